What follows belongs to an exercise in optimizing a design on an open flow for a short achievable clock period and few clock cycles per item; a production flow would make more cautious choices. Function was checked by simulation only, so behaviour that the tests miss may differ from the original. Order is by start time. A run may have started before the one above it ended, and the first run may already hold edits. Some runs may be left out. An edit can pass the tests and still lose a function that they never use. Power is estimated from default activity; no workload was simulated.

## design/flow/design.v

```verilog
module frame_codec (
    input  wire        clk,
    input  wire        rst,
    input  wire        cmd_valid,
    output wire        cmd_ready,
    input  wire [31:0] cmd_word,
    input  wire        cmd_has_data,
    input  wire [15:0] cmd_len,
    input  wire        cmd_has_cap,
    input  wire [15:0] cmd_cap,
    input  wire        in_valid,
    output wire        in_ready,
    input  wire [7:0]  in_data,
    output wire        out_valid,
    input  wire        out_ready,
    output wire [7:0]  out_data,
    output wire        rsp_valid,
    input  wire        rsp_ready,
    output wire [7:0]  rsp_status,
    output wire [15:0] rsp_topic,
    output wire [15:0] rsp_tag,
    output wire [31:0] rsp_value
);
    localparam [31:0] PREAMBLE       = 32'h52534B31;
    localparam integer MAX_FRAME_SIZE = 100;
    localparam integer HEADER_SIZE    = 12;
    localparam [7:0] ST_OK          = 8'h00;
    localparam [7:0] ST_MALFORMED   = 8'h02;
    localparam [7:0] ST_CHECKSUM    = 8'h03;
    localparam [7:0] ST_BUF_SMALL   = 8'h06;
    localparam [7:0] ST_NULL_INPUT  = 8'h09;
    localparam [7:0] ST_ENCODE_ERR  = 8'h0A;
    localparam [7:0] ST_ILLEGAL     = 8'h0C;
    localparam [1:0] OP_CRC = 2'd1, OP_GEN = 2'd2, OP_PARSE = 2'd3;
    localparam [2:0] S_IDLE = 3'd0, S_RECV = 3'd1, S_FINAL = 3'd2,
                     S_EMIT = 3'd3, S_RESP = 3'd4;
    reg  [2:0]  state;
    reg  [1:0]  op;
    reg  [15:0] tag;
    reg  [15:0] len;         
    reg  [15:0] idx;         
    reg         fail;        
    reg  [7:0]  status;
    reg  [31:0] crc;
    reg         pre_bad;     
    reg  [31:0] rx_chk;      
    reg  [15:0] rx_topic;    
    reg  [15:0] rx_tag;      
    reg  [15:0] out_len;
    reg  [7:0]  buffer [0:MAX_FRAME_SIZE-1];
    reg  [7:0]  r_status;
    reg  [15:0] r_topic;
    reg  [15:0] r_tag;
    reg  [31:0] r_value;
    function [31:0] crc_byte;
        input [31:0] c_in;
        input [7:0]  b;
        integer k;
        reg [31:0] c;
        begin
            c = c_in ^ {24'd0, b};
            for (k = 0; k < 8; k = k + 1)
                c = c[0] ? ((c >> 1) ^ 32'hEDB88320) : (c >> 1);
            crc_byte = c;
        end
    endfunction
    wire [7:0]  c_opc = cmd_word[31:24];
    wire [7:0]  c_rsv = cmd_word[23:16];
    wire [15:0] c_imm = cmd_word[15:0];
    wire        c_legal = (c_rsv == 8'd0) &&
                          ((c_opc == 8'h01 && c_imm == 16'd0) ||
                           (c_opc == 8'h02) ||
                           (c_opc == 8'h03 && c_imm == 16'd0));
    wire [16:0] c_gen_size = {1'b0, cmd_len} + HEADER_SIZE;
    reg         d_fail;
    reg  [7:0]  d_status;
    always @(*) begin
        d_fail   = 1'b0;
        d_status = ST_OK;
        if (!c_legal) begin
            d_fail = 1'b1; d_status = ST_ILLEGAL;
        end else if (!cmd_has_data) begin
            d_fail = 1'b1; d_status = ST_NULL_INPUT;
        end else if (c_opc == 8'h02) begin
            if (!cmd_has_cap) begin
                d_fail = 1'b1; d_status = ST_NULL_INPUT;
            end else if (cmd_len > MAX_FRAME_SIZE) begin
                d_fail = 1'b1; d_status = ST_ENCODE_ERR;
            end else if (c_gen_size > {1'b0, cmd_cap}) begin
                d_fail = 1'b1; d_status = ST_ENCODE_ERR;
            end
        end else if (c_opc == 8'h03) begin
            if (cmd_len > HEADER_SIZE + MAX_FRAME_SIZE) begin
                d_fail = 1'b1; d_status = ST_BUF_SMALL;
            end else if (cmd_len < HEADER_SIZE) begin
                d_fail = 1'b1; d_status = ST_MALFORMED;
            end
        end
    end
    wire [31:0] crc_final = crc ^ 32'hFFFFFFFF;
    reg  [7:0]  hdr_byte;
    always @(*) begin
        case (idx[3:0])
            4'd0:  hdr_byte = PREAMBLE[7:0];
            4'd1:  hdr_byte = PREAMBLE[15:8];
            4'd2:  hdr_byte = PREAMBLE[23:16];
            4'd3:  hdr_byte = PREAMBLE[31:24];
            4'd4:  hdr_byte = crc_final[7:0];
            4'd5:  hdr_byte = crc_final[15:8];
            4'd6:  hdr_byte = crc_final[23:16];
            4'd7:  hdr_byte = crc_final[31:24];
            4'd8:  hdr_byte = tag[15:8];      
            4'd9:  hdr_byte = 8'h00;          
            4'd10: hdr_byte = tag[7:0];
            default: hdr_byte = tag[15:8];
        endcase
    end
    wire [15:0] buf_rd_idx = (op == OP_GEN) ? idx - HEADER_SIZE : idx;
    wire [7:0]  buf_rd     = buffer[buf_rd_idx[6:0]];
    wire [7:0]  emit_byte  = (op == OP_GEN && idx < HEADER_SIZE) ? hdr_byte : buf_rd;
    assign cmd_ready  = (state == S_IDLE);
    assign in_ready   = (state == S_RECV);
    assign out_valid  = (state == S_EMIT);
    assign out_data   = emit_byte;
    assign rsp_valid  = (state == S_RESP);
    assign rsp_status = r_status;
    assign rsp_topic  = r_topic;
    assign rsp_tag    = r_tag;
    assign rsp_value  = r_value;
    wire in_fire  = in_valid  && in_ready;
    wire out_fire = out_valid && out_ready;
    wire [7:0] pre_byte = (idx[1:0] == 2'd0) ? PREAMBLE[7:0]   :
                          (idx[1:0] == 2'd1) ? PREAMBLE[15:8]  :
                          (idx[1:0] == 2'd2) ? PREAMBLE[23:16] : PREAMBLE[31:24];
    always @(posedge clk) begin
        if (rst) begin
            state <= S_IDLE;
        end else begin
            case (state)
                S_IDLE: if (cmd_valid) begin
                    op       <= cmd_word[25:24];
                    tag      <= c_imm;
                    len      <= cmd_len;
                    idx      <= 16'd0;
                    fail     <= d_fail;
                    status   <= d_status;
                    crc      <= 32'hFFFFFFFF;
                    pre_bad  <= 1'b0;
                    if (cmd_has_data && cmd_len != 16'd0)
                        state <= S_RECV;
                    else
                        state <= S_FINAL;
                end
                S_RECV: if (in_fire) begin
                    idx <= idx + 16'd1;
                    if (!fail) begin
                        case (op)
                            OP_CRC: crc <= crc_byte(crc, in_data);
                            OP_GEN: begin
                                crc <= crc_byte(crc, in_data);
                                buffer[idx[6:0]] <= in_data;
                            end
                            default: begin  
                                if (idx < 16'd4) begin
                                    if (in_data != pre_byte) pre_bad <= 1'b1;
                                end else if (idx < 16'd8) begin
                                    rx_chk <= {in_data, rx_chk[31:8]};
                                end else if (idx < 16'd10) begin
                                    rx_topic <= {in_data, rx_topic[15:8]};
                                end else if (idx < 16'd12) begin
                                    rx_tag <= {in_data, rx_tag[15:8]};
                                end else begin
                                    crc <= crc_byte(crc, in_data);
                                    buffer[idx[6:0] - 7'd12] <= in_data;
                                end
                            end
                        endcase
                    end
                    if (idx == len - 16'd1)
                        state <= S_FINAL;
                end
                S_FINAL: begin
                    idx     <= 16'd0;
                    r_topic <= 16'd0;
                    r_tag   <= 16'd0;
                    r_value <= 32'd0;
                    out_len <= 16'd0;
                    state   <= S_RESP;
                    if (fail) begin
                        r_status <= status;
                    end else begin
                        case (op)
                            OP_CRC: begin
                                r_status <= ST_OK;
                                r_value  <= crc_final;
                            end
                            OP_GEN: begin
                                r_status <= ST_OK;
                                out_len  <= len + HEADER_SIZE;
                                state    <= S_EMIT;
                            end
                            default: begin
                                if (pre_bad) begin
                                    r_status <= ST_MALFORMED;
                                end else if (rx_chk != crc_final) begin
                                    r_status <= ST_CHECKSUM;
                                end else begin
                                    r_status <= ST_OK;
                                    r_topic  <= rx_topic;
                                    r_tag    <= rx_tag;
                                    out_len  <= len - HEADER_SIZE;
                                    if (len != HEADER_SIZE)
                                        state <= S_EMIT;
                                end
                            end
                        endcase
                    end
                end
                S_EMIT: if (out_fire) begin
                    idx <= idx + 16'd1;
                    if (idx == out_len - 16'd1)
                        state <= S_RESP;
                end
                S_RESP: if (rsp_ready) begin
                    state <= S_IDLE;
                end
                default: state <= S_IDLE;
            endcase
        end
    end
endmodule
```

## design/flow/run.sh

```bash
#!/bin/bash
# synth_recipe.tcl (not shown) runs the flow's synth.tcl, then flattens the netlist and writes it again
# the make line also repeats each setting of config.mk as NAME=value (left out here)
make -C /OpenROAD-flow-scripts/flow DESIGN_CONFIG=/design/flow/config.mk WORK_HOME=/design/flow/orfs CLKGATE_MAP_FILE= SYNTH_SCRIPT=/design/flow/synth_recipe.tcl finish
```

## design/flow/config.mk

```make
export PLATFORM = sky130hd
export DESIGN_NAME = frame_codec
export DESIGN_NICKNAME = frame_codec
export VERILOG_FILES = /design/flow/design.v
export SDC_FILE = /design/flow/constraint.sdc
export NUM_CORES = 4
export LEC_CHECK = 0
export CAP_MARGIN = 20
export CORE_MARGIN = 2
export CORE_UTILIZATION = 40
export PLACE_DENSITY = 0.6
export SLEW_MARGIN = 20
```

## design/flow/constraint.sdc

```tcl
create_clock -name core_clock -period 8.0 [get_ports {clk}]
set_input_delay 1.6000 -clock core_clock [delete_from_list [all_inputs] [get_ports {clk}]]
set_output_delay 1.6000 -clock core_clock [all_outputs]
set_load 0.01 [all_outputs]
```

==> reports/qor.yml, run 1 <==
clock_tree:
  htree_levels: 3
  worstSkewPairLatency_ps: 680
  cts-root-buf: "clkbuf_16"
  cts_buffers: 103
  cts_setup_buffers: 0
  tritoncts: "done"
  clock_path_buffers: 3
  cts.sinks: 1039
  cts_resized: 0
  holdBufCountCts: 0
  clkTransAtPathRegs_ps: 60
timing:
  rsz0062_at_grt: "no"
  finalCritPeriodShare_pct: 83.6
  tightestPinTransition_ps: 1100
  max_freq_ghz: 0.149
  finalHoldViolations: 0
  setup_viol: 0
  setup_ws_ps: 1310
  period_needed_ps: 6690
  tns_ps: 0
  drv_slew: 0
  skew_ps: 22.2
  whs_ps: 438
  maxSlewHeadroom_pct: 26.3
layout:
  drive_gt1_share_pct: 17.8
  multi_input_area_um2: 12100
  mostFrequentLayoutCell: "edfxtp_1"
  ff_latch_area_um2: 31200
  layout.nets: 2755
  antennaDiodeCount: 0
  fillers: 9101
  layoutNonFillerInstCount: 4137
  area_growth_pct: 15.2
  final_cell_mix: "1036 x edfxtp_1, 248 x mux4_2, 226 x nor2_1"
worst_hold_path:
  min_path_type: "reg2reg"
worst_setup_path:
  worst-path-buf-inv: 3
  crit_family: "buffers and inverters"
  critPathLaunchType: "flop"
  crit_chain: "inv_1 -> ha_1 -> mux2i_4 -> buf_4 -> mux4_2 -> mux2i_1 -> o22ai_1 -> nor3_1 -> a31oi_1 -> clkdlybuf4s50_1"
  slowest_delay_ps: 710
  cp_slowest_cell: "edfxtp_1"
  cp.required_ps: 6400
  critPathKind: "reg2out"
  arrival_ps: 5090
  crit_fanout: 48
  cp-end-kind: "primary output"
placed_design:
  dp_hpwl_um: 71100
  pre_cts_slack_ps: 2000
  numPortBuffers: 159
  place.gp.congestion: 0.912
  place_inst: 3946
routing:
  dr.pass1.iters: 5
  vias: 23290
  initialDrtViolationCount: 2355
  ant_nets: 0
  via_per_inst: 5.63
  drt_wl_total_um: 109000
  routedWlPerCell_um: 26.3
  drc_errors: 0
yosys:
  synth_warnings: 1
  synth_cells: 2457
  yosysSeqAreaShare_pct: 71.2
  ys_ff_latch: 1039
  syn_area_um2: 43800
  synth_cell_type_count: 76
  synth_ff_type: "edfxtp_1"
  syn_area_per_cell_um2: 17.8
  synthArstFlopShare_pct: 0
  synth_edf_count: 1036
power:
  power_uw: 14400
  p_leak_uw: 0.0156
  peakVddDrop_mv: 0.194
  cellPowerDensity_nw_per_um2: 285
die:
  die_h_um: 335
  row_count: 121
  die-area_um2: 112000
  start_util_pct: 40.3
  die_w_um: 335
  io_pins: 164
  core_area_um2: 109000
grt:
  grt_pass1_vias: 23769
  grt_antenna_before_repair: 5
  grt_max_degree: 92
  grt_pass1_wl_um: 161000
  grt_remaining_overflow: 0
  grt_usage_pct: 19.4
flow_run:
  drv_cap: 0
status:
  outcome: "complete, no violations"
metrics by stage:
step / cell area, um2 / utilization, %
floorplan: 43800 / -
global placement: 47100 / 43.3
detailed placement: 47100 / 43.3
CTS: 50400 / 46.4
global route: 50500 / 46.4
finish: 50500 / 46.4
worst register-to-register path: stages (launching register included):
cell and delay, ps:
edfxtp_1 610, nor4_1 730, nand4_1 390, o211ai_1 790, nand3_1 250, mux2i_1 440, nand3_1 860, nor2_1 890
cells by family after synthesis:
kind of cell | synth area share [%]
buffers and inverters | 1.60
DFF | 71.2
adders and majority gates | 1.06
AOI/OAI and AO/OA | 2.89
xor gates and xnor gates | 3.62
and+or+nand+nor | 6.29
muxes | 13.4
other | 0.00856
sequential cells by signal (all words and copies together) (netlist names), 4 cells and up:
register and flops:
buffer 800, rx_tag 16, r_value 32, out_len 16, crc 32, r_status 4, rx_topic 16, status 4
r_tag 16, rx_chk 32, idx 16, len 16, r_topic 16, tag 16
area by class of cell:
type                            count  share of cell area, %
Timing Repair Buffer              195                   3.80
Clock inverter                     71                   1.45
Multi-Input combinational cell   1254                   23.9
Sequential cell                  1039                   61.8
Tap cell                         1414                   3.51
Clock buffer                      119                   5.23
Inverter                           45                  0.335
cells in the mapped netlist (all sizes together), types with 3 or more instances:
master  count  area (um2)
edfxtp   1036       31100
mux4      248        5590
nor2      227         852
xnor2     139        1220
nand2     104         390
clkbuf     74         278
buf        48         253
inv        44         165
and2       42         263
xor2       41         367
nor3       39         195
ha         37         463
o21ai      37         185
nand3      31         155
a21oi      30         150
nor4       26         190
mux2i      25         254
o22ai      25         156
a211oi     21         158
nand2b     19         119
a31oi      17         113
nand4      14        87.6
and3       11        68.8
a21o        9        67.6
a221oi      9        78.8
nor2b       9        56.3
or3         9        56.3
nor4b       8        85.1
or4         8        63.8
nor3b       6        50.1
o21a        6        45.0
o31ai       6        45.0
o211ai      5        42.5
or2         5        31.3
a32o        3        30.0
dfxtp       3        60.1
layer usage:
metal / share of wire (%) / wire (um) / up-vias / GRT usage (%)
li1: - / - / 10102 / -
met2: 48 / 52200 / 955 / 31.6
met4: 2.4 / 2620 / 4 / 5.31
met1: 43 / 46400 / 12083 / 27.2
met5: 0.026 / 28 / - / 0
met3: 6.9 / 7500 / 146 / 2.94
worst paths after layout:
check	from	slack, ps	endpoint	depth (start not counted)
setup reg to reg	idx[9]$_SDFFCE_PN0P_	2680	buffer[91][2]$_DFFE_PP_	7
setup / recovery	idx[2]$_SDFFCE_PN0P_	1310	out_data[3]	10
hold / removal	rx_tag[10]$_DFFE_PP_	440	rx_tag[2]$_DFFE_PP_	0
hold reg to reg	rx_tag[10]$_DFFE_PP_	440	rx_tag[2]$_DFFE_PP_	0
power breakdown:
group,total (uW),internal [uW],leakage (uW),switching (uW)
clock,4830,2790,0.00165,2050
sequential,6350,6160,0.00932,193
combinational,3200,1400,0.00464,1800
Testbench counts, summed over its fixed seeds: cycles 276,526, items 2,400.
==> run 2, diff against run 1 <==
==> design/flow/design.v (replaced) <==
module frame_codec (
    input  wire        clk,
    input  wire        rst,
    input  wire        cmd_valid,
    output wire        cmd_ready,
    input  wire [31:0] cmd_word,
    input  wire        cmd_has_data,
    input  wire [15:0] cmd_len,
    input  wire        cmd_has_cap,
    input  wire [15:0] cmd_cap,
    input  wire        in_valid,
    output wire        in_ready,
    input  wire [7:0]  in_data,
    output wire        out_valid,
    input  wire        out_ready,
    output wire [7:0]  out_data,
    output wire        rsp_valid,
    input  wire        rsp_ready,
    output wire [7:0]  rsp_status,
    output wire [15:0] rsp_topic,
    output wire [15:0] rsp_tag,
    output wire [31:0] rsp_value
);
    localparam [31:0] PREAMBLE = 32'h52534B31;
    localparam [7:0] ST_OK          = 8'h00;
    localparam [7:0] ST_MALFORMED   = 8'h02;
    localparam [7:0] ST_CHECKSUM    = 8'h03;
    localparam [7:0] ST_BUF_SMALL   = 8'h06;
    localparam [7:0] ST_NULL_INPUT  = 8'h09;
    localparam [7:0] ST_ENCODE_ERR  = 8'h0A;
    localparam [7:0] ST_ILLEGAL     = 8'h0C;
    localparam [1:0] OP_CRC = 2'd1, OP_GEN = 2'd2, OP_PARSE = 2'd3;
    localparam integer BUFN = 128;    
    function [31:0] crc_byte;
        input [31:0] c_in;
        input [7:0]  b;
        integer k;
        reg [31:0] c;
        begin
            c = c_in ^ {24'd0, b};
            for (k = 0; k < 8; k = k + 1)
                c = c[0] ? ((c >> 1) ^ 32'hEDB88320) : (c >> 1);
            crc_byte = c;
        end
    endfunction
    reg        cmd_ready_r;
    reg        r_v;
    reg [31:0] r_word;
    reg        r_hd;
    reg [15:0] r_len;
    reg        r_hc;
    reg [15:0] r_cap;
    reg        dq0_v, dq1_v;
    reg [1:0]  dq0_op,  dq1_op;
    reg        dq0_fail, dq1_fail;
    reg [7:0]  dq0_st,  dq1_st;
    reg        dq0_nob, dq1_nob;
    reg [15:0] dq0_len, dq1_len;
    reg        dq0_r1,  dq1_r1;
    reg [15:0] dq0_tag, dq1_tag;
    reg [6:0]  dq0_pl,  dq1_pl;
    wire [7:0]  r_opc = r_word[31:24];
    wire [7:0]  r_rsv = r_word[23:16];
    wire [15:0] r_imm = r_word[15:0];
    wire        r_legal = (r_rsv == 8'd0) &&
                          ((r_opc == 8'h01 && r_imm == 16'd0) ||
                           (r_opc == 8'h02) ||
                           (r_opc == 8'h03 && r_imm == 16'd0));
    wire [16:0] r_gen_size = {1'b0, r_len} + 17'd12;
    reg        d_fail;
    reg [7:0]  d_st;
    always @(*) begin
        d_fail = 1'b0;
        d_st   = ST_OK;
        if (!r_legal) begin
            d_fail = 1'b1; d_st = ST_ILLEGAL;
        end else if (!r_hd) begin
            d_fail = 1'b1; d_st = ST_NULL_INPUT;
        end else if (r_opc == 8'h02) begin
            if (!r_hc) begin
                d_fail = 1'b1; d_st = ST_NULL_INPUT;
            end else if (r_len > 16'd100) begin
                d_fail = 1'b1; d_st = ST_ENCODE_ERR;
            end else if (r_gen_size > {1'b0, r_cap}) begin
                d_fail = 1'b1; d_st = ST_ENCODE_ERR;
            end
        end else if (r_opc == 8'h03) begin
            if (r_len > 16'd112) begin
                d_fail = 1'b1; d_st = ST_BUF_SMALL;
            end else if (r_len < 16'd12) begin
                d_fail = 1'b1; d_st = ST_MALFORMED;
            end
        end
    end
    wire        d_nob = !r_hd || (r_len == 16'd0);
    wire [15:0] d_len = r_hd ? r_len : 16'd0;
    wire        d_r1  = r_hd && (r_len == 16'd1);
    wire [6:0]  d_pl  = (r_opc == 8'h02) ? r_len[6:0] : (r_len[6:0] - 7'd12);
    reg        in_ready_r;
    reg        i0_v, i1_v;
    reg [7:0]  i0_d, i1_d;
    reg        ctx_v;
    reg [1:0]  c_op;
    reg        c_fail;
    reg [7:0]  c_st;
    reg        c_nob;
    reg [15:0] c_rem;
    reg        c_r1;
    reg [15:0] c_tag;
    reg [6:0]  c_pl;
    reg [3:0]  c_pidx;
    reg        c_prebad;
    reg [31:0] c_chk;
    reg [15:0] c_topic;
    reg [15:0] c_rtag;
    reg [31:0] crc;
    reg        space_ok;
    reg        rq_ok;
    reg        s1_st;
    reg [7:0]  s1_d;
    reg        f_v;
    reg [1:0]  f_op;
    reg        f_fail;
    reg [7:0]  f_st;
    reg [31:0] f_crc;
    reg        f_prebad;
    reg [31:0] f_chk;
    reg [15:0] f_topic;
    reg [15:0] f_rtag;
    reg [15:0] f_tag;
    reg [6:0]  f_pl;
    wire b_gen = (c_op == OP_GEN);
    wire b_par = (c_op == OP_PARSE);
    wire b_crc = (c_op == OP_CRC);
    wire [7:0] b = i0_d;
    wire in_pl = b_par && (c_pidx == 4'd12);
    wire take = ctx_v && !c_nob && i0_v && space_ok && (!c_r1 || rq_ok);
    wire fin  = (take && c_r1) || (ctx_v && c_nob && rq_ok);
    wire ld   = dq0_v && (!ctx_v || fin);
    wire [31:0] crc_upd = crc_byte(crc, b);
    wire        crc_use = b_crc || b_gen || in_pl;
    wire [31:0] crc_new = (take && crc_use) ? crc_upd : crc;
    wire [7:0] pre_byte = (c_pidx[1:0] == 2'd0) ? PREAMBLE[7:0]   :
                          (c_pidx[1:0] == 2'd1) ? PREAMBLE[15:8]  :
                          (c_pidx[1:0] == 2'd2) ? PREAMBLE[23:16] : PREAMBLE[31:24];
    wire        rx_hdr  = take && b_par;
    wire        prebad_new = c_prebad || (rx_hdr && c_pidx < 4'd4 && b != pre_byte);
    wire [31:0] chk_new = (rx_hdr && c_pidx[3:2] == 2'b01) ? {b, c_chk[31:8]} : c_chk;
    wire [15:0] topic_new = (rx_hdr && c_pidx[3:1] == 3'b100) ? {b, c_topic[15:8]} : c_topic;
    wire [15:0] rtag_new  = (rx_hdr && c_pidx[3:1] == 3'b101) ? {b, c_rtag[15:8]} : c_rtag;
    wire        store = take && !c_fail && (b_gen || (in_pl && !c_prebad));
    reg [7:0]  cnt;       
    reg [7:0]  ccnt;      
    reg [8*BUFN-1:0] mem;
    reg [2:0]  rq_w, rq_p, rq_r;
    reg [7:0]  rq_st   [0:3];
    reg        rq_gen  [0:3];
    reg        rq_hasb [0:3];
    reg [6:0]  rq_pl   [0:3];
    reg [15:0] rq_topic[0:3];
    reg [15:0] rq_tag  [0:3];
    reg [31:0] rq_val  [0:3];
    wire f_crcok  = (f_chk == ~f_crc);
    wire f_hdrok  = (f_op == OP_PARSE) && !f_fail && !f_prebad;
    wire f_parok  = f_hdrok && f_crcok;
    wire rollback = f_v && f_hdrok && !f_crcok;
    wire f_gen    = (f_op == OP_GEN) && !f_fail;
    reg [7:0] f_status;
    always @(*) begin
        if (f_fail)                 f_status = f_st;
        else if (f_op == OP_PARSE)  f_status = f_prebad ? ST_MALFORMED :
                                               (!f_crcok ? ST_CHECKSUM : ST_OK);
        else                        f_status = ST_OK;
    end
    wire        f_hasb  = f_gen || (f_parok && f_pl != 7'd0);
    wire [15:0] f_otopic = f_parok ? f_topic : 16'd0;
    wire [15:0] f_otag   = f_parok ? f_rtag : (f_gen ? f_tag : 16'd0);
    wire [31:0] f_oval   = ((f_op == OP_CRC || f_op == OP_GEN) && !f_fail) ? ~f_crc : 32'd0;
    reg        p_act;
    reg [3:0]  p_hcnt;
    reg [6:0]  p_prem;
    reg [95:0] p_hdr;
    reg        p_first;
    reg [2:0]  p_idx;
    reg        out_valid_r;
    reg [7:0]  out_data_r;
    reg        o0_last;
    reg        o1_v;
    reg [7:0]  o1_d;
    reg        o1_first, o1_last;
    reg [2:0]  o1_idx;
    reg        rsp_valid_r;
    reg [7:0]  rsp_status_r;
    reg [15:0] rsp_topic_r, rsp_tag_r;
    reg [31:0] rsp_value_r;
    wire push   = p_act && !o1_v;
    wire p_inh  = (p_hcnt != 4'd0);
    wire pop    = push && !p_inh;
    wire [7:0] push_d = p_inh ? p_hdr[7:0] : mem[7:0];
    wire push_last = (p_hcnt == 4'd1 && p_prem == 7'd0) ||
                     (p_hcnt == 4'd0 && p_prem == 7'd1);
    wire       fire0  = out_valid_r && out_ready;
    wire       free0  = !out_valid_r || fire0;
    wire       rsp_fire = rsp_valid_r && rsp_ready;
    wire       rsp_free = !rsp_valid_r || rsp_fire;
    wire       cand_v     = o1_v || push;
    wire [7:0] cand_d     = o1_v ? o1_d     : push_d;
    wire       cand_first = o1_v ? o1_first : p_first;
    wire       cand_last  = o1_v ? o1_last  : push_last;
    wire [2:0] cand_idx   = o1_v ? o1_idx   : p_idx;
    wire       allow  = !cand_first || ((rq_r == cand_idx) && rsp_free);
    wire       ld0    = free0 && cand_v && allow;
    wire [1:0] rr = rq_r[1:0];
    wire       rq_ne  = (rq_r != rq_w);
    wire       load_n = rsp_free && rq_ne && !rq_hasb[rr];
    wire       load_b = fire0 && o0_last;
    wire       lrsp   = load_n || load_b;
    wire [1:0] pp = rq_p[1:0];
    wire dq_pop  = ld;
    wire r_push  = r_v && (!dq1_v || dq_pop);
    wire cmd_fire = cmd_valid && cmd_ready_r;
    wire r_v_n   = cmd_fire || (r_v && !r_push);
    reg  dq1_v_n;
    always @(*) begin
        if (dq0_v && !dq_pop)
            dq1_v_n = dq1_v || r_push;
        else if (dq1_v)
            dq1_v_n = r_push;
        else
            dq1_v_n = 1'b0;
    end
    always @(posedge clk) begin
        if (!(r_v && !r_push)) begin
            r_word <= cmd_word; r_hd <= cmd_has_data; r_len <= cmd_len;
            r_hc <= cmd_has_cap; r_cap <= cmd_cap;
        end
        if (rst) begin
            r_v <= 1'b0;
            cmd_ready_r <= 1'b1;
        end else begin
            r_v <= r_v_n;
            cmd_ready_r <= !(r_v_n && dq1_v_n);
        end
    end
    always @(posedge clk) begin
        if (dq0_v && !dq_pop) begin
            if (!dq1_v && r_push) begin
                dq1_op <= r_word[25:24]; dq1_fail <= d_fail; dq1_st <= d_st;
                dq1_nob <= d_nob; dq1_len <= d_len; dq1_r1 <= d_r1;
                dq1_tag <= r_imm; dq1_pl <= d_pl;
            end
        end else if (dq1_v) begin
            dq0_op <= dq1_op; dq0_fail <= dq1_fail; dq0_st <= dq1_st;
            dq0_nob <= dq1_nob; dq0_len <= dq1_len; dq0_r1 <= dq1_r1;
            dq0_tag <= dq1_tag; dq0_pl <= dq1_pl;
            dq1_op <= r_word[25:24]; dq1_fail <= d_fail; dq1_st <= d_st;
            dq1_nob <= d_nob; dq1_len <= d_len; dq1_r1 <= d_r1;
            dq1_tag <= r_imm; dq1_pl <= d_pl;
        end else begin
            dq0_op <= r_word[25:24]; dq0_fail <= d_fail; dq0_st <= d_st;
            dq0_nob <= d_nob; dq0_len <= d_len; dq0_r1 <= d_r1;
            dq0_tag <= r_imm; dq0_pl <= d_pl;
        end
        if (rst) begin
            dq0_v <= 1'b0; dq1_v <= 1'b0;
        end else begin
            if (dq0_v && !dq_pop)
                dq0_v <= 1'b1;
            else
                dq0_v <= dq1_v || r_push;
            dq1_v <= dq1_v_n;
        end
    end
    wire in_fire = in_valid && in_ready_r;
    reg  i1_v_n;
    always @(*) begin
        if (i0_v && !take)
            i1_v_n = i1_v || in_fire;
        else if (i1_v)
            i1_v_n = in_fire;
        else
            i1_v_n = 1'b0;
    end
    always @(posedge clk) begin
        if (i0_v && !take) begin
            if (!i1_v) i1_d <= in_data;
        end else if (i1_v) begin
            i0_d <= i1_d;
            i1_d <= in_data;
        end else begin
            i0_d <= in_data;
        end
        if (rst) begin
            i0_v <= 1'b0; i1_v <= 1'b0; in_ready_r <= 1'b1;
        end else begin
            if (i0_v && !take)
                i0_v <= 1'b1;
            else
                i0_v <= i1_v || in_fire;
            i1_v <= i1_v_n;
            in_ready_r <= !i1_v_n;
        end
    end
    always @(posedge clk) begin
        if (ld) begin
            c_op <= dq0_op; c_fail <= dq0_fail; c_st <= dq0_st; c_nob <= dq0_nob;
            c_rem <= dq0_len; c_r1 <= dq0_r1; c_tag <= dq0_tag; c_pl <= dq0_pl;
            c_pidx <= 4'd0; c_prebad <= 1'b0;
            crc <= 32'hFFFFFFFF;
        end else if (take) begin
            c_rem <= c_rem - 16'd1;
            c_r1 <= (c_rem == 16'd2);
            if (c_pidx != 4'd12) c_pidx <= c_pidx + 4'd1;
            c_prebad <= prebad_new;
            crc <= crc_new;
        end
        c_chk <= chk_new; c_topic <= topic_new; c_rtag <= rtag_new;
        if (rst)
            ctx_v <= 1'b0;
        else if (ld)
            ctx_v <= 1'b1;
        else if (fin)
            ctx_v <= 1'b0;
        s1_d <= b;
        if (rst) s1_st <= 1'b0; else s1_st <= store;
        if (fin) begin
            f_op <= c_op; f_fail <= c_fail; f_st <= c_st; f_crc <= crc_new;
            f_prebad <= prebad_new; f_chk <= chk_new; f_topic <= topic_new;
            f_rtag <= rtag_new; f_tag <= c_tag; f_pl <= c_pl;
        end
        if (rst) f_v <= 1'b0; else f_v <= fin;
    end
    wire [7:0] cnt_nr  = cnt + {7'd0, s1_st} - {7'd0, pop};
    wire [7:0] ccnt_np = ccnt - {7'd0, pop};
    genvar gi;
    generate
        for (gi = 0; gi < BUFN; gi = gi + 1) begin : g_buf
            wire sel_here = s1_st && (pop ? (cnt == gi + 1) : (cnt == gi));
            wire [7:0] nxt;
            if (gi == BUFN - 1) begin : g_last
                assign nxt = mem[8*gi +: 8];
            end else begin : g_mid
                assign nxt = pop ? mem[8*(gi+1) +: 8] : mem[8*gi +: 8];
            end
            always @(posedge clk)
                mem[8*gi +: 8] <= sel_here ? s1_d : nxt;
        end
    endgenerate
    always @(posedge clk) begin
        if (rst) begin
            cnt <= 8'd0; ccnt <= 8'd0; space_ok <= 1'b1;
        end else begin
            if (rollback) begin
                cnt <= ccnt_np; ccnt <= ccnt_np;
            end else if (f_v) begin
                cnt <= cnt_nr; ccnt <= cnt_nr;
            end else begin
                cnt <= cnt_nr; ccnt <= ccnt_np;
            end
            space_ok <= (cnt_nr <= 8'd126);
        end
    end
    wire [2:0] rq_w_n = rq_w + {2'd0, f_v};
    always @(posedge clk) begin
        if (f_v) begin
            rq_st[rq_w[1:0]]    <= f_status;
            rq_gen[rq_w[1:0]]   <= f_gen;
            rq_hasb[rq_w[1:0]]  <= f_hasb;
            rq_pl[rq_w[1:0]]    <= f_pl;
            rq_topic[rq_w[1:0]] <= f_otopic;
            rq_tag[rq_w[1:0]]   <= f_otag;
            rq_val[rq_w[1:0]]   <= f_oval;
        end
        if (rst) begin
            rq_w <= 3'd0; rq_ok <= 1'b1;
        end else begin
            rq_w <= rq_w_n;
            rq_ok <= ((rq_w_n - rq_r) + {2'd0, fin}) <= 3'd3;
        end
    end
    wire p_load = !p_act && (rq_p != rq_w);
    always @(posedge clk) begin
        if (p_load) begin
            p_hcnt  <= rq_gen[pp] ? 4'd12 : 4'd0;
            p_prem  <= rq_pl[pp];
            p_hdr   <= {rq_tag[pp][15:8], rq_tag[pp][7:0], 8'h00, rq_tag[pp][15:8],
                        rq_val[pp], PREAMBLE};
            p_first <= 1'b1;
            p_idx   <= rq_p;
        end else if (push) begin
            p_first <= 1'b0;
            if (p_inh) begin
                p_hcnt <= p_hcnt - 4'd1;
                p_hdr  <= {8'h00, p_hdr[95:8]};
            end else begin
                p_prem <= p_prem - 7'd1;
            end
        end
        if (rst) begin
            p_act <= 1'b0; rq_p <= 3'd0;
        end else begin
            if (p_load) begin
                rq_p  <= rq_p + 3'd1;
                p_act <= rq_hasb[pp];
            end else if (push && push_last) begin
                p_act <= 1'b0;
            end
        end
    end
    always @(posedge clk) begin
        if (ld0) begin
            out_data_r <= cand_d;
            o0_last    <= cand_last;
        end
        if (!o1_v) begin
            o1_d <= push_d; o1_first <= p_first; o1_last <= push_last; o1_idx <= p_idx;
        end
        if (rst) begin
            out_valid_r <= 1'b0; o1_v <= 1'b0;
        end else begin
            out_valid_r <= ld0 || (out_valid_r && !fire0);
            if (o1_v)
                o1_v <= !ld0;
            else
                o1_v <= push && !ld0;
        end
    end
    always @(posedge clk) begin
        if (lrsp) begin
            rsp_status_r <= rq_st[rr];
            rsp_topic_r  <= rq_topic[rr];
            rsp_tag_r    <= rq_gen[rr] ? 16'd0 : rq_tag[rr];
            rsp_value_r  <= rq_gen[rr] ? 32'd0 : rq_val[rr];
        end
        if (rst) begin
            rsp_valid_r <= 1'b0; rq_r <= 3'd0;
        end else begin
            if (lrsp) begin
                rsp_valid_r <= 1'b1;
                rq_r <= rq_r + 3'd1;
            end else if (rsp_fire) begin
                rsp_valid_r <= 1'b0;
            end
        end
    end
    assign cmd_ready  = cmd_ready_r;
    assign in_ready   = in_ready_r;
    assign out_valid  = out_valid_r;
    assign out_data   = out_data_r;
    assign rsp_valid  = rsp_valid_r;
    assign rsp_status = rsp_status_r;
    assign rsp_topic  = rsp_topic_r;
    assign rsp_tag    = rsp_tag_r;
    assign rsp_value  = rsp_value_r;
endmodule
--- a/design/flow/config.mk
+++ b/design/flow/config.mk
@@ -6,7 +6,9 @@
 export NUM_CORES = 4
 export LEC_CHECK = 0
+export ABC_CLOCK_PERIOD_IN_PS = 2500
 export CAP_MARGIN = 20
 export CORE_MARGIN = 2
 export CORE_UTILIZATION = 40
 export PLACE_DENSITY = 0.6
+export SETUP_SLACK_MARGIN = 5
 export SLEW_MARGIN = 20
==> reports/qor.yml, run 2 <==
yosys:
  yosysMostFrequentCell: "edfxtp_1"  # unchanged
  synth_edf_count: 1832  # was 1036
  yosys.area.top_type: "edfxtp_1"  # unchanged
  yosysSeqAreaShare_pct: 69.1  # was 71.2%
  synth_warnings: 1  # unchanged
  synth_cells: 5072  # was 2457
  synthTopCellsByArea: "edfxtp_1 64%, mux2_2 15%, dfxtp_1 4.9%, mux4_2 3.3%, xnor2_1 1.2%"  # was edfxtp_1 71%, mux4_2 13%, xnor2_1 2.8%, nor2_1 1.9%, ha_1 1.1%
  synth_cell_type_count: 80  # was 76
  synth_ff_type: "edfxtp_1"  # unchanged
  netlist.area_leader.share_pct: 64.2  # was 71.0%
  synthArstFlopShare_pct: 0  # unchanged
  syn_area_per_cell_um2: 16.9  # was 17.8 um2
  ys_ff_latch: 2040  # was 1039
  synthTopCellsByCount: "1832 x edfxtp_1, 1145 x mux2_2, 255 x nand2_1"  # was 1036 x edfxtp_1, 248 x mux4_2, 227 x nor2_1
  syn_area_um2: 85700  # was 43800 um2
clock_tree:
  cts-root-buf: "clkbuf_16"  # unchanged
  cts.sinks: 2040  # was 1039
  clock_path_buffers: 3  # unchanged
  worstSkewPairLatency_ps: 870  # was 680 ps
  clkTransAtPathRegs_ps: 60  # about the same
  cts_buffers: 212  # was 103
  htree_levels: 4  # was 3
  holdBufCountCts: 0  # unchanged
  tritoncts: "done"  # unchanged
worst_setup_path:
  arrival_ps: 3880  # was 5090 ps
  r2r-start: "r_len[5]$_DFFE_PN_"  # was idx[9]$_SDFFCE_PN0P_
  cp.required_ps: 8560  # was 6400 ps
  crit_fanout: 4  # was 48
  critPathKind: "reg2reg"  # was reg2out
  reg2reg_depth: 13  # was 7
  critPathLaunchType: "flop"  # unchanged
  reg2reg_slack_ps: 4690  # was 2680 ps
  r2r-end: "dq0_st[3]$_DFFE_PN_"  # was buffer[91][2]$_DFFE_PP_
  cp-end-kind: "flop"  # was primary output
timing:
  max_freq_ghz: 0.302  # was 0.149 GHz
  setup_ws_ps: 4690  # was 1310 ps
  tns_ps: 0  # unchanged
  setup_viol: 0  # unchanged
  rsz0062_at_grt: "yes"  # was no
  finalCritPeriodShare_pct: 41.4  # was 83.6%
  period_needed_ps: 3310  # was 6690 ps
  skew_ps: 58.9  # was 22.2 ps
  tightestPinTransition_ps: 1110  # was 1100 ps
  drv_slew: 0  # unchanged
  maxSlewHeadroom_pct: 25.9  # was 26.3%
  finalHoldViolations: 0  # unchanged
layout:
  mostFrequentLayoutCell: "edfxtp_1"  # unchanged
  layout.nets: 5461  # was 2755
  final_cell_mix: "1832 x edfxtp_1, 1129 x mux2_2, 229 x nand2_1"  # was 1036 x edfxtp_1, 248 x mux4_2, 226 x nor2_1
  fin_util_pct: 46.6  # was 46.4%
  drive_gt1_share_pct: 39.4  # was 17.8%
  area_growth_pct: 15.7  # was 15.2%
  largest_reg_flops: 1024  # was 800
die:
  die-area_um2: 218000  # was 112000 um2
  row_count: 169  # was 121
  start_util_pct: 40.3  # about the same
  io_pins: 164  # unchanged
  die_h_um: 467  # was 335 um
  die_w_um: 467  # was 335 um
  core_area_um2: 213000  # was 109000 um2
routing:
  via_per_inst: 5.22  # was 5.63
  ant_nets: 0  # unchanged
  dr.pass1.iters: 5  # unchanged
  initialDrtViolationCount: 3577  # was 2355
  vias: 43480  # was 23290
  drt_wl_total_um: 188000  # was 109000 um
  routedWlPerCell_um: 22.6  # was 26.3 um
  drc_errors: 0  # unchanged
grt:
  grt_antenna_before_repair: 11  # was 5
  grt_pass1_vias: 45170  # was 23769
  grt_usage_pct: 17.2  # was 19.4%
  grt_remaining_overflow: 0  # unchanged
  grt_pass1_wl_um: 284000  # was 161000 um
  grt_max_degree: 89  # was 92
worst_hold_path:
  min_path_type: "reg2reg"  # unchanged
  holdPathStages: 0  # unchanged
  min_to: "f_st[3]$_DFFE_PP_"  # was rx_tag[2]$_DFFE_PP_
  hp-start: "c_st[3]$_DFFE_PP_"  # was rx_tag[10]$_DFFE_PP_
placed_design:
  pre_cts_slack_ps: 2490  # was 2000 ps
  place.gp.congestion: 0.771  # was 0.912
  numPortBuffers: 159  # unchanged
  dp_hpwl_um: 111000  # was 71100 um
flow_run:
  drv_cap: 0  # unchanged
power:
  p_leak_uw: 0.0333  # was 0.0156 uW
  peakVddDrop_mv: 0.253  # was 0.194 mV
  cellPowerDensity_nw_per_um2: 256  # was 285 nW/um2
status:
  outcome: "complete, no violations"  # unchanged
[run 2: cell types whose count changed after synthesis, moves of 39 or more]
cell and change:
nand2_1 +151, clkbuf_1 +156, mux4_2 -123, mux2_2 +1143, nor2_1 -120, edfxtp_1 +796
o21ai_0 +122, dfxtp_1 +205, nor2b_1 +49, nor2_2 +66, a22o_1 +39
[run 2: kinds of logic after synthesis]
| family | Yosys count | synth area share [%] |
|---|---|---|
| fa+ha+maj | 64 | 0.947 |
| other cells | 1 | 0.00438 |
| xor+xnor | 176 | 2.01 |
| flops | 2040 | 69.1 |
| simple gates | 787 | 5.00 |
| buf+inv | 375 | 1.80 |
| mux | 1310 | 18.9 |
| compound gates | 319 | 2.29 |
[run 2: through the flow]
step	instances	power [uW]	hold slack (ps)	cell area, um2
after floorplan	5075	14500	346	85800
after global placement	7826	15400	401	90200
after detailed placement	7826	15400	405	90200
after CTS	8304	25600	387	98500
after global routing	8329	26300	397	99100
final	8331	25300	384	99100
[run 2: report_power, final]
part,internal (uW),switching [uW]
logic,1070,1630
registers,12200,381
clock network,5850,4180
total,19200,6190
[run 2: critical path, stage by stage, from the launching register on]
cell	delay, ps
edfxtp_1	440
buf_6	130
nand4_1	110
and4bb_2	380
nand2_1	80
xnor2_1	140
ha_1	320
nand3_2	90
or3_4	380
a41oi_2	190
a41oi_2	210
a211oi_4	320
buf_4	180
a21oi_2	50
[run 2: timing repair]
item                        CTS  global route
gates resized for setup     575            83
gates cloned                  2             1
setup buffers                76            21
setup endpoints to repair  2464          1650
pin swaps                    33            15
[run 2: cell type report]
type,instances,area [um2]
multi-input cells,2663,26100
diodes,5,12.5
repair buffers,320,2780
well taps,2821,3530
inverters,82,329
clock inverters,127,1470
fillers,17976,113000
clock buffers,273,5720
flip-flops and latches,2040,59200
[run 2: routing by layer]
metal	GRT usage [%]	vias to the layer above	part of all wire, %	routed length [um]
met5	0	-	0.0069	13
met3	3.14	252	5.9	11000
li1	-	19849	-	-
met1	24.3	22307	45	84900
met2	27.0	1070	47	87400
met4	5.21	2	2.4	4540
[run 2: worst max path at each step]
stage / start / slack (ps) / depth (start not counted) / to
3_3_place_gp: p_hcnt[0]$_SDFFCE_PP0P_ / 2620 / 8 / mem[562]$_DFFE_PP_
2_1_floorplan: rsp_ready / 3990 / 5 / rq_r[2]$_SDFFE_PP0N_
6_report: r_len[5]$_DFFE_PN_ / 4690 / 13 / dq0_st[3]$_DFFE_PN_
4_1_cts: r_len[5]$_DFFE_PN_ / 4670 / 13 / dq0_fail$_DFFE_PN_
3_5_place_dp: p_hcnt[0]$_SDFFCE_PP0P_ / 2490 / 8 / mem[981]$_DFFE_PP_
5_1_grt: r_len[5]$_DFFE_PN_ / 4570 / 14 / dq0_st[3]$_DFFE_PN_
Testbench counts for the RTL of run 2, summed over its fixed seeds: cycles 165,958, items 2,400.
==> run 3, diff against run 2 <==
--- a/design/flow/design.v
+++ b/design/flow/design.v
@@ -51,13 +51,4 @@
     reg        r_hc;
     reg [15:0] r_cap;
-    reg        dq0_v, dq1_v;
-    reg [1:0]  dq0_op,  dq1_op;
-    reg        dq0_fail, dq1_fail;
-    reg [7:0]  dq0_st,  dq1_st;
-    reg        dq0_nob, dq1_nob;
-    reg [15:0] dq0_len, dq1_len;
-    reg        dq0_r1,  dq1_r1;
-    reg [15:0] dq0_tag, dq1_tag;
-    reg [6:0]  dq0_pl,  dq1_pl;
     wire [7:0]  r_opc = r_word[31:24];
     wire [7:0]  r_rsv = r_word[23:16];
@@ -68,33 +59,46 @@
                            (r_opc == 8'h03 && r_imm == 16'd0));
     wire [16:0] r_gen_size = {1'b0, r_len} + 17'd12;
-    reg        d_fail;
-    reg [7:0]  d_st;
+    localparam integer DQW = 52;
+    wire [DQW-1:0] r_chk;
+    assign r_chk[0]     = r_legal;
+    assign r_chk[1]     = r_hd;
+    assign r_chk[2]     = r_hc;
+    assign r_chk[3]     = (r_opc == 8'h02);
+    assign r_chk[4]     = (r_opc == 8'h03);
+    assign r_chk[5]     = (r_len > 16'd100);
+    assign r_chk[6]     = (r_gen_size > {1'b0, r_cap});
+    assign r_chk[7]     = (r_len > 16'd112);
+    assign r_chk[8]     = (r_len < 16'd12);
+    assign r_chk[9]     = !r_hd || (r_len == 16'd0);
+    assign r_chk[10]    = r_hd && (r_len == 16'd1);
+    assign r_chk[26:11] = r_hd ? r_len : 16'd0;
+    assign r_chk[42:27] = r_imm;
+    assign r_chk[49:43] = (r_opc == 8'h02) ? r_len[6:0] : (r_len[6:0] - 7'd12);
+    assign r_chk[51:50] = r_word[25:24];
+    reg            dq0_v, dq1_v;
+    reg [DQW-1:0]  dq0, dq1;
+    reg        q_fail;
+    reg [7:0]  q_st;
     always @(*) begin
-        d_fail = 1'b0;
-        d_st   = ST_OK;
-        if (!r_legal) begin
-            d_fail = 1'b1; d_st = ST_ILLEGAL;
-        end else if (!r_hd) begin
-            d_fail = 1'b1; d_st = ST_NULL_INPUT;
-        end else if (r_opc == 8'h02) begin
-            if (!r_hc) begin
-                d_fail = 1'b1; d_st = ST_NULL_INPUT;
-            end else if (r_len > 16'd100) begin
-                d_fail = 1'b1; d_st = ST_ENCODE_ERR;
-            end else if (r_gen_size > {1'b0, r_cap}) begin
-                d_fail = 1'b1; d_st = ST_ENCODE_ERR;
+        q_fail = 1'b0;
+        q_st   = ST_OK;
+        if (!dq0[0]) begin
+            q_fail = 1'b1; q_st = ST_ILLEGAL;
+        end else if (!dq0[1]) begin
+            q_fail = 1'b1; q_st = ST_NULL_INPUT;
+        end else if (dq0[3]) begin
+            if (!dq0[2]) begin
+                q_fail = 1'b1; q_st = ST_NULL_INPUT;
+            end else if (dq0[5] || dq0[6]) begin
+                q_fail = 1'b1; q_st = ST_ENCODE_ERR;
             end
-        end else if (r_opc == 8'h03) begin
-            if (r_len > 16'd112) begin
-                d_fail = 1'b1; d_st = ST_BUF_SMALL;
-            end else if (r_len < 16'd12) begin
-                d_fail = 1'b1; d_st = ST_MALFORMED;
+        end else if (dq0[4]) begin
+            if (dq0[7]) begin
+                q_fail = 1'b1; q_st = ST_BUF_SMALL;
+            end else if (dq0[8]) begin
+                q_fail = 1'b1; q_st = ST_MALFORMED;
             end
         end
     end
-    wire        d_nob = !r_hd || (r_len == 16'd0);
-    wire [15:0] d_len = r_hd ? r_len : 16'd0;
-    wire        d_r1  = r_hd && (r_len == 16'd1);
-    wire [6:0]  d_pl  = (r_opc == 8'h02) ? r_len[6:0] : (r_len[6:0] - 7'd12);
     reg        in_ready_r;
     reg        i0_v, i1_v;
@@ -117,6 +121,6 @@
     reg        space_ok;
     reg        rq_ok;
-    reg        s1_st;
-    reg [7:0]  s1_d;
+    reg        s1_st, s2_st;
+    reg [7:0]  s1_d, s2_d;
     reg        f_v;
     reg [1:0]  f_op;
@@ -130,4 +134,5 @@
     reg [15:0] f_tag;
     reg [6:0]  f_pl;
+    reg        f2_v, f2_rb;
     wire b_gen = (c_op == OP_GEN);
     wire b_par = (c_op == OP_PARSE);
@@ -150,6 +155,5 @@
     wire [15:0] rtag_new  = (rx_hdr && c_pidx[3:1] == 3'b101) ? {b, c_rtag[15:8]} : c_rtag;
     wire        store = take && !c_fail && (b_gen || (in_pl && !c_prebad));
-    reg [7:0]  cnt;       
-    reg [7:0]  ccnt;      
+    reg [BUFN:0]     oh_c, oh_cc;
     reg [8*BUFN-1:0] mem;
     reg [2:0]  rq_w, rq_p, rq_r;
@@ -164,5 +168,4 @@
     wire f_hdrok  = (f_op == OP_PARSE) && !f_fail && !f_prebad;
     wire f_parok  = f_hdrok && f_crcok;
-    wire rollback = f_v && f_hdrok && !f_crcok;
     wire f_gen    = (f_op == OP_GEN) && !f_fail;
     reg [7:0] f_status;
@@ -177,5 +180,7 @@
     wire [15:0] f_otag   = f_parok ? f_rtag : (f_gen ? f_tag : 16'd0);
     wire [31:0] f_oval   = ((f_op == OP_CRC || f_op == OP_GEN) && !f_fail) ? ~f_crc : 32'd0;
-    reg        p_act;
+    reg        p_act;     
+    reg        p_inh;     
+    reg        p_inpl;    
     reg [3:0]  p_hcnt;
     reg [6:0]  p_prem;
@@ -195,9 +200,7 @@
     reg [31:0] rsp_value_r;
     wire push   = p_act && !o1_v;
-    wire p_inh  = (p_hcnt != 4'd0);
-    wire pop    = push && !p_inh;
+    wire pop    = p_inpl && !o1_v;
     wire [7:0] push_d = p_inh ? p_hdr[7:0] : mem[7:0];
-    wire push_last = (p_hcnt == 4'd1 && p_prem == 7'd0) ||
-                     (p_hcnt == 4'd0 && p_prem == 7'd1);
+    wire push_last = p_inh ? (p_hcnt == 4'd1 && p_prem == 7'd0) : (p_prem == 7'd1);
     wire       fire0  = out_valid_r && out_ready;
     wire       free0  = !out_valid_r || fire0;
@@ -213,5 +216,5 @@
     wire [1:0] rr = rq_r[1:0];
     wire       rq_ne  = (rq_r != rq_w);
-    wire       load_n = rsp_free && rq_ne && !rq_hasb[rr];
+    wire       load_n = !rsp_valid_r && rq_ne && !rq_hasb[rr];
     wire       load_b = fire0 && o0_last;
     wire       lrsp   = load_n || load_b;
@@ -245,20 +248,10 @@
     always @(posedge clk) begin
         if (dq0_v && !dq_pop) begin
-            if (!dq1_v && r_push) begin
-                dq1_op <= r_word[25:24]; dq1_fail <= d_fail; dq1_st <= d_st;
-                dq1_nob <= d_nob; dq1_len <= d_len; dq1_r1 <= d_r1;
-                dq1_tag <= r_imm; dq1_pl <= d_pl;
-            end
+            if (!dq1_v) dq1 <= r_chk;
         end else if (dq1_v) begin
-            dq0_op <= dq1_op; dq0_fail <= dq1_fail; dq0_st <= dq1_st;
-            dq0_nob <= dq1_nob; dq0_len <= dq1_len; dq0_r1 <= dq1_r1;
-            dq0_tag <= dq1_tag; dq0_pl <= dq1_pl;
-            dq1_op <= r_word[25:24]; dq1_fail <= d_fail; dq1_st <= d_st;
-            dq1_nob <= d_nob; dq1_len <= d_len; dq1_r1 <= d_r1;
-            dq1_tag <= r_imm; dq1_pl <= d_pl;
-        end else begin
-            dq0_op <= r_word[25:24]; dq0_fail <= d_fail; dq0_st <= d_st;
-            dq0_nob <= d_nob; dq0_len <= d_len; dq0_r1 <= d_r1;
-            dq0_tag <= r_imm; dq0_pl <= d_pl;
+            dq0 <= dq1;
+            dq1 <= r_chk;
+        end else begin
+            dq0 <= r_chk;
         end
         if (rst) begin
@@ -304,6 +297,7 @@
     always @(posedge clk) begin
         if (ld) begin
-            c_op <= dq0_op; c_fail <= dq0_fail; c_st <= dq0_st; c_nob <= dq0_nob;
-            c_rem <= dq0_len; c_r1 <= dq0_r1; c_tag <= dq0_tag; c_pl <= dq0_pl;
+            c_op <= dq0[51:50]; c_fail <= q_fail; c_st <= q_st; c_nob <= dq0[9];
+            c_rem <= dq0[26:11]; c_r1 <= dq0[10]; c_tag <= dq0[42:27];
+            c_pl <= dq0[49:43];
             c_pidx <= 4'd0; c_prebad <= 1'b0;
             crc <= 32'hFFFFFFFF;
@@ -323,5 +317,10 @@
             ctx_v <= 1'b0;
         s1_d <= b;
-        if (rst) s1_st <= 1'b0; else s1_st <= store;
+        s2_d <= s1_d;
+        if (rst) begin
+            s1_st <= 1'b0; s2_st <= 1'b0;
+        end else begin
+            s1_st <= store; s2_st <= s1_st;
+        end
         if (fin) begin
             f_op <= c_op; f_fail <= c_fail; f_st <= c_st; f_crc <= crc_new;
@@ -329,12 +328,19 @@
             f_rtag <= rtag_new; f_tag <= c_tag; f_pl <= c_pl;
         end
-        if (rst) f_v <= 1'b0; else f_v <= fin;
+        if (rst) begin
+            f_v <= 1'b0; f2_v <= 1'b0; f2_rb <= 1'b0;
+        end else begin
+            f_v <= fin;
+            f2_v <= f_v;
+            f2_rb <= f_v && f_hdrok && !f_crcok;
+        end
     end
-    wire [7:0] cnt_nr  = cnt + {7'd0, s1_st} - {7'd0, pop};
-    wire [7:0] ccnt_np = ccnt - {7'd0, pop};
+    wire [BUFN:0] oh_c_n  = (s2_st && !pop) ? {oh_c[BUFN-1:0], 1'b0} :
+                            (!s2_st && pop) ? {1'b0, oh_c[BUFN:1]} : oh_c;
+    wire [BUFN:0] oh_cc_n = pop ? {1'b0, oh_cc[BUFN:1]} : oh_cc;
     genvar gi;
     generate
         for (gi = 0; gi < BUFN; gi = gi + 1) begin : g_buf
-            wire sel_here = s1_st && (pop ? (cnt == gi + 1) : (cnt == gi));
+            wire sel_here = s2_st && (pop ? oh_c[gi+1] : oh_c[gi]);
             wire [7:0] nxt;
             if (gi == BUFN - 1) begin : g_last
@@ -344,19 +350,21 @@
             end
             always @(posedge clk)
-                mem[8*gi +: 8] <= sel_here ? s1_d : nxt;
+                mem[8*gi +: 8] <= sel_here ? s2_d : nxt;
         end
     endgenerate
     always @(posedge clk) begin
         if (rst) begin
-            cnt <= 8'd0; ccnt <= 8'd0; space_ok <= 1'b1;
+            oh_c <= {{BUFN{1'b0}}, 1'b1};
+            oh_cc <= {{BUFN{1'b0}}, 1'b1};
+            space_ok <= 1'b1;
         end else begin
-            if (rollback) begin
-                cnt <= ccnt_np; ccnt <= ccnt_np;
-            end else if (f_v) begin
-                cnt <= cnt_nr; ccnt <= cnt_nr;
+            if (f2_rb) begin
+                oh_c <= oh_cc_n; oh_cc <= oh_cc_n;
+            end else if (f2_v) begin
+                oh_c <= oh_c_n; oh_cc <= oh_c_n;
             end else begin
-                cnt <= cnt_nr; ccnt <= ccnt_np;
+                oh_c <= oh_c_n; oh_cc <= oh_cc_n;
             end
-            space_ok <= (cnt_nr <= 8'd126);
+            space_ok <= !(oh_c_n[BUFN] || oh_c_n[BUFN-1] || oh_c_n[BUFN-2]);
         end
     end
@@ -382,5 +390,5 @@
     always @(posedge clk) begin
         if (p_load) begin
-            p_hcnt  <= rq_gen[pp] ? 4'd12 : 4'd0;
+            p_hcnt  <= 4'd12;
             p_prem  <= rq_pl[pp];
             p_hdr   <= {rq_tag[pp][15:8], rq_tag[pp][7:0], 8'h00, rq_tag[pp][15:8],
@@ -398,11 +406,17 @@
         end
         if (rst) begin
-            p_act <= 1'b0; rq_p <= 3'd0;
+            p_act <= 1'b0; p_inh <= 1'b0; p_inpl <= 1'b0; rq_p <= 3'd0;
         end else begin
             if (p_load) begin
-                rq_p  <= rq_p + 3'd1;
-                p_act <= rq_hasb[pp];
-            end else if (push && push_last) begin
-                p_act <= 1'b0;
+                rq_p   <= rq_p + 3'd1;
+                p_act  <= rq_hasb[pp];
+                p_inh  <= rq_hasb[pp] && rq_gen[pp];
+                p_inpl <= rq_hasb[pp] && !rq_gen[pp];
+            end else if (push) begin
+                if (push_last) begin
+                    p_act <= 1'b0; p_inh <= 1'b0; p_inpl <= 1'b0;
+                end else if (p_inh && p_hcnt == 4'd1) begin
+                    p_inh <= 1'b0; p_inpl <= 1'b1;
+                end
             end
         end
@@ -427,5 +441,5 @@
     end
     always @(posedge clk) begin
-        if (lrsp) begin
+        if (!rsp_valid_r) begin
             rsp_status_r <= rq_st[rr];
             rsp_topic_r  <= rq_topic[rr];
==> reports/qor.yml, run 3 <==
clock_tree:
  tritoncts: "done"  # unchanged
  worstSkewPairLatency_ps: 890  # was 870 ps
  cts.sinks: 2303  # was 2040
  clkTransAtPathRegs_ps: 60  # about the same
  clock_path_buffers: 3  # unchanged
  cts-root-buf: "clkbuf_16"  # unchanged
  cts_buffers: 232  # was 212
  htree_levels: 4  # unchanged
yosys:
  synth_edf_count: 1836  # was 1832
  synth_ff_type: "edfxtp_1"  # unchanged
  synthArstFlopShare_pct: 0  # unchanged
  netlist.area_leader.share_pct: 56.4  # was 64.2%
  syn_area_um2: 97700  # was 85700 um2
  synthTopCellsByArea: "edfxtp_1 56%, mux2_2 13%, dfxtp_1 9.6%, mux2i_1 4.2%, mux4_2 2.9%"  # was edfxtp_1 64%, mux2_2 15%, dfxtp_1 4.9%, mux4_2 3.3%, xnor2_1 1.2%
  synth_cells: 6398  # was 5072
  synth_warnings: 1  # unchanged
  yosys.area.top_type: "edfxtp_1"  # unchanged
  ys_ff_latch: 2303  # was 2040
  synthTopCellsByCount: "1836 x edfxtp_1, 1161 x mux2_2, 467 x dfxtp_1"  # was 1832 x edfxtp_1, 1145 x mux2_2, 255 x nand2_1
  yosysMostFrequentCell: "edfxtp_1"  # unchanged
  syn_area_per_cell_um2: 15.3  # was 16.9 um2
  synth_cell_type_count: 72  # was 80
  yosysSeqAreaShare_pct: 66.0  # was 69.1%
timing:
  tns_ps: 0  # unchanged
  setup_ws_ps: 4900  # was 4690 ps
  maxSlewHeadroom_pct: 27.3  # was 25.9%
  setup_viol: 0  # unchanged
  finalCritPeriodShare_pct: 38.7  # was 41.4%
  period_needed_ps: 3100  # was 3310 ps
  whs_ps: 316  # was 384 ps
  skew_ps: 46.6  # was 58.9 ps
  rsz0062_at_grt: "yes"  # unchanged
  max_freq_ghz: 0.323  # was 0.302 GHz
  finalHoldViolations: 0  # unchanged
  drv_slew: 0  # unchanged
  tightestPinTransition_ps: 1090  # was 1110 ps
power:
  p_leak_uw: 0.0391  # was 0.0333 uW
  peakVddDrop_mv: 0.206  # was 0.253 mV
  cellPowerDensity_nw_per_um2: 277  # was 256 nW/um2
status:
  outcome: "complete, no violations"  # unchanged
worst_hold_path:
  min_path_type: "reg2reg"  # unchanged
routing:
  routedWlPerCell_um: 21.0  # was 22.6 um
  dr.pass1.iters: 7  # was 5
  m1WireLength_um: 95200  # was 84900 um
  met2WireLength_um: 97000  # was 87400 um
  drc_errors: 0  # unchanged
  ant_nets: 0  # unchanged
  initialDrtViolationCount: 3660  # was 3577
  via_per_inst: 5.24  # was 5.22
  vias: 51240  # was 43480
  drt_wl_total_um: 205000  # was 188000 um
  dr.max_layer_used: "met4"  # was met5
  wl_met3_um: 8520  # was 11000 um
worst_setup_path:
  cp_slowest_cell: "edfxtp_1"  # unchanged
  cp.required_ps: 6400  # was 8560 ps
  worst-path-buf-inv: 1  # was 2
  cp-end-kind: "primary output"  # was flop
  crit_chain: "buf_6"  # was buf_6 -> nand4_1 -> and4bb_2 -> nand2_1 -> xnor2_1 -> ha_1 -> nand3_2 -> or3_4 -> a41oi_2 -> a41oi_2 -> a211oi_4 -> buf_4 -> a21oi_2
  critPathKind: "reg2out"  # was reg2reg
  arrival_ps: 1500  # was 3880 ps
  crit_fanout: 1  # was 4
  crit_family: "flip-flops"  # was simple AND/OR/NAND/NOR gates
  critPathLaunchType: "flop"  # unchanged
  slowest_delay_ps: 470  # was 440 ps
placed_design:
  pre_cts_slack_ps: 3840  # was 2490 ps
  dp_hpwl_um: 122000  # was 111000 um
  place.gp.congestion: 0.761  # was 0.771
  numPortBuffers: 159  # unchanged
  place_inst: 9296  # was 7826
die:
  die_h_um: 498  # was 467 um
  die-area_um2: 248000  # was 218000 um2
  io_pins: 164  # unchanged
  row_count: 181  # was 169
  die_w_um: 498  # was 467 um
  start_util_pct: 40.2  # was 40.3%
  core_area_um2: 243000  # was 213000 um2
layout:
  final_cell_mix: "1836 x edfxtp_1, 1161 x mux2_2, 447 x dfxtp_1"  # was 1832 x edfxtp_1, 1129 x mux2_2, 229 x nand2_1
  area_growth_pct: 12.8  # was 15.7%
  drive_gt1_share_pct: 30.2  # was 39.4%
  mostFrequentLayoutCell: "edfxtp_1"  # unchanged
  fin_util_pct: 45.4  # was 46.6%
  layoutNonFillerInstCount: 9772  # was 8331
  layout.nets: 6480  # was 5461
  largest_reg_flops: 1024  # unchanged
grt:
  grt_antenna_before_repair: 3  # was 11
  grt_max_degree: 209  # was 89
  grt_pass1_vias: 52578  # was 45170
  grt_usage_pct: 16.3  # was 17.2%
  grt_remaining_overflow: 0  # unchanged
  grt_pass1_wl_um: 317000  # was 284000 um
flow_run:
  drv_cap: 0  # unchanged
==> run 3: cell families after synthesis <==
logic type / after synthesis / share of synthesized area, %
buffers and inverters: 589 / 2.54
other: 1 / 0.00384
adder cells (fa/ha/maj): 42 / 0.543
AO/OA/AOI/OAI: 528 / 3.73
AND/OR/NAND/NOR: 1072 / 4.99
XOR/XNOR: 160 / 1.63
flip-flops: 2303 / 66.0
multiplexers: 1703 / 20.6
==> run 3: what timing repair did <==
item | 4_1_cts | 5_1_grt
pin swaps | 8 | 6
endpoints found under the setup margin | 2600 | 1081
setup buffers | 17 | 4
gates cloned | 6 | 3
hold buffers | 0 | 0
gates resized for setup | 402 | 61
==> run 3: layer usage <==
layer | vias up | global-route usage [%]
met5 | - | 0
met1 | 26043 | 22.9
met2 | 892 | 26.2
li1 | 24049 | -
met3 | 256 | 2.49
met4 | 0 | 4.30
==> run 3: power by group <==
part / internal (uW) / switching, uW
clock: 6450 / 4710
sequential: 15000 / 589
combinational: 1590 / 2270
total: 23000 / 7560
==> run 3: path summary, 6_finish.rpt <==
path / startpoint / end / slack [ps] / depth (start not counted)
worst max-delay path: rsp_status_r[0]$_DFFE_PN_ / rsp_status[0] / 4900 / 1
worst min-delay path: s1_d[0]$_DFF_P_ / s2_d[0]$_DFF_P_ / 320 / 0
worst max register to register: r_len[3]$_DFFE_PN_ / dq0[6]$_DFFE_PN_ / 5030 / 10
worst min register to register: s1_d[0]$_DFF_P_ / s2_d[0]$_DFF_P_ / 320 / 0
==> run 3: worst reg2reg max path, cell delays in order, from the launching register on <==
cell and delay, ps:
edfxtp_1 430, inv_2 80, ha_4 170, or3b_4 390
xnor2_2 140, ha_1 290, and4_1 160, and3_4 170
a221o_1 340, a2111oi_4 410, o21ai_1 130
==> run 3: area by class of cell <==
| type | instances | area, um2 |
|---|---|---|
| Timing Repair Buffer | 243 | 2170 |
| Sequential cell | 2303 | 64500 |
| Fill cell | 21098 | 133000 |
| Tap cell | 3202 | 4010 |
| Inverter | 65 | 248 |
| Clock buffer | 304 | 6400 |
| Multi-Input combinational cell | 3514 | 31300 |
| Clock inverter | 139 | 1540 |
| Antenna cell | 2 | 5.00 |
==> run 3: stage by stage <==
stage | total power, uW | cell area (um2)
4_1_cts | 30900 | 110000
3_5_place_dp | 19600 | 102000
3_3_place_gp | 19500 | 102000
5_1_grt | 31800 | 110000
6_report | 30500 | 110000
2_1_floorplan | 18400 | 97800
Testbench counts for the RTL of run 3, summed over its fixed seeds: cycles 165,963, items 2,400.
==> run 4, diff against run 3 <==
--- a/design/flow/config.mk
+++ b/design/flow/config.mk
@@ -9,6 +9,6 @@
 export CAP_MARGIN = 20
 export CORE_MARGIN = 2
-export CORE_UTILIZATION = 40
-export PLACE_DENSITY = 0.6
+export CORE_UTILIZATION = 65
+export PLACE_DENSITY = 0.8
 export SETUP_SLACK_MARGIN = 5
 export SLEW_MARGIN = 20
==> reports/qor.yml, run 4 <==
die:
  start_util_pct: 65.3  # was 40.2%
  die-area_um2: 153000  # was 248000 um2
  row_count: 142  # was 181
  die_h_um: 392  # was 498 um
  core_area_um2: 150000  # was 243000 um2
  die_w_um: 392  # was 498 um
  io_pins: 164  # unchanged
yosys:
  synth_edf_count: 1836  # unchanged
  ys_ff_latch: 2303  # unchanged
  synth_ff_type: "edfxtp_1"  # unchanged
  syn_area_um2: 97700  # unchanged
  synthArstFlopShare_pct: 0  # unchanged
  netlist.area_leader.share_pct: 56.4  # unchanged
  synth_cells: 6398  # unchanged
  syn_area_per_cell_um2: 15.3  # unchanged
  synth_warnings: 1  # unchanged
  yosysSeqAreaShare_pct: 66.0  # unchanged
  yosys.area.top_type: "edfxtp_1"  # unchanged
  yosysMostFrequentCell: "edfxtp_1"  # unchanged
  synth_cell_type_count: 72  # unchanged
  synthTopCellsByArea: "edfxtp_1 56%, mux2_2 13%, dfxtp_1 9.6%, mux2i_1 4.2%, mux4_2 2.9%"  # unchanged
  synthTopCellsByCount: "1836 x edfxtp_1, 1161 x mux2_2, 467 x dfxtp_1"  # unchanged
grt:
  grt_max_degree: 220  # was 209
  grt_remaining_overflow: 0  # unchanged
  grt_antenna_before_repair: 0  # was 3
  grt_usage_pct: 24.9  # was 16.3%
  grt_pass1_wl_um: 299000  # was 317000 um
  grt_pass1_vias: 53029  # was 52578
timing:
  finalCritPeriodShare_pct: 38.7  # about the same
  finalHoldViolations: 0  # unchanged
  tns_ps: 0  # unchanged
  maxSlewHeadroom_pct: 22.9  # was 27.3%
  skew_ps: 23.1  # was 46.6 ps
  setup_viol: 0  # unchanged
  tightestPinTransition_ps: 1160  # was 1090 ps
  period_needed_ps: 3090  # was 3100 ps
  max_freq_ghz: 0.323  # about the same
  drv_slew: 0  # unchanged
  rsz0062_at_grt: "yes"  # unchanged
layout:
  largest_reg_flops: 1024  # unchanged
  layout.nets: 6465  # was 6480
  mostFrequentLayoutCell: "edfxtp_1"  # unchanged
  area_growth_pct: 10.5  # was 12.8%
  final_cell_mix: "1836 x edfxtp_1, 1161 x mux2_2, 447 x dfxtp_1"  # unchanged
  drive_gt1_share_pct: 29.1  # was 30.2%
  layoutNonFillerInstCount: 8554  # was 9772
worst_setup_path:
  worst-path-buf-inv: 1  # unchanged
  arrival_ps: 1490  # was 1500 ps
  critPathKind: "reg2out"  # unchanged
  slowest_delay_ps: 480  # was 470 ps
  cp.required_ps: 6400  # about the same
  crit_fanout: 1  # unchanged
  crit_family: "flip-flops"  # unchanged
  cp-end-kind: "primary output"  # unchanged
  crit_chain: "buf_2"  # was buf_6
  critPathLaunchType: "flop"  # unchanged
  r2r-start: "r_len[2]$_DFFE_PN_"  # was r_len[3]$_DFFE_PN_
  cp_slowest_cell: "edfxtp_1"  # unchanged
  startpoint: "rsp_status_r[0]$_DFFE_PN_"  # unchanged
power:
  peakVddDrop_mv: 0.213  # was 0.206 mV
  cellPowerDensity_nw_per_um2: 278  # was 277 nW/um2
  p_leak_uw: 0.0388  # was 0.0391 uW
placed_design:
  place.gp.congestion: 0.806  # was 0.761
  place_inst: 8110  # was 9296
  numPortBuffers: 159  # unchanged
  dp_hpwl_um: 110000  # was 122000 um
clock_tree:
  cts-root-buf: "clkbuf_16"  # unchanged
  tritoncts: "done"  # unchanged
  worstSkewPairLatency_ps: 840  # was 890 ps
  clock_path_buffers: 3  # unchanged
  htree_levels: 4  # unchanged
  cts_buffers: 220  # was 232
  clkTransAtPathRegs_ps: 70  # was 60 ps
  holdBufCountCts: 0  # unchanged
  cts.sinks: 2303  # unchanged
routing:
  ant_nets: 0  # unchanged
  drc_errors: 0  # unchanged
  routedWlPerCell_um: 22.3  # was 21.0 um
  dr.pass1.iters: 5  # was 7
  initialDrtViolationCount: 4085  # was 3660
  via_per_inst: 6.08  # was 5.24
  vias: 52007  # was 51240
  drt_wl_total_um: 190000  # was 205000 um
worst_hold_path:
  hp-start: "s1_d[6]$_DFF_P_"  # was s1_d[0]$_DFF_P_
  min_path_type: "reg2reg"  # unchanged
flow_run:
  drv_cap: 0  # unchanged
status:
  outcome: "complete, no violations"  # unchanged
==> run 4: cell counts after synthesis <==
Identical to the previous run, type by type.
==> run 4: layer usage <==
layer	wire [um]	global-route usage (%)	part of all wire [%]
met1	81100	34.4	43
met2	93200	41.2	49
met3	11500	4.09	6.0
met4	4540	7.20	2.4
met5	177	0.829	0.093
==> run 4: area by class of cell <==
cell class	count	area, um2
Clock buffer	288	6170
Inverter	65	248
Clock inverter	127	1350
Antenna cell	1	2.50
Sequential cell	2303	64500
Multi-Input combinational cell	3511	31000
Timing Repair Buffer	243	2080
Fill cell	9221	41700
Tap cell	2016	2520
==> run 4: cell families after synthesis <==
group           synth area share [%]
fa+ha+maj                      0.543
mux                             20.6
buf+inv                         2.54
xor+xnor                        1.63
flops                           66.0
other cells                  0.00384
compound gates                  3.73
simple gates                    4.99
==> run 4: path summary, 6_finish.rpt <==
kind | to | slack [ps] | cells past startpoint
setup reg to reg | dq0[6]$_DFFE_PN_ | 5030 | 10
setup / recovery | rsp_status[0] | 4910 | 1
hold / removal | s2_d[6]$_DFF_P_ | 320 | 0
hold reg to reg | s2_d[6]$_DFF_P_ | 320 | 0
==> run 4: repair_timing <==
item | CTS | global route
pin swaps | 5 | 8
setup buffers | 13 | 11
setup endpoints to repair | 2415 | 1339
cloned | 3 | 1
gates resized for setup | 350 | 41
==> run 4: metrics by stage <==
| stage | hold slack, ps | setup WS [ps] | utilization (%) | cell area [um2] | power, uW |
|---|---|---|---|---|---|
| finish | 322 | 4910 | 72.1 | 108000 | 30000 |
| global route | 329 | 4870 | 72.1 | 108000 | 31000 |
| CTS | 325 | 4860 | 72.0 | 108000 | 30100 |
| detailed placement | 312 | 3780 | 67.0 | 100000 | 19500 |
| global placement | 311 | 3890 | 67.0 | 100000 | 19300 |
| floorplan | 310 | 4440 | - | 97800 | 18400 |
==> run 4: power by group <==
part	switching, uW	internal (uW)
combinational	2210	1570
sequential	609	15000
clock	4400	6260
==> run 5, diff against run 4 <==
--- a/design/flow/design.v
+++ b/design/flow/design.v
@@ -76,4 +76,6 @@
     assign r_chk[49:43] = (r_opc == 8'h02) ? r_len[6:0] : (r_len[6:0] - 7'd12);
     assign r_chk[51:50] = r_word[25:24];
+    reg            r2_v;
+    reg [DQW-1:0]  r2;
     reg            dq0_v, dq1_v;
     reg [DQW-1:0]  dq0, dq1;
@@ -134,5 +136,10 @@
     reg [15:0] f_tag;
     reg [6:0]  f_pl;
-    reg        f2_v, f2_rb;
+    reg        g_v, g_rb;
+    reg [7:0]  g_status;
+    reg        g_gen, g_hasb;
+    reg [6:0]  g_pl;
+    reg [15:0] g_topic, g_tag;
+    reg [31:0] g_val;
     wire b_gen = (c_op == OP_GEN);
     wire b_par = (c_op == OP_PARSE);
@@ -221,7 +228,9 @@
     wire [1:0] pp = rq_p[1:0];
     wire dq_pop  = ld;
-    wire r_push  = r_v && (!dq1_v || dq_pop);
+    wire r_push  = r2_v && (!dq1_v || dq_pop);
+    wire r_move  = r_v && (!r2_v || r_push);
     wire cmd_fire = cmd_valid && cmd_ready_r;
-    wire r_v_n   = cmd_fire || (r_v && !r_push);
+    wire r_v_n   = cmd_fire || (r_v && !r_move);
+    wire r2_v_n  = r_move || (r2_v && !r_push);
     reg  dq1_v_n;
     always @(*) begin
@@ -234,24 +243,26 @@
     end
     always @(posedge clk) begin
-        if (!(r_v && !r_push)) begin
+        if (!(r_v && !r_move)) begin
             r_word <= cmd_word; r_hd <= cmd_has_data; r_len <= cmd_len;
             r_hc <= cmd_has_cap; r_cap <= cmd_cap;
         end
+        if (!(r2_v && !r_push))
+            r2 <= r_chk;
         if (rst) begin
-            r_v <= 1'b0;
+            r_v <= 1'b0; r2_v <= 1'b0;
             cmd_ready_r <= 1'b1;
         end else begin
-            r_v <= r_v_n;
-            cmd_ready_r <= !(r_v_n && dq1_v_n);
+            r_v <= r_v_n; r2_v <= r2_v_n;
+            cmd_ready_r <= !(r_v_n && r2_v_n);
         end
     end
     always @(posedge clk) begin
         if (dq0_v && !dq_pop) begin
-            if (!dq1_v) dq1 <= r_chk;
+            if (!dq1_v) dq1 <= r2;
         end else if (dq1_v) begin
             dq0 <= dq1;
-            dq1 <= r_chk;
+            dq1 <= r2;
         end else begin
-            dq0 <= r_chk;
+            dq0 <= r2;
         end
         if (rst) begin
@@ -323,15 +334,15 @@
             s1_st <= store; s2_st <= s1_st;
         end
-        if (fin) begin
-            f_op <= c_op; f_fail <= c_fail; f_st <= c_st; f_crc <= crc_new;
-            f_prebad <= prebad_new; f_chk <= chk_new; f_topic <= topic_new;
-            f_rtag <= rtag_new; f_tag <= c_tag; f_pl <= c_pl;
-        end
+        f_op <= c_op; f_fail <= c_fail; f_st <= c_st; f_crc <= crc_new;
+        f_prebad <= prebad_new; f_chk <= chk_new; f_topic <= topic_new;
+        f_rtag <= rtag_new; f_tag <= c_tag; f_pl <= c_pl;
+        g_status <= f_status; g_gen <= f_gen; g_hasb <= f_hasb; g_pl <= f_pl;
+        g_topic <= f_otopic; g_tag <= f_otag; g_val <= f_oval;
         if (rst) begin
-            f_v <= 1'b0; f2_v <= 1'b0; f2_rb <= 1'b0;
+            f_v <= 1'b0; g_v <= 1'b0; g_rb <= 1'b0;
         end else begin
             f_v <= fin;
-            f2_v <= f_v;
-            f2_rb <= f_v && f_hdrok && !f_crcok;
+            g_v <= f_v;
+            g_rb <= f_v && f_hdrok && !f_crcok;
         end
     end
@@ -359,7 +370,7 @@
             space_ok <= 1'b1;
         end else begin
-            if (f2_rb) begin
+            if (g_rb) begin
                 oh_c <= oh_cc_n; oh_cc <= oh_cc_n;
-            end else if (f2_v) begin
+            end else if (g_v) begin
                 oh_c <= oh_c_n; oh_cc <= oh_c_n;
             end else begin
@@ -369,14 +380,14 @@
         end
     end
-    wire [2:0] rq_w_n = rq_w + {2'd0, f_v};
+    wire [2:0] rq_w_n = rq_w + {2'd0, g_v};
     always @(posedge clk) begin
-        if (f_v) begin
-            rq_st[rq_w[1:0]]    <= f_status;
-            rq_gen[rq_w[1:0]]   <= f_gen;
-            rq_hasb[rq_w[1:0]]  <= f_hasb;
-            rq_pl[rq_w[1:0]]    <= f_pl;
-            rq_topic[rq_w[1:0]] <= f_otopic;
-            rq_tag[rq_w[1:0]]   <= f_otag;
-            rq_val[rq_w[1:0]]   <= f_oval;
+        if (g_v) begin
+            rq_st[rq_w[1:0]]    <= g_status;
+            rq_gen[rq_w[1:0]]   <= g_gen;
+            rq_hasb[rq_w[1:0]]  <= g_hasb;
+            rq_pl[rq_w[1:0]]    <= g_pl;
+            rq_topic[rq_w[1:0]] <= g_topic;
+            rq_tag[rq_w[1:0]]   <= g_tag;
+            rq_val[rq_w[1:0]]   <= g_val;
         end
         if (rst) begin
@@ -384,5 +395,5 @@
         end else begin
             rq_w <= rq_w_n;
-            rq_ok <= ((rq_w_n - rq_r) + {2'd0, fin}) <= 3'd3;
+            rq_ok <= ((rq_w_n - rq_r) + {2'd0, f_v} + {2'd0, fin}) <= 3'd3;
         end
     end
@@ -423,8 +434,10 @@
     end
     always @(posedge clk) begin
-        if (ld0) begin
+        if (ld0)
+            o0_last <= cand_last;
+        if (rst)
+            out_data_r <= 8'd0;
+        else if (ld0)
             out_data_r <= cand_d;
-            o0_last    <= cand_last;
-        end
         if (!o1_v) begin
             o1_d <= push_d; o1_first <= p_first; o1_last <= push_last; o1_idx <= p_idx;
@@ -441,5 +454,10 @@
     end
     always @(posedge clk) begin
-        if (!rsp_valid_r) begin
+        if (rst) begin
+            rsp_status_r <= 8'd0;
+            rsp_topic_r  <= 16'd0;
+            rsp_tag_r    <= 16'd0;
+            rsp_value_r  <= 32'd0;
+        end else if (!rsp_valid_r) begin
             rsp_status_r <= rq_st[rr];
             rsp_topic_r  <= rq_topic[rr];
==> design/flow/flow/run.sh (new file) <==
#!/bin/bash
set -euo pipefail
bash standard.sh SETUP_SLACK_MARGIN=5.6 finish > standard_flow.log 2>&1
==> design/flow/standard.sh (new file) <==
#!/bin/bash
# synth_recipe.tcl (not shown) runs the flow's synth.tcl, then flattens the netlist and writes it again
# the make line also repeats each setting of config.mk as NAME=value (left out here)
make -C /OpenROAD-flow-scripts/flow DESIGN_CONFIG=/design/flow/config.mk WORK_HOME=/design/flow/orfs CLKGATE_MAP_FILE= SYNTH_SCRIPT=/design/flow/synth_recipe.tcl "${@:-finish}"
--- a/design/flow/config.mk
+++ b/design/flow/config.mk
@@ -10,4 +10,6 @@
 export CORE_MARGIN = 2
 export CORE_UTILIZATION = 65
+export CTS_CLUSTER_DIAMETER = 120
+export CTS_CLUSTER_SIZE = 30
 export PLACE_DENSITY = 0.8
 export SETUP_SLACK_MARGIN = 5
removed: design/flow/run.sh
==> reports/qor.yml, run 5 <==
status:
  outcome: "complete, no violations"  # unchanged
timing:
  finalHoldViolations: 0  # unchanged
  setup_viol: 0  # unchanged
  rsz0062_at_grt: "yes"  # unchanged
  max_freq_ghz: 0.350  # was 0.323 GHz
  tns_ps: 0  # unchanged
  period_needed_ps: 2860  # was 3090 ps
  maxSlewHeadroom_pct: 32.2  # was 22.9%
  tightestPinTransition_ps: 1020  # was 1160 ps
  skew_ps: 32.5  # was 23.1 ps
  drv_slew: 0  # unchanged
  finalCritPeriodShare_pct: 35.8  # was 38.7%
clock_tree:
  htree_levels: 3  # was 4
  clock_path_buffers: 3  # unchanged
  clkTransAtPathRegs_ps: 120  # was 70 ps
  cts-root-buf: "clkbuf_16"  # unchanged
  cts_buffers: 88  # was 220
  cts.sinks: 2369  # was 2303
  tritoncts: "done"  # unchanged
  holdBufCountCts: 0  # unchanged
  worstSkewPairLatency_ps: 770  # was 840 ps
die:
  die-area_um2: 158000  # was 153000 um2
  die_w_um: 397  # was 392 um
  row_count: 144  # was 142
  core_area_um2: 154000  # was 150000 um2
  io_pins: 164  # unchanged
  die_h_um: 397  # was 392 um
  start_util_pct: 65.3  # about the same
yosys:
  yosys.area.top_type: "edfxtp_1"  # unchanged
  syn_area_um2: 100000  # was 97700 um2
  netlist.area_leader.share_pct: 52.3  # was 56.4%
  synthTopCellsByCount: "1749 x edfxtp_1, 685 x mux2_2, 620 x dfxtp_1"  # was 1836 x edfxtp_1, 1161 x mux2_2, 467 x dfxtp_1
  yosysSeqAreaShare_pct: 64.7  # was 66.0%
  yosysMostFrequentCell: "edfxtp_1"  # unchanged
  synth_comb_area_leader: "multiplexers"  # unchanged
  syn_area_per_cell_um2: 15.1  # was 15.3 um2
  synth_cells: 6657  # was 6398
  ys_ff_latch: 2369  # was 2303
  synth_cell_type_count: 76  # was 72
  synth_warnings: 1  # unchanged
  muxShareOfSynthArea_pct: 20.8  # was 20.6%
  synthAdderAreaFrac_pct: 0.546  # was 0.543%
  synthTopCellsByArea: "edfxtp_1 52%, dfxtp_1 12%, mux2_2 7.7%, mux2_4 6.0%, mux2i_1 4.3%"  # was edfxtp_1 56%, mux2_2 13%, dfxtp_1 9.6%, mux2i_1 4.2%, mux4_2 2.9%
  synth-compound-area-share_pct: 3.68  # was 3.73%
  synth_edf_count: 1749  # was 1836
  synth_ff_type: "edfxtp_1"  # unchanged
  synthArstFlopShare_pct: 0  # unchanged
  synthXorXnorAreaFrac_pct: 1.59  # was 1.63%
  yosys.area_share.simple_pct: 5.88  # was 4.99%
routing:
  ant_nets: 0  # unchanged
  drc_errors: 0  # unchanged
  via_per_inst: 6.20  # was 6.08
  vias: 54204  # was 52007
  dr.pass1.iters: 5  # unchanged
  drt_wl_total_um: 208000  # was 190000 um
  routedWlPerCell_um: 23.8  # was 22.3 um
  initialDrtViolationCount: 4670  # was 4085
layout:
  layout.nets: 6748  # was 6465
  final_cell_mix: "1749 x edfxtp_1, 559 x mux2_4, 526 x mux2_2"  # was 1836 x edfxtp_1, 1161 x mux2_2, 447 x dfxtp_1
  largest_reg_flops: 1024  # unchanged
  drive_gt1_share_pct: 31.4  # was 29.1%
  area_growth_pct: 10.5  # about the same
  fillers: 9230  # was 9221
  ff_latch_area_um2: 65100  # was 64500 um2
  mostFrequentLayoutCell: "edfxtp_1"  # unchanged
  multi_input_area_um2: 35900  # was 31000 um2
power:
  cellPowerDensity_nw_per_um2: 205  # was 278 nW/um2
  power_uw: 22800  # was 30000 uW
  peakVddDrop_mv: 0.200  # was 0.213 mV
  p_leak_uw: 0.0421  # was 0.0388 uW
flow_run:
  drv_cap: 0  # unchanged
worst_setup_path:
  slowest_delay_ps: 380  # was 480 ps
  critPathKind: "reg2out"  # unchanged
  worst-path-buf-inv: 1  # unchanged
  crit_fanout: 2  # was 1
  cp-end-kind: "primary output"  # unchanged
  cp.required_ps: 6400  # about the same
  crit_family: "flip-flops"  # unchanged
  arrival_ps: 1260  # was 1490 ps
  cp_slowest_cell: "dfxtp_4"  # was edfxtp_1
  crit_chain: "buf_6"  # was buf_2
  reg2reg_slack_ps: 5320  # was 5030 ps
  critPathLaunchType: "flop"  # unchanged
grt:
  grt_pass1_wl_um: 309000  # was 299000 um
  grt_max_degree: 183  # was 220
  grt_remaining_overflow: 0  # unchanged
  grt_antenna_before_repair: 3  # was 0
  grt_usage_pct: 25.0  # was 24.9%
  grt_pass1_vias: 53503  # was 53029
worst_hold_path:
  min_path_type: "reg2reg"  # unchanged
placed_design:
  place.gp.congestion: 0.834  # was 0.806
  numPortBuffers: 159  # unchanged
  dp_hpwl_um: 114000  # was 110000 um
## run 5: changes by cell type in the layout (fill, tap and decap cells not counted), sizes merged, moves of 43 or more
cell | previous run | this run
nor3b | 6 | 52
clkinv | 86 | 3
dfxtp | 467 | 620
nand2 | 377 | 488
a21oi | 45 | 114
nor2 | 349 | 420
buf | 163 | 288
clkbuf | 289 | 168
edfxtp | 1836 | 1749
nor2b | 60 | 11
nand2b | 143 | 187
mux2 | 1162 | 1085
o21ai | 110 | 67
## run 5: layout make-up
| class | count | share of cell area [%] |
|---|---|---|
| antenna | 2 | 0.00451 |
| clock buffer | 160 | 2.25 |
| clock inverter | 5 | 0.0733 |
| inverter | 69 | 0.256 |
| multi-input combinational | 3719 | 32.4 |
| sequential | 2369 | 58.7 |
| tap | 2044 | 2.31 |
| timing repair buffer | 380 | 4.03 |
## run 5: worst paths after layout
| path | start | end | cells past startpoint |
|---|---|---|---|
| setup / recovery | rsp_tag_r[10]$_SDFFE_PP0N_ | rsp_tag[10] | 1 |
| hold / removal | c_st[1]$_SDFFCE_PN0P_ | f_st[1]$_DFF_P_ | 0 |
| setup reg to reg | o1_v$_SDFF_PP0_ | oh_c[23]$_SDFF_PP0_ | 14 |
| hold reg to reg | c_st[1]$_SDFFCE_PN0P_ | f_st[1]$_DFF_P_ | 0 |
## run 5: per-stage QoR
stage	instances	util (%)	setup WS, ps	area, um2	hold slack, ps
5_1_grt	8746	72.2	5090	111000	338
2_1_floorplan	6660	-	4310	101000	310
3_3_place_gp	8380	66.8	4040	103000	310
4_1_cts	8661	70.5	5080	108000	329
6_report	8748	72.2	5140	111000	331
3_5_place_dp	8380	66.8	3950	103000	312
## run 5: repair_timing
action,4_1_cts,5_1_grt
setup buffers,83,58
setup endpoints to repair,3021,2020
resized for setup,900,383
pin swaps,32,47
gates cloned,33,25
hold endpoints to repair,0,0
## run 5: cell families after synthesis
group	count (synthesis)
adders and majority gates	43
and+or+nand+nor	1295
xor gates and xnor gates	156
muxes	1643
other	1
DFF	2369
buffers and inverters	611
AOI/OAI and AO/OA	539
## run 5: metal layers
layer	global-route usage [%]	routed length [um]	vias to the layer above
li1	-	-	24511
met1	36.0	88600	27757
met2	41.2	102000	1686
met3	3.10	13500	250
met4	5.42	4240	0
met5	0	0	-
## run 5: where the power goes
group	leakage [uW]	switching (uW)	total, uW	internal [uW]
clock	0.00122	3570	5740	2170
sequential	0.0210	407	14400	14000
combinational	0.0198	1430	2620	1190
total	0.0421	5410	22800	17400
Testbench counts for the RTL of run 5, summed over its fixed seeds: cycles 165,999, items 2,400.
==> run 6, diff against run 5 <==
==> design/flow/run.sh (new file) <==
#!/bin/bash
# synth_recipe.tcl (not shown) runs the flow's synth.tcl, then flattens the netlist and writes it again
# the make line also repeats each setting of config.mk as NAME=value (left out here)
make -C /OpenROAD-flow-scripts/flow DESIGN_CONFIG=/design/flow/config.mk WORK_HOME=/design/flow/orfs CLKGATE_MAP_FILE= SYNTH_SCRIPT=/design/flow/synth_recipe.tcl finish
removed: design/flow/flow/run.sh
removed: design/flow/standard.sh
==> reports/qor.yml, run 6 <==
timing:
  drv_slew: 0  # unchanged
  setup_viol: 0  # unchanged
  finalHoldViolations: 0  # unchanged
  max_freq_ghz: 0.340  # was 0.350 GHz
  tns_ps: 0  # unchanged
  period_needed_ps: 2940  # was 2860 ps
  finalCritPeriodShare_pct: 36.8  # was 35.8%
  maxSlewHeadroom_pct: 24.3  # was 32.2%
  skew_ps: 44.8  # was 32.5 ps
  tightestPinTransition_ps: 1140  # was 1020 ps
  rsz0062_at_grt: "yes"  # unchanged
layout:
  layout.nets: 6563  # was 6748
  final_cell_area_um2: 106000  # was 111000 um2
  fin_util_pct: 68.9  # was 72.2%
  area_growth_pct: 5.51  # was 10.5%
  layoutNonFillerInstCount: 8560  # was 8748
  drive_gt1_share_pct: 25.1  # was 31.4%
  mostFrequentLayoutCell: "edfxtp_1"  # unchanged
  antennaDiodeCount: 0  # was 2
  largest_reg_flops: 1024  # unchanged
  fillers: 9932  # was 9230
  final_cell_mix: "1749 x edfxtp_1, 685 x mux2_2, 573 x dfxtp_1"  # was 1749 x edfxtp_1, 559 x mux2_4, 526 x mux2_2
yosys:
  ys_ff_latch: 2369  # unchanged
  syn_area_um2: 100000  # unchanged
  synthTopCellsByCount: "1749 x edfxtp_1, 685 x mux2_2, 620 x dfxtp_1"  # unchanged
  synth_warnings: 1  # unchanged
  yosys.area.top_type: "edfxtp_1"  # unchanged
  synth_edf_count: 1749  # unchanged
  synthTopCellsByArea: "edfxtp_1 52%, dfxtp_1 12%, mux2_2 7.7%, mux2_4 6.0%, mux2i_1 4.3%"  # unchanged
  synth_cells: 6657  # unchanged
  synthArstFlopShare_pct: 0  # unchanged
  netlist.area_leader.share_pct: 52.3  # unchanged
  synth_cell_type_count: 76  # unchanged
  yosysSeqAreaShare_pct: 64.7  # unchanged
  yosysMostFrequentCell: "edfxtp_1"  # unchanged
  synth_ff_type: "edfxtp_1"  # unchanged
  syn_area_per_cell_um2: 15.1  # unchanged
power:
  p_leak_uw: 0.0391  # was 0.0421 uW
  switching_power_uw: 5260  # was 5410 uW
  pwr-share-seq_pct: 64.3  # was 63.3%
  peakVddDrop_mv: 0.172  # was 0.200 mV
  combPwrFrac_pct: 10.0  # was 11.5%
  cellPowerDensity_nw_per_um2: 212  # was 205 nW/um2
  intPower_uw: 17200  # was 17400 uW
  clock_power_share_pct: 25.7  # was 25.2%
  netSwitchingFraction_pct: 23.5  # was 23.7%
worst_setup_path:
  reg2reg_depth: 6  # was 14
  slowest_delay_ps: 350  # was 380 ps
  startpoint: "rsp_value_r[27]$_SDFFE_PP0N_"  # was rsp_tag_r[10]$_SDFFE_PP0N_
  cp_slowest_cell: "dfxtp_1"  # was dfxtp_4
  cp.required_ps: 6400  # about the same
  crit_fanout: 2  # unchanged
  crit_family: "flip-flops"  # unchanged
  critPathLaunchType: "flop"  # unchanged
  worst-path-buf-inv: 1  # unchanged
  reg2reg_slack_ps: 5070  # was 5320 ps
  critPathKind: "reg2out"  # unchanged
  r2r-start: "c_chk[21]$_DFFE_PP_"  # was o1_v$_SDFF_PP0_
  arrival_ps: 1340  # was 1260 ps
  r2r-end: "g_tag[4]$_DFF_P_"  # was oh_c[23]$_SDFF_PP0_
  crit_chain: "clkdlybuf4s15_2"  # was buf_6
  cp-end-kind: "primary output"  # unchanged
worst_hold_path:
  min_to: "s2_d[7]$_DFF_P_"  # was f_st[1]$_DFF_P_
  min_path_type: "reg2reg"  # unchanged
  holdPathStages: 0  # unchanged
  hp-start: "s1_d[7]$_DFF_P_"  # was c_st[1]$_SDFFCE_PN0P_
die:
  die-area_um2: 158000  # unchanged
  row_count: 144  # unchanged
  io_pins: 164  # unchanged
  die_h_um: 397  # unchanged
  die_w_um: 397  # unchanged
  start_util_pct: 65.3  # unchanged
  core_area_um2: 154000  # unchanged
clock_tree:
  htree_levels: 3  # unchanged
  cts_buffers: 89  # was 88
  tritoncts: "done"  # unchanged
  clkTransAtPathRegs_ps: 110  # was 120 ps
  cts-root-buf: "clkbuf_16"  # unchanged
  clock_path_buffers: 3  # unchanged
  cts.sinks: 2369  # unchanged
  worstSkewPairLatency_ps: 770  # about the same
grt:
  grt_usage_pct: 23.9  # was 25.0%
  grt_remaining_overflow: 0  # unchanged
  grt_pass1_wl_um: 298000  # was 309000 um
  grt_max_degree: 214  # was 183
  grt_pass1_vias: 52088  # was 53503
  grt_antenna_before_repair: 3  # unchanged
placed_design:
  numPortBuffers: 159  # unchanged
  dp_hpwl_um: 115000  # was 114000 um
  place_area_um2: 103000  # about the same
  place.gp.congestion: 0.827  # was 0.834
  place_inst: 8377  # was 8380
routing:
  dr.pass1.iters: 5  # unchanged
  vias: 52102  # was 54204
  drc_errors: 0  # unchanged
  initialDrtViolationCount: 3823  # was 4670
  ant_nets: 0  # unchanged
  routedWlPerCell_um: 22.2  # was 23.8 um
  via_per_inst: 6.09  # was 6.20
  drt_wl_total_um: 190000  # was 208000 um
status:
  outcome: "complete, no violations"  # unchanged
flow_run:
  drv_cap: 0  # unchanged
run 6: routing by layer:
layer  wire length, um  GRT usage, %  up-vias
met5                 0             0        -
met3              9780          2.11      164
li1                  -             -    24134
met4              2920          5.06        0
met2             92900          39.7     1263
met1             84500          34.7    26541
run 6: worst max path at each step:
stage	to	slack (ps)	depth (start not counted)
3_5_place_dp	mem[644]$_DFFE_PP_	4170	6
3_3_place_gp	mem[791]$_DFFE_PP_	4300	6
4_1_cts	rsp_value[29]	5000	1
6_report	rsp_value[27]	5060	1
5_1_grt	mem[474]$_DFFE_PP_	5000	7
2_1_floorplan	r_cap[0]$_DFFE_PN_	4310	4
run 6: per-stage QoR:
stage | hold WS [ps] | power, uW | worst slack (ps)
after global placement | 312 | 16800 | 4300
after CTS | 333 | 22500 | 5000
after detailed placement | 312 | 16900 | 4170
final | 333 | 22400 | 5060
after global routing | 338 | 23200 | 5000
after floorplan | 310 | 16200 | 4310
run 6: power groups by stage:
| stage | Clock (uW) | Sequential [uW] | Combinational (uW) |
|---|---|---|---|
| final | 5760 | 14400 | 2240 |
| after global routing | 6270 | 14500 | 2420 |
| after CTS | 5870 | 14500 | 2220 |
| after detailed placement | 0 | 14700 | 2170 |
| after global placement | 0 | 14700 | 2100 |
| after floorplan | 0 | 14500 | 1750 |
run 6: cells by family (layout without fill, tap and decap cells):
kind of cell,count (synthesis),in the layout,share of synthesized area [%]
other,1,4,0.00374
AO/OA/AOI/OAI,539,539,3.68
adder cells (fa/ha/maj),43,43,0.546
AND/OR/NAND/NOR,1295,1297,5.88
flip-flops,2369,2369,64.7
multiplexers,1643,1643,20.8
XOR/XNOR,156,156,1.59
buffers and inverters,611,465,2.77
run 6: layout make-up:
class | count | area, um2 | area share (%)
repair buffers | 231 | 2380 | 2.25
clock buffers | 156 | 2500 | 2.36
flip-flops and latches | 2369 | 65000 | 61.4
multi-input cells | 3682 | 33000 | 31.2
clock inverters | 9 | 116 | 0.110
inverters | 69 | 264 | 0.249
well taps | 2044 | 2560 | 2.42
run 6: what timing repair did:
| action | 4_1_cts | 5_1_grt |
|---|---|---|
| resized for setup | 279 | 89 |
| hold buffers | 0 | 0 |
| setup endpoints to repair | 2163 | 1136 |
| cloned | 4 | 0 |
| setup buffers | 7 | 4 |
| hold endpoints to repair | 0 | 0 |
==> run 7, diff against run 6 <==
==> design/flow/flow/run.sh (new file) <==
#!/bin/bash
set -euo pipefail
bash standard.sh SETUP_SLACK_MARGIN=6.0 finish > standard_flow.log 2>&1
==> design/flow/standard.sh (new file) <==
#!/bin/bash
# synth_recipe.tcl (not shown) runs the flow's synth.tcl, then flattens the netlist and writes it again
# the make line also repeats each setting of config.mk as NAME=value (left out here)
make -C /OpenROAD-flow-scripts/flow DESIGN_CONFIG=/design/flow/config.mk WORK_HOME=/design/flow/orfs CLKGATE_MAP_FILE= SYNTH_SCRIPT=/design/flow/synth_recipe.tcl "${@:-finish}"
--- a/design/flow/config.mk
+++ b/design/flow/config.mk
@@ -9,8 +9,8 @@
 export CAP_MARGIN = 20
 export CORE_MARGIN = 2
-export CORE_UTILIZATION = 65
+export CORE_UTILIZATION = 70
 export CTS_CLUSTER_DIAMETER = 120
 export CTS_CLUSTER_SIZE = 30
-export PLACE_DENSITY = 0.8
+export PLACE_DENSITY = 0.85
 export SETUP_SLACK_MARGIN = 5
 export SLEW_MARGIN = 20
removed: design/flow/run.sh
==> reports/qor.yml, run 7 <==
yosys:
  synth-compound-area-share_pct: 3.68  # unchanged
  yosys.area.top_type: "edfxtp_1"  # unchanged
  ys_ff_latch: 2369  # unchanged
  muxShareOfSynthArea_pct: 20.8  # unchanged
  syn_area_per_cell_um2: 15.1  # unchanged
  synth_cells: 6657  # unchanged
  yosysMostFrequentCell: "edfxtp_1"  # unchanged
  synthTopCellsByArea: "edfxtp_1 52%, dfxtp_1 12%, mux2_2 7.7%, mux2_4 6.0%, mux2i_1 4.3%"  # unchanged
  synth_edf_count: 1749  # unchanged
  synth_cell_type_count: 76  # unchanged
  synthXorXnorAreaFrac_pct: 1.59  # unchanged
  netlist.area_leader.share_pct: 52.3  # unchanged
  syn_area_um2: 100000  # unchanged
  synthTopCellsByCount: "1749 x edfxtp_1, 685 x mux2_2, 620 x dfxtp_1"  # unchanged
  yosys.area_share.simple_pct: 5.88  # unchanged
  synthArstFlopShare_pct: 0  # unchanged
  synthAdderAreaFrac_pct: 0.546  # unchanged
  synth_warnings: 1  # unchanged
  yosysSeqAreaShare_pct: 64.7  # unchanged
  synth_comb_area_leader: "multiplexers"  # unchanged
  synth_ff_type: "edfxtp_1"  # unchanged
clock_tree:
  cts_buffers: 89  # unchanged
  htree_levels: 3  # unchanged
  cts-root-buf: "clkbuf_16"  # unchanged
  cts.sinks: 2369  # unchanged
  clock_path_buffers: 3  # unchanged
die:
  die_w_um: 383  # was 397 um
  io_pins: 164  # unchanged
  row_count: 138  # was 144
  die_h_um: 383  # was 397 um
  start_util_pct: 70.7  # was 65.3%
grt:
  grt_antenna_before_repair: 29
  grt_max_degree: 94
  grt_remaining_overflow: 32
  grt_usage_pct: 72.7
placed_design:
  place.gp.congestion: 0.849  # was 0.827
  place_inst: 8220  # was 8377
  dp_hpwl_um: 116000  # was 115000 um
  numPortBuffers: 159  # unchanged
status:
  outcome: "aborted with a tool error"  # was complete, no violations
  tool.error: "[ERROR GRT-0232] Routing congestion too high. Check the congestion heatmap in the GUI."
  stop_stage: "global routing"
timing:
  crit_endpoint: "rsp_valid"
  endpoint_type: "top-level output"
[run 7: cell counts after synthesis]
Identical to the previous run, type by type.
[run 7: layer usage]
layer  track usage [%]  overflow
met1              72.7         0
met2              88.8         7
met3              56.4        10
met4              74.2        14
met5              27.9         1
[run 7: logic make-up after synthesis]
group,Yosys count
AO/OA/AOI/OAI,539
XOR/XNOR,156
adder cells (fa/ha/maj),43
buffers and inverters,611
flip-flops,2369
multiplexers,1643
other,1
AND/OR/NAND/NOR,1295
[run 7: repair_timing]
action                                  4_1_cts
endpoints found under the setup margin     3338
resized for setup                          2016
cloned                                      184
pin swaps                                   329
setup buffers                               385
hold buffers                                  0
[run 7: worst max path at each step]
stage,end,depth (start not counted),startpoint
after global placement,dq1[16]$_DFFE_PP_,5,c_r1$_DFFE_PP_
after detailed placement,dq1[23]$_DFFE_PP_,5,c_r1$_DFFE_PP_
after CTS,rsp_valid,1,rsp_valid_r$_SDFFE_PP0P_
after floorplan,r_cap[0]$_DFFE_PN_,4,c_r1$_DFFE_PP_
[run 7: metrics by stage]
stage,hold WS (ps),setup slack [ps],instance area (um2),utilization [%],total power (uW)
2_1_floorplan,310,4310,103000,-,16300
3_3_place_gp,312,4180,104000,73.3,16800
3_5_place_dp,315,4120,104000,73.3,17000
4_1_cts,333,5090,119000,84.1,23400
[run 7: power groups by stage]
stage | combinational, uW | clock [uW] | sequential (uW)
after floorplan | 1840 | 0 | 14500
after global placement | 2150 | 0 | 14700
after detailed placement | 2240 | 0 | 14700
after CTS | 3070 | 5850 | 14400

what the ideal ports hide:
Ports are ideal in the flow. The routed layouts listed here were re-timed in OpenROAD. Step 1 assumes that a clkbuf_16 drives the clock port and a buf_2 every other input. Step 2 times the ports against the registers' clock, not the clock port: input delays grow and output delays shrink by t, the midpoint of the rising clock arrivals with the driver on. Three values: no drivers, after step 1, after step 2; two values: the first two.
run	t (ns)	setup slack, ns	worst register clock-pin slew, ns
run 1	0.747	1.310 / 1.235 / 1.878	0.07 / 0.07
run 2	0.925	4.685 / 4.685 / 4.226	0.07 / 0.07
run 3	0.948	4.902 / 4.817 / 4.258	0.07 / 0.07
run 4	0.905	4.907 / 4.830 / 4.170	0.07 / 0.07
run 5	0.831	5.140 / 5.059 / 4.853	0.12 / 0.12
run 6	0.828	5.059 / 4.979 / 4.400	0.12 / 0.12
After both steps setup and hold are still met in every run listed. For run 4, which loses most, drivers alone change the setup slack by -0.077 ns; drivers and shift together by -0.737 ns.
